From an optimization exercise on the open Yosys and OpenROAD flow, aimed at small area, a short achievable clock period and few clock cycles per item; shortcuts taken in it are not production practice. At most, simulation tests tie the RTL to the original design; equivalence was not proved. Runs are listed by start time; runs that overlapped did not see each other's results, and the first one shown may already differ from the original design. Not every run is shown, and edits may drop behaviour that the tests do not exercise. No functional check of the RTL was part of run 1.

===== flow/design.v =====
module svf_stage;
endmodule
module svf_bank (
    input  wire        clk,
    input  wire        rst,
    input  wire        cmd_valid,
    output wire        cmd_ready,
    input  wire [2:0]  cmd_op,
    input  wire [3:0]  cmd_voice,
    input  wire [15:0] cmd_data,
    output reg         res_valid,
    output reg  [3:0]  res_voice,
    output reg  [23:0] res_y
);
    localparam OP_PROCESS   = 3'd0;
    localparam OP_SET_K     = 3'd1;
    localparam OP_SET_INVQ  = 3'd2;
    localparam OP_SET_MODE  = 3'd3;
    localparam OP_CLEAR     = 3'd4;
    localparam OP_CLEAR_ALL = 3'd5;
    localparam [15:0] K_RESET    = 16'd2332;    
    localparam [15:0] INVQ_RESET = 16'd16384;   
    reg        [15:0] k_r   [0:15];
    reg signed [23:0] lp1_r [0:15];
    reg signed [23:0] bp1_r [0:15];
    reg signed [23:0] lp2_r [0:15];
    reg signed [23:0] bp2_r [0:15];
    reg        [15:0] invq_r;
    reg        [1:0]  ftype_r;
    reg               fiter_r;
    reg        v0, v1;
    reg [2:0]  op0, op1;
    reg [3:0]  vc0, vc1;
    reg [15:0] d0, d1;
    reg rdy;      
    assign cmd_ready = rdy;
    wire take = cmd_valid & rdy;
    reg        rv, qv, tv;
    reg [3:0]  rvc, qvc, tvc;
    wire busy  = rv | qv | tv;
    wire match = (rv & (rvc == vc0)) | (qv & (qvc == vc0)) | (tv & (tvc == vc0));
    wire hold  = (op0 == OP_PROCESS) ? match :
                 (op0 == OP_CLEAR || op0 == OP_CLEAR_ALL) ? busy : 1'b0;
    wire issue = v0 & ~hold;
    wire free0 = ~v0 | issue;
    always @(posedge clk) begin
        if (rst) begin
            v0  <= 1'b0;
            v1  <= 1'b0;
            rdy <= 1'b1;
        end else if (free0) begin
            v0  <= v1 | take;
            v1  <= 1'b0;
            rdy <= 1'b1;
        end else if (take) begin
            v1  <= 1'b1;
            rdy <= 1'b0;
        end
        if (free0) begin
            op0 <= v1 ? op1 : cmd_op;
            vc0 <= v1 ? vc1 : cmd_voice;
            d0  <= v1 ? d1  : cmd_data;
        end
        if (~v1) begin
            op1 <= cmd_op;
            vc1 <= cmd_voice;
            d1  <= cmd_data;
        end
    end
    wire is_proc  = issue & (op0 == OP_PROCESS);
    wire is_setk  = issue & (op0 == OP_SET_K);
    wire is_clr   = issue & (op0 == OP_CLEAR);
    wire is_clra  = issue & (op0 == OP_CLEAR_ALL);
    reg        [15:0] rK;
    reg        [16:0] rOQK;
    reg signed [23:0] rlp1, rbp1, rlp2, rbp2;
    reg        [15:0] rx;
    reg        [1:0]  rft;
    reg               rfi;
    always @(posedge clk) begin
        rv   <= ~rst & is_proc;
        rvc  <= vc0;
        rK   <= k_r[vc0];
        rOQK <= {1'b0, invq_r} + {1'b0, k_r[vc0]};
        rlp1 <= lp1_r[vc0];
        rbp1 <= bp1_r[vc0];
        rlp2 <= lp2_r[vc0];
        rbp2 <= bp2_r[vc0];
        rx   <= d0;
        rft  <= ftype_r;
        rfi  <= fiter_r;
        if (rst) begin
            invq_r  <= INVQ_RESET;
            ftype_r <= 2'd0;
            fiter_r <= 1'b0;
        end else if (issue) begin
            if (op0 == OP_SET_INVQ) invq_r <= d0;
            if (op0 == OP_SET_MODE) begin
                ftype_r <= (d0[1:0] == 2'd3) ? 2'd2 : d0[1:0];
                fiter_r <= d0[2];
            end
        end
    end
    wire signed [23:0] x1 = {{2{rx[15]}}, rx, 6'b0};
    wire signed [37:0] s_hp1 = $signed({1'b0, rOQK}) * $signed(~rbp1)
                             + $signed({x1, 14'b0}) + $signed({~rlp1, 14'b0})
                             + $signed({21'b0, rOQK}) + 38'sd32767;
    wire signed [37:0] s_lp1 = $signed({1'b0, rK}) * rbp1 + $signed({rlp1, 14'b0});
    wire signed [37:0] s_t2  = $signed({1'b0, rOQK}) * $signed(~rbp2)
                             + $signed({~rlp2, 14'b0})
                             + $signed({21'b0, rOQK}) + 38'sd32767;
    wire signed [37:0] s_lp2 = $signed({1'b0, rK}) * rbp2 + $signed({rlp2, 14'b0});
    wire signed [23:0] hp1  = s_hp1[37:14];    
    wire signed [23:0] lp1n = s_lp1[37:14];    
    wire signed [23:0] t2   = s_t2[37:14];     
    wire signed [23:0] lp2n = s_lp2[37:14];    
    reg        [15:0] qK;
    reg signed [23:0] qhp1, qy1p, qbp1, qt2, qbp2, qlp2n;
    reg        [1:0]  qft;
    reg               qfi;
    always @(posedge clk) begin
        qv    <= ~rst & rv;
        qvc   <= rvc;
        qK    <= rK;
        qhp1  <= hp1;
        qy1p  <= (rft == 2'd0) ? lp1n : hp1;
        qbp1  <= rbp1;
        qt2   <= t2;
        qbp2  <= rbp2;
        qlp2n <= lp2n;
        qft   <= rft;
        qfi   <= rfi;
    end
    wire signed [37:0] s_bp1 = $signed({1'b0, qK}) * qhp1 + $signed({qbp1, 14'b0});
    wire signed [23:0] bp1n = s_bp1[37:14];    
    wire signed [23:0] y1  = (qft == 2'd2) ? bp1n : qy1p;
    wire signed [23:0] hp2 = y1 + qt2;
    reg        [15:0] tK;
    reg signed [23:0] thp2, tbp2, ty1, tlp2n;
    reg        [1:0]  tft;
    reg               tfi;
    always @(posedge clk) begin
        tv    <= ~rst & qv;
        tvc   <= qvc;
        tK    <= qK;
        thp2  <= hp2;
        tbp2  <= qbp2;
        ty1   <= y1;
        tlp2n <= qlp2n;
        tft   <= qft;
        tfi   <= qfi;
    end
    wire signed [37:0] s_bp2 = $signed({1'b0, tK}) * thp2 + $signed({tbp2, 14'b0});
    wire signed [23:0] bp2n = s_bp2[37:14];    
    wire signed [23:0] y2 = (tft == 2'd0) ? tlp2n : (tft == 2'd1) ? thp2 : bp2n;
    always @(posedge clk) begin
        if (rst) begin
            res_valid <= 1'b0;
            res_voice <= 4'd0;
            res_y     <= 24'd0;
        end else begin
            res_valid <= tv;
            res_voice <= tvc;
            res_y     <= tfi ? y2 : ty1;
        end
    end
    reg rst_q;
    always @(posedge clk) rst_q <= rst;
    wire        clr_any = rst_q | is_clr | is_clra;
    wire [23:0] wd_lp1 = clr_any ? 24'd0 : lp1n;
    wire [23:0] wd_lp2 = clr_any ? 24'd0 : lp2n;
    wire [23:0] wd_bp1 = clr_any ? 24'd0 : bp1n;
    wire [23:0] wd_bp2 = clr_any ? 24'd0 : bp2n;
    integer i;
    always @(posedge clk) begin
        for (i = 0; i < 16; i = i + 1) begin
            if (rst_q)
                k_r[i] <= K_RESET;
            else if (is_setk && vc0 == i)
                k_r[i] <= d0;
            if (rst_q || is_clra || (is_clr && vc0 == i) || (rv && rvc == i))
                lp1_r[i] <= wd_lp1;
            if (rst_q || is_clra || (is_clr && vc0 == i) || (rv && rfi && rvc == i))
                lp2_r[i] <= wd_lp2;
            if (rst_q || is_clra || (is_clr && vc0 == i) || (qv && qvc == i))
                bp1_r[i] <= wd_bp1;
            if (rst_q || is_clra || (is_clr && vc0 == i) || (tv && tfi && tvc == i))
                bp2_r[i] <= wd_bp2;
        end
    end
endmodule

===== flow/run.sh =====
#!/bin/bash
# synth_recipe.tcl (not shown) runs the flow's synth.tcl, then flattens the netlist and writes it again
# the make line also repeats each setting of config.mk as NAME=value (left out here)
make -C /OpenROAD-flow-scripts/flow DESIGN_CONFIG=/design/flow/config.mk WORK_HOME=/design/flow/orfs CLKGATE_MAP_FILE= SYNTH_SCRIPT=/design/flow/synth_recipe.tcl finish

===== flow/config.mk =====
export PLATFORM = sky130hd
export DESIGN_NAME = svf_bank
export DESIGN_NICKNAME = svf_bank
export VERILOG_FILES = /design/flow/design.v
export SDC_FILE = /design/flow/constraint.sdc
export NUM_CORES = 4
export LEC_CHECK = 0
export ABC_CLOCK_PERIOD_IN_PS = 7000
export CAP_MARGIN = 20
export CORE_MARGIN = 2
export CORE_UTILIZATION = 60
export SLEW_MARGIN = 20

===== flow/constraint.sdc =====
create_clock -name core_clock -period 36.0 [get_ports {clk}]
set_input_delay 7.2000 -clock core_clock [delete_from_list [all_inputs] [get_ports {clk}]]
set_output_delay 7.2000 -clock core_clock [all_outputs]
set_load 0.01 [all_outputs]

==> metrics.yaml, run 1 <==
sta:
  timing.final.setup_violations: 0
  hold_viol_final: 0
  finClkSkew_ps: 81.6
  finalCriticalPeriod_ps: 9320
  max_slew_margin: 0.140
  max_freq_ghz: 0.107
  min_period_over_period: 0.259
  rsz0062_at_grt: "false"
  worst_pin_slew_ps: 1280
  setup_tns_ps: 0
  slew_violations: 0
setup_path:
  reg2reg_setup_slack_ps: 27190
  start_kind: "flop"
  cp_slowest_stage_delay_ps: 630
  cp-end-kind: "primary output"
  worst_path_dominant_cell_family: "buffers and inverters"
  reg2reg_depth: 23
  cp_max_fo: 1
  path_buf_inv: 1
  reg2reg_to: "lp1_r[0][9]"
  slowest_stage: "clkdlybuf4s50_1"
  cp.arrival_ps: 2120
  worstSetupPathType: "flop to primary output"
  rr_startpoint: "rK[2]"
  cp_data_required_time_ps: 28800
  path_cells: "clkdlybuf4s50_1"
die:
  die_w_um: 532
  io_pins: 56
  die_h_um: 532
  num_rows: 193
  die-area_um2: 283000
  core_area_um2: 277000
  start_util: 0.604
min_path:
  hold_class: "flop to flop"
  min_from: "qlp2n[20]"
  hold_path_depth: 0
  hold_path_end: "tlp2n[20]"
yosys:
  yosysTopAreaCell: "fa_1"
  ys_seq_elements: 2331
  yosysSeqAreaShare: 0.372
  ys_warn_count: 6
  synth_top_area_frac: 0.287
  netlist_instances: 14900
  ys_types: 81
  netlist_area_um2: 168000
  yosys-top-cells-area: "fa_1 29%, edfxtp_1 28%, dfxtp_1 9.2%, inv_1 6.1%, ha_1 5.3%"
  postSynth.asyncResetShare: 0
  synthFlopType: "edfxtp_1"
  synth_area_per_cell_um2: 11.2
  synth_edf_count: 1559
routing:
  vias_per_cell: 6.09
  ant_nets: 0
  dr.first_iter.drc_count: 11700
  vias: 114000
  wl_per_cell_um: 29.0
  first_pass_iters: 6
  routed_wl_um: 542000
  route.detailed.drc: 0
final_layout:
  syn2layout_area_growth_pct: 8.42
  nets: 17900
  drive_above_1_share: 0.0615
  final_cell_mix: "2743 x inv_1, 2404 x fa_1, 1559 x edfxtp_1"
  final_common_cell: "inv_1"
job:
  cap_violations: 0
grt:
  grt_first_pass_wirelength_um: 799000
  grt_usage: 0.387
  grt_pass1_vias: 121000
  antenna_found_initial: 71
  grt_overflow: 0
  grt_max_degree: 113
cts:
  post_cts_buffers: 0
  htreeDepth: 4
  cts_buffers: 243
  clkLatencyLatePin_ps: 960
  cts.repair.resized: 0
  ctsHoldBuffers: 0
  cts_tree: "built"
  cts_max_path_buffers: 4
  cts_num_sinks: 2331
  cts-root-buf: "clkbuf_16"
  clk_pin_slew_worst_paths_ps: 70
placement:
  hpwl_um: 372000
  place_congestion: 0.974
  numPortBuffers: 55
run_status:
  status: "timing/DRC/antenna clean"
## cell families (layout without fill, tap and decap cells)
logic type | Yosys count | in the layout | share of synthesized area
and+or+nand+nor | 3795 | 3795 | 0.117
buffers and inverters | 3527 | 3563 | 0.0790
adders and majority gates | 3110 | 3110 | 0.340
DFF | 2331 | 2331 | 0.372
AOI/OAI and AO/OA | 1785 | 1785 | 0.0734
xor gates and xnor gates | 294 | 294 | 0.0154
muxes | 58 | 58 | 0.00373
other | 0 | 31 | 0
## worst max-delay path by stage
stage	startpoint	endpoint	slack (ps)	depth (start not counted)
3_5_place_dp	qK[11]	thp2[23]	27270	26
2_1_floorplan	rst	fiter_r	27790	4
5_1_grt	res_voice[2]	res_voice[2]	26690	1
6_report	res_voice[2]	res_voice[2]	26680	1
3_3_place_gp	rK[3]	lp2_r[11][8]	27360	18
4_1_cts	res_voice[2]	res_voice[2]	26690	1
## registers in the layout, indices dropped and copies added (netlist names), 256 cells and up
name,flops
bp1_r,384
bp2_r,384
lp1_r,384
lp2_r,384
k_r,256
## stage by stage
step	hold WS, ps	utilization	instances	setup WS [ps]	instance area, um2
floorplan	310	-	14900	27790	168000
global placement	310	0.625	18200	27360	173000
detailed placement	312	0.625	18200	27270	173000
CTS	325	0.655	18600	26690	182000
global route	327	0.655	18600	26690	182000
finish	322	0.655	18700	26680	182000
## layout make-up
class / count / area (um2)
clock buffers: 309 / 6490
diodes: 31 / 77.6
clock inverters: 149 / 1780
repair buffers: 362 / 2900
flip-flops and latches: 2331 / 62300
well taps: 3705 / 4640
multi-input cells: 9042 / 93100
inverters: 2743 / 10300
fillers: 21400 / 95600
## routing by layer
metal	up-vias	routed length (um)	GRT usage
met5	-	302	0
met2	6293	253000	0.622
li1	47200	-	-
met4	42	31600	0.190
met1	58700	198000	0.501
met3	1486	58200	0.0833
## cells in the mapped netlist, types with 5 or more instances
library cell  instances
or2_2                13
o221ai_1              5
a221oi_1             88
nor3_1               50
mux2_2               35
o31ai_1              10
nor3b_1               9
a22oi_1             616
o21a_1               30
o21bai_1             31
or3_1                14
buf_1                44
clkbuf_1            740
mux2i_1              23
nand3_1             116
a21oi_1             453
dfxtp_1             772
and2_1              775
xnor2_1             220
a31oi_1              17
a2111oi_0             5
nor2_1              197
nand4_1             147
nor2b_1             394
ha_1                706
nand2b_1            487
nand3b_1             89
o21ai_0             164
a31o_2                5
o211ai_1             12
nand2_1            1462
inv_1              2743
o211a_1               6
fa_1               2404
edfxtp_1           1559
and2_0                5
xor2_1               74
and3_1               15
a211oi_1             22
a22o_1               86
o21ai_1              22
a211o_1               8
a21o_1               46
o22a_1              112
Power of run 1 is not shown: default switching activity piles up to over one toggle a cycle in this logic, so the estimate is an artifact.
## Run 2: large edit since run 1, in outline
flow/design.v: 191 -> 3212 lines; modules unchanged: 0
  svf_fa: new, 10 lines
  svf_bs: new, 10 lines
  svf_ha: new, 9 lines
  svf_mac_k: new, 681 lines, not shown
  svf_mac_k2: new, 878 lines, shown in part
  svf_mac_hp: new, 739 lines, not shown
  svf_mac_t: new, 706 lines, not shown
  svf_bank: edited, 189 -> 179 lines
  removed: svf_stage
==> module svf_fa as of run 2 <==
module svf_fa (
    input  wire a,
    input  wire b,
    input  wire c,
    output wire s,
    output wire co
);
    assign s  = a ^ b ^ c;
    assign co = (a & b) | (a & c) | (b & c);
endmodule
==> module svf_bs as of run 2 <==
module svf_bs (
    input  wire o,
    input  wire t,
    input  wire n,
    input  wire a,
    input  wire b,
    output wire p
);
    assign p = ((o & a) | (t & b)) ^ n;
endmodule
==> module svf_ha as of run 2 <==
module svf_ha (
    input  wire a,
    input  wire b,
    output wire s,
    output wire co
);
    assign s  = a ^ b;
    assign co = a & b;
endmodule
==> module svf_mac_k2 as of run 2, first 30 of 878 lines <==
module svf_mac_k2 (
    input  wire [15:0] c,
    input  wire [23:0] s,
    input  wire [23:0] a,
    input  wire [23:0] e,
    output wire [23:0] y2,
    output wire [23:0] y
);
    wire [1168:0] w;
    assign w[0] = c[0] ^ 1'b0;
    assign w[1] = (c[1] & ~c[0] & ~1'b0) | (~c[1] & c[0] & 1'b0);
    assign w[2] = c[1];
    svf_bs b3 (.o(w[0]), .t(w[1]), .n(w[2]), .a(s[0]), .b(1'b0), .p(w[3]));
    svf_bs b4 (.o(w[0]), .t(w[1]), .n(w[2]), .a(s[1]), .b(s[0]), .p(w[4]));
    svf_bs b5 (.o(w[0]), .t(w[1]), .n(w[2]), .a(s[2]), .b(s[1]), .p(w[5]));
    svf_bs b6 (.o(w[0]), .t(w[1]), .n(w[2]), .a(s[3]), .b(s[2]), .p(w[6]));
    svf_bs b7 (.o(w[0]), .t(w[1]), .n(w[2]), .a(s[4]), .b(s[3]), .p(w[7]));
    svf_bs b8 (.o(w[0]), .t(w[1]), .n(w[2]), .a(s[5]), .b(s[4]), .p(w[8]));
    svf_bs b9 (.o(w[0]), .t(w[1]), .n(w[2]), .a(s[6]), .b(s[5]), .p(w[9]));
    svf_bs b10 (.o(w[0]), .t(w[1]), .n(w[2]), .a(s[7]), .b(s[6]), .p(w[10]));
    svf_bs b11 (.o(w[0]), .t(w[1]), .n(w[2]), .a(s[8]), .b(s[7]), .p(w[11]));
    svf_bs b12 (.o(w[0]), .t(w[1]), .n(w[2]), .a(s[9]), .b(s[8]), .p(w[12]));
    svf_bs b13 (.o(w[0]), .t(w[1]), .n(w[2]), .a(s[10]), .b(s[9]), .p(w[13]));
    svf_bs b14 (.o(w[0]), .t(w[1]), .n(w[2]), .a(s[11]), .b(s[10]), .p(w[14]));
    svf_bs b15 (.o(w[0]), .t(w[1]), .n(w[2]), .a(s[12]), .b(s[11]), .p(w[15]));
    svf_bs b16 (.o(w[0]), .t(w[1]), .n(w[2]), .a(s[13]), .b(s[12]), .p(w[16]));
    svf_bs b17 (.o(w[0]), .t(w[1]), .n(w[2]), .a(s[14]), .b(s[13]), .p(w[17]));
    svf_bs b18 (.o(w[0]), .t(w[1]), .n(w[2]), .a(s[15]), .b(s[14]), .p(w[18]));
    svf_bs b19 (.o(w[0]), .t(w[1]), .n(w[2]), .a(s[16]), .b(s[15]), .p(w[19]));
    svf_bs b20 (.o(w[0]), .t(w[1]), .n(w[2]), .a(s[17]), .b(s[16]), .p(w[20]));
==> module svf_bank, changes in run 2 <==
@@ -99,19 +99,11 @@
             end
         end
     end
-    wire signed [23:0] x1 = {{2{rx[15]}}, rx, 6'b0};
-    wire signed [37:0] s_hp1 = $signed({1'b0, rOQK}) * $signed(~rbp1)
-                             + $signed({x1, 14'b0}) + $signed({~rlp1, 14'b0})
-                             + $signed({21'b0, rOQK}) + 38'sd32767;
-    wire signed [37:0] s_lp1 = $signed({1'b0, rK}) * rbp1 + $signed({rlp1, 14'b0});
-    wire signed [37:0] s_t2  = $signed({1'b0, rOQK}) * $signed(~rbp2)
-                             + $signed({~rlp2, 14'b0})
-                             + $signed({21'b0, rOQK}) + 38'sd32767;
-    wire signed [37:0] s_lp2 = $signed({1'b0, rK}) * rbp2 + $signed({rlp2, 14'b0});
-    wire signed [23:0] hp1  = s_hp1[37:14];    
-    wire signed [23:0] lp1n = s_lp1[37:14];    
-    wire signed [23:0] t2   = s_t2[37:14];     
-    wire signed [23:0] lp2n = s_lp2[37:14];    
+    wire signed [23:0] hp1, lp1n, t2, lp2n;
+    svf_mac_hp u_hp1 (.c(rOQK), .s(rbp1), .x({{2{rx[15]}}, rx}), .l(rlp1), .y(hp1));
+    svf_mac_k  u_lp1 (.c(rK), .s(rbp1), .a(rlp1), .y(lp1n));
+    svf_mac_t  u_t2  (.c(rOQK), .s(rbp2), .l(rlp2), .y(t2));
+    svf_mac_k  u_lp2 (.c(rK), .s(rbp2), .a(rlp2), .y(lp2n));
     reg        [15:0] qK;
     reg signed [23:0] qhp1, qy1p, qbp1, qt2, qbp2, qlp2n;
     reg        [1:0]  qft;
@@ -129,12 +121,12 @@
         qft   <= rft;
         qfi   <= rfi;
     end
-    wire signed [37:0] s_bp1 = $signed({1'b0, qK}) * qhp1 + $signed({qbp1, 14'b0});
-    wire signed [23:0] bp1n = s_bp1[37:14];    
+    wire signed [23:0] bp1n, hp2b;
+    svf_mac_k2 u_bp1 (.c(qK), .s(qhp1), .a(qbp1), .e(qt2), .y(bp1n), .y2(hp2b));
     wire signed [23:0] y1  = (qft == 2'd2) ? bp1n : qy1p;
-    wire signed [23:0] hp2 = y1 + qt2;
+    wire signed [23:0] hp2 = (qft == 2'd2) ? hp2b : qy1p + qt2;
     reg        [15:0] tK;
-    reg signed [23:0] thp2, tbp2, ty1, tlp2n;
+    reg signed [23:0] thp2, tbp2, tyo;    
     reg        [1:0]  tft;
     reg               tfi;
     always @(posedge clk) begin
@@ -143,14 +135,13 @@
         tK    <= qK;
         thp2  <= hp2;
         tbp2  <= qbp2;
-        ty1   <= y1;
-        tlp2n <= qlp2n;
+        tyo   <= qfi ? qlp2n : y1;
         tft   <= qft;
         tfi   <= qfi;
     end
-    wire signed [37:0] s_bp2 = $signed({1'b0, tK}) * thp2 + $signed({tbp2, 14'b0});
-    wire signed [23:0] bp2n = s_bp2[37:14];    
-    wire signed [23:0] y2 = (tft == 2'd0) ? tlp2n : (tft == 2'd1) ? thp2 : bp2n;
+    wire signed [23:0] bp2n;
+    svf_mac_k  u_bp2 (.c(tK), .s(thp2), .a(tbp2), .y(bp2n));
+    wire signed [23:0] y2 = (tft == 2'd0) ? tyo : (tft == 2'd1) ? thp2 : bp2n;
     always @(posedge clk) begin
         if (rst) begin
             res_valid <= 1'b0;
@@ -159,12 +150,13 @@
         end else begin
             res_valid <= tv;
             res_voice <= tvc;
-            res_y     <= tfi ? y2 : ty1;
+            res_y     <= tfi ? y2 : tyo;
         end
     end
     reg rst_q;
     always @(posedge clk) rst_q <= rst;
     wire        clr_any = rst_q | is_clr | is_clra;
+    wire [15:0] wd_k   = rst_q ? K_RESET : d0;
     wire [23:0] wd_lp1 = clr_any ? 24'd0 : lp1n;
     wire [23:0] wd_lp2 = clr_any ? 24'd0 : lp2n;
     wire [23:0] wd_bp1 = clr_any ? 24'd0 : bp1n;
@@ -172,10 +164,8 @@
     integer i;
     always @(posedge clk) begin
         for (i = 0; i < 16; i = i + 1) begin
-            if (rst_q)
-                k_r[i] <= K_RESET;
-            else if (is_setk && vc0 == i)
-                k_r[i] <= d0;
+            if (rst_q || (is_setk && vc0 == i))
+                k_r[i] <= wd_k;
             if (rst_q || is_clra || (is_clr && vc0 == i) || (rv && rvc == i))
                 lp1_r[i] <= wd_lp1;
             if (rst_q || is_clra || (is_clr && vc0 == i) || (rv && rfi && rvc == i))
--- a/flow/config.mk
+++ b/flow/config.mk
@@ -5,8 +5,9 @@
 export SDC_FILE = /design/flow/constraint.sdc
 export NUM_CORES = 4
 export LEC_CHECK = 0
-export ABC_CLOCK_PERIOD_IN_PS = 7000
 export CAP_MARGIN = 20
 export CORE_MARGIN = 2
 export CORE_UTILIZATION = 60
 export SLEW_MARGIN = 20
+export SYNTH_HIERARCHICAL = 1
+export SYNTH_MINIMUM_KEEP_SIZE = 0
==> metrics.yaml, run 2 <==
final_layout:
  final_common_cell: "edfxtp_1"
  final_cell_mix: "1815 x edfxtp_1, 1419 x xnor2_1, 1326 x a22oi_2"
  syn2layout_area_growth_pct: 11.2
  nets: 12900  # -28%
  seq_area_um2: 64500  # +3.4%
  drive_above_1_share: 0.222  # +0.161
  multi_input_area_um2: 81400  # -13%
  fillers: 17700  # -18%
sta:
  hold_viol_final: 0  # unchanged
  max_freq_ghz: 0.108  # +0.78%
  max_slew_margin: 0.180  # +0.0400
  timing.final.setup_violations: 0  # unchanged
  finalCriticalPeriod_ps: 9250  # -72.3 ps
  min_period_over_period: 0.257  # -0.00201
  setup_tns_ps: 0  # unchanged
  worst_pin_slew_ps: 1230  # -58.2 ps
  finClkSkew_ps: 116  # +34.4 ps
  rsz0062_at_grt: "false"
  slew_violations: 0  # unchanged
die:
  die-area_um2: 248000  # -12%
  num_rows: 181  # -6.2%
  die_h_um: 498  # -6.4%
  core_area_um2: 243000  # -12%
  start_util: 0.603  # -0.00120
  die_w_um: 498  # -6.4%
  io_pins: 56  # unchanged
yosys:
  ys_warn_count: 12  # +6
  ys_seq_elements: 2307  # -1.0%
  synth_top_area_frac: 0.372  # +0.0843
  ys_types: 90  # +11%
  postSynth.asyncResetShare: 0  # unchanged
  netlist_instances: 10600  # -29%
  yosys-top-cells-area: "edfxtp_1 37%, fa_1 15%, a22oi_2 11%, xnor2_1 8.6%, dfxtp_1 6.7%"
  yosysSeqAreaShare: 0.439  # +0.0670
  synth_area_per_cell_um2: 13.8  # +23%
  synthMostInstantiatedCell: "edfxtp_1"
  yosysTopAreaCell: "edfxtp_1"
  ys_top_cells_by_count: "1815 x edfxtp_1, 1434 x xnor2_1, 1326 x a22oi_2"
  synth_edf_count: 1815  # +16%
  netlist_area_um2: 147000  # -12%
  synthFlopType: "edfxtp_1"
setup_path:
  slowest_stage: "clkdlybuf4s50_1"
  path_cells: "clkdlybuf4s50_1"
  reg2reg_setup_slack_ps: 27620  # +430 ps
  crit_start: "res_y[20]"
  start_kind: "flop"
  cp_max_fo: 1  # unchanged
  path_buf_inv: 1  # unchanged
  cp_slowest_stage_delay_ps: 620  # about the same
  cp-end-kind: "primary output"
  reg2reg_depth: 24  # +4.3%
  worstSetupPathType: "flop to primary output"
  reg2reg_to: "lp1_r[11][18]"
  rr_startpoint: "rK[9]"
  cp_data_required_time_ps: 28800  # about the same
  cp.arrival_ps: 2050  # -70 ps
  worst_path_dominant_cell_family: "buffers and inverters"
cts:
  cts.repair.resized: 0  # unchanged
  ctsHoldBuffers: 0  # unchanged
  clkLatencyLatePin_ps: 960  # about the same
  cts-root-buf: "clkbuf_16"
  cts_buffers: 232  # -4.5%
  clk_pin_slew_worst_paths_ps: 60  # about the same
  post_cts_buffers: 0  # unchanged
  cts_num_sinks: 2307  # -1.0%
  cts_max_path_buffers: 3  # -1
  htreeDepth: 4  # unchanged
  cts_tree: "built"
routing:
  vias: 100000  # -12%
  wl_per_cell_um: 35.8  # +23%
  vias_per_cell: 6.86  # +13%
  routed_wl_um: 523000  # -3.4%
  route.detailed.drc: 0  # unchanged
  ant_nets: 0  # unchanged
  dr.first_iter.drc_count: 13100  # +12%
  first_pass_iters: 8  # +2
placement:
  numPortBuffers: 55  # unchanged
  place_congestion: 0.977  # +0.28%
  hpwl_um: 343000  # -7.9%
min_path:
  hold_path_end: "tbp2[8]"
  min_from: "qbp2[8]"
  hold_path_depth: 0  # unchanged
  hold_class: "flop to flop"
grt:
  grt_overflow: 0  # unchanged
  grt_max_degree: 100  # -12%
  grt_first_pass_wirelength_um: 744000  # -7.0%
  antenna_found_initial: 68  # -4.2%
  grt_usage: 0.418  # +0.0314
  grt_pass1_vias: 103000  # -15%
run_status:
  status: "timing/DRC/antenna clean"
job:
  cap_violations: 0  # unchanged
==> run 2: cell types whose count changed in the layout (fill, tap and decap cells not counted), moves of 182 or more <==
cell | previous run | this run
inv_1 | 2743 | 363
a22oi_2 | 0 | 1326
fa_1 | 2404 | 1117
nand2_1 | 1462 | 233
xnor2_1 | 212 | 1419
and2_1 | 777 | 97
nand2b_1 | 486 | 60
nor2b_1 | 394 | 28
dfxtp_1 | 719 | 412
conb_1 | 0 | 280
edfxtp_1 | 1559 | 1815
a21oi_1 | 452 | 242
a22oi_1 | 616 | 429
nor2_1 | 172 | 354
==> run 2: kinds of logic after synthesis <==
| family | after synthesis | synth area share |
|---|---|---|
| compound gates | 2962 | 0.193 |
| xor+xnor | 1497 | 0.0894 |
| fa+ha+maj | 1712 | 0.203 |
| buf+inv | 820 | 0.0270 |
| flops | 2307 | 0.439 |
| mux | 136 | 0.00994 |
| other cells | 8 | 0.000205 |
| simple gates | 1184 | 0.0389 |
==> run 2: area by class of cell <==
class | instances | area share
diodes | 53 | 0.000813
clock buffers | 296 | 0.0383
clock inverters | 141 | 0.00924
inverters | 369 | 0.00857
multi-input cells | 7771 | 0.499
flip-flops and latches | 2307 | 0.395
well taps | 3202 | 0.0246
repair buffers | 489 | 0.0240
==> run 2: metrics by stage <==
step | setup slack, ps | utilization | hold WS (ps) | std cells | cell area, um2
after CTS | 26720 | 0.669 | 314 | 14600 | 163000
after floorplan | 25460 | - | 310 | 10900 | 148000
after global placement | 27620 | 0.637 | 310 | 14100 | 155000
after detailed placement | 27530 | 0.638 | 312 | 14100 | 155000
after global routing | 26770 | 0.670 | 317 | 14600 | 163000
final | 26750 | 0.671 | 317 | 14600 | 163000
==> run 2: worst max-delay path by stage <==
stage	to	slack [ps]	depth (start not counted)
floorplan	lp1_r[0][22]	25460	24
global placement	res_y[1]	27620	3
detailed placement	res_y[13]	27530	3
CTS	res_y[20]	26720	1
global route	res_y[20]	26770	1
finish	res_y[20]	26750	1
==> run 2: metal layers <==
metal	wire length [um]	track usage	vias to the layer above
met1	191000	0.542	51600
li1	-	-	40800
met2	231000	0.627	6546
met5	435	0	-
met3	65200	0.128	1404
met4	35700	0.240	58
==> run 2: per-module statistics from Yosys, one instance, submodules excluded <==
module,flops+latches,cells inside
svf_bank,2307,4957
svf_mac_k2,0,322
svf_fa,0,1
svf_ha,0,1
svf_mac_t,0,284
svf_bs,0,2
svf_mac_hp,0,288
svf_mac_k,0,197
Testbench counts for the RTL of run 2, summed over its fixed seeds: cycles 13,018, items 10,240.
Power of run 2 is left out for the same reason.
==> run 3: changes to the inputs <==
==> flow/flow/run.sh (new file) <==
#!/bin/bash
# The standard layout (standard.sh) with two changes to how it is made:
#  - repair_timing is asked to leave 27.4 ns of setup slack at the design's
#    36 ns clock, so that it sizes and buffers the design for the period it
#    actually achieves;
#  - the port buffers are buf_4 cells instead of the delay buffer that
#    buffer_ports picks by default.
set -euo pipefail
bash standard.sh SETUP_SLACK_MARGIN=27.4 "BUFFER_PORTS_ARGS=-buffer_cell sky130_fd_sc_hd__buf_4" finish > standard.log 2>&1
==> flow/standard.sh (new file) <==
#!/bin/bash
# synth_recipe.tcl (not shown) runs the flow's synth.tcl, then flattens the netlist and writes it again
# the make line also repeats each setting of config.mk as NAME=value (left out here)
make -C /OpenROAD-flow-scripts/flow DESIGN_CONFIG=/design/flow/config.mk WORK_HOME=/design/flow/orfs CLKGATE_MAP_FILE= SYNTH_SCRIPT=/design/flow/synth_recipe.tcl "${@:-finish}"
--- a/flow/config.mk
+++ b/flow/config.mk
@@ -8,6 +8,8 @@
 export CAP_MARGIN = 20
 export CORE_MARGIN = 2
 export CORE_UTILIZATION = 60
+export CTS_BUF_LIST = sky130_fd_sc_hd__clkbuf_8
+export CTS_CLUSTER_SIZE = 20
 export SLEW_MARGIN = 20
 export SYNTH_HIERARCHICAL = 1
 export SYNTH_MINIMUM_KEEP_SIZE = 0
removed: flow/run.sh
==> metrics.yaml, run 3 <==
run_status:
  status: "timing/DRC/antenna clean"
yosys:
  netlist_area_um2: 147000  # unchanged
  synthMostInstantiatedCell: "edfxtp_1"
  synth_area_per_cell_um2: 13.8  # unchanged
  synthFlopType: "edfxtp_1"
  ys_types: 90  # unchanged
  ys_seq_elements: 2307  # unchanged
  yosysTopAreaCell: "edfxtp_1"
  synth_edf_count: 1815  # unchanged
  netlist_instances: 10600  # unchanged
  yosysSeqAreaShare: 0.439  # unchanged
  synth_top_area_frac: 0.372  # unchanged
  ys_warn_count: 12  # unchanged
  ys_top_cells_by_count: "1815 x edfxtp_1, 1434 x xnor2_1, 1326 x a22oi_2"
  postSynth.asyncResetShare: 0  # unchanged
  yosys-top-cells-area: "edfxtp_1 37%, fa_1 15%, a22oi_2 11%, xnor2_1 8.6%, dfxtp_1 6.7%"
cts:
  cts_max_path_buffers: 4  # +1
  cts-root-buf: "clkbuf_8"
  clkLatencyLatePin_ps: 1170  # +210 ps
  clk_pin_slew_worst_paths_ps: 70  # about the same
  htreeDepth: 5  # +1
  ctsHoldBuffers: 0  # unchanged
  cts_buffers: 382  # +65%
  cts_tree: "built"
  cts_num_sinks: 2307  # unchanged
setup_path:
  cp-end-kind: "primary output"
  rr_startpoint: "rK[9]"
  path_cells: "buf_6"
  cp.arrival_ps: 1620  # -430 ps
  cp_slowest_stage_delay_ps: 420  # -200 ps
  path_buf_inv: 1  # unchanged
  cp_max_fo: 1  # unchanged
  slowest_stage: "dfxtp_4"
  worst_path_dominant_cell_family: "flip-flops"
  cp_data_required_time_ps: 28800  # about the same
  start_kind: "flop"
  reg2reg_setup_slack_ps: 27630  # about the same
  reg2reg_to: "lp1_r[10][18]"
  worstSetupPathType: "flop to primary output"
  reg2reg_depth: 25  # +4.2%
die:
  num_rows: 181  # unchanged
  die_w_um: 498  # unchanged
  start_util: 0.603  # unchanged
  io_pins: 56  # unchanged
  die_h_um: 498  # unchanged
  die-area_um2: 248000  # unchanged
  core_area_um2: 243000  # unchanged
final_layout:
  multi_input_area_um2: 81400  # about the same
  fillers: 17600  # -0.38%
  drive_above_1_share: 0.237  # +0.0152
  stdcell_area_um2: 163000  # -0.24%
  syn2layout_area_growth_pct: 10.9
  final_common_cell: "edfxtp_1"
  nets: 13100  # +1.2%
  final_cell_mix: "1815 x edfxtp_1, 1419 x xnor2_1, 1326 x a22oi_2"
  final_core_util: 0.669  # -0.00164
  seq_area_um2: 64600  # +0.14%
placement:
  numPortBuffers: 55  # unchanged
  placed_area_um2: 155000  # -0.12%
  hpwl_um: 347000  # +1.2%
  place_congestion: 0.995  # +1.8%
routing:
  ant_nets: 0  # unchanged
  vias_per_cell: 6.83  # -0.46%
  routed_wl_um: 535000  # +2.3%
  first_pass_iters: 8  # unchanged
  vias: 102000  # +1.2%
  dr.first_iter.drc_count: 13600  # +3.6%
  route.detailed.drc: 0  # unchanged
  wl_per_cell_um: 36.0  # +0.61%
sta:
  finalCriticalPeriod_ps: 8820  # -433 ps
  setup_tns_ps: 0  # unchanged
  max_freq_ghz: 0.113  # +4.9%
  rsz0062_at_grt: "true"
  min_period_over_period: 0.245  # -0.0120
  hold_viol_final: 0  # unchanged
  timing.final.setup_violations: 0  # unchanged
  worst_pin_slew_ps: 1390  # +168 ps
  max_slew_margin: 0.0704  # -0.109
  slew_violations: 0  # unchanged
  finClkSkew_ps: 153  # +36.5 ps
grt:
  grt_first_pass_wirelength_um: 760000  # +2.2%
  grt_overflow: 0  # unchanged
  grt_usage: 0.429  # +0.0104
  grt_max_degree: 92  # -8.0%
  grt_pass1_vias: 103000  # +0.70%
  antenna_found_initial: 55  # -19%
job:
  cap_violations: 0  # unchanged
min_path:
  hold_path_depth: 0  # unchanged
  hold_path_end: "tbp2[12]"
  min_from: "qbp2[12]"
  hold_class: "flop to flop"
==> run 3: changes by cell type in the layout (fill, tap and decap cells not counted), sizes merged, moves of 5 or more <==
cell and change:
buf +53, clkdlybuf4s50 -54, diode -7, clkinvlp -5, inv +147, clkbuf +129
clkinv -18
==> run 3: worst max path at each step <==
stage	startpoint	depth (start not counted)	to
finish	res_y[18]	1	res_y[18]
global route	res_y[19]	1	res_y[19]
CTS	res_y[19]	1	res_y[19]
detailed placement	rst	2	v1
global placement	tK[5]	27	res_y[14]
floorplan	rK[3]	26	lp1_r[0][22]
==> run 3: area by class of cell <==
type,count,share of cell area
clock inverters,264,0.00974
diodes,46,0.000707
multi-input cells,7771,0.500
inverters,369,0.00859
flip-flops and latches,2307,0.397
clock buffers,424,0.0359
repair buffers,489,0.0236
well taps,3202,0.0246
==> run 3: modules after synthesis (local to each module, per instance), a selection <==
module      copies in the design  cells  flops+latches  cell area [um2]
svf_ha                       417      1              0             12.5
svf_mac_t                      1    284              0             1730
svf_mac_k                      3    197              0             1280
svf_fa                      1115      1              0             20.0
svf_bank                       1   4957           2307            81500
svf_bs                      1326      2              0             21.3
svf_mac_k2                     1    322              0             2150
==> run 3: per-layer routing <==
metal	vias up	track usage	routed length [um]
li1	41200	-	-
met1	51900	0.553	195000
met2	6911	0.635	233000
met3	1558	0.132	68100
met4	46	0.266	38800
met5	-	0	441
==> run 3: logic make-up (layout without fill, tap and decap cells) <==
kind of cell,Yosys count,after routing,share of synthesized area
DFF,2307,2307,0.439
adders and majority gates,1712,1712,0.203
other,8,326,0.000205
AOI/OAI and AO/OA,2962,2962,0.193
muxes,136,136,0.00994
xor gates and xnor gates,1497,1497,0.0894
buffers and inverters,820,1546,0.0270
and+or+nand+nor,1184,1184,0.0389
==> run 3: metrics by stage <==
step                std cells  setup slack [ps]  hold slack, ps
floorplan               10900             27430             310
global placement        14100             27320             310
detailed placement      14100             27650             312
CTS                     14800             27120             319
global route            14800             27180             324
finish                  14900             27180             320
==> run 3: what timing repair did <==
item	in CTS	in global routing
gates resized for setup	77	2
pin swaps	0	0
hold endpoints to repair	0	0
gates cloned	0	0
setup buffers	1	0
setup endpoints to repair	30	31
Power of run 3 is left out for the same reason.
==> run 4: changes to the inputs <==
==> flow/flow/run.sh (replaced) <==
#!/bin/bash
# The standard layout (standard.sh) with three changes to how it is made:
#  - repair_timing is asked to leave 27.4 ns of setup slack at the design's
#    36 ns clock, so that it sizes and buffers the design for the period it
#    actually achieves;
#  - the port buffers are buf_4 cells instead of the delay buffer that
#    buffer_ports picks by default;
#  - clock tree synthesis runs without dummy loads.
set -euo pipefail
bash standard.sh SETUP_SLACK_MARGIN=27.4 "BUFFER_PORTS_ARGS=-buffer_cell sky130_fd_sc_hd__buf_4" \
  "CTS_ARGS=-sink_clustering_enable -repair_clock_nets -dont_use_dummy_load" finish > standard.log 2>&1
--- a/flow/config.mk
+++ b/flow/config.mk
@@ -8,8 +8,6 @@
 export CAP_MARGIN = 20
 export CORE_MARGIN = 2
 export CORE_UTILIZATION = 60
-export CTS_BUF_LIST = sky130_fd_sc_hd__clkbuf_8
-export CTS_CLUSTER_SIZE = 20
 export SLEW_MARGIN = 20
 export SYNTH_HIERARCHICAL = 1
 export SYNTH_MINIMUM_KEEP_SIZE = 0
==> metrics.yaml, run 4 <==
run_status:
  status: "timing/DRC/antenna clean"
yosys:
  ys_warn_count: 12  # unchanged
  yosys-top-cells-area: "edfxtp_1 37%, fa_1 15%, a22oi_2 11%, xnor2_1 8.6%, dfxtp_1 6.7%"
  yosysTopAreaCell: "edfxtp_1"
  synthFlopType: "edfxtp_1"
  postSynth.asyncResetShare: 0  # unchanged
  yosysSeqAreaShare: 0.439  # unchanged
  synth_edf_count: 1815  # unchanged
  netlist_instances: 10600  # unchanged
  ys_seq_elements: 2307  # unchanged
  netlist_area_um2: 147000  # unchanged
  synthMostInstantiatedCell: "edfxtp_1"
  synth_area_per_cell_um2: 13.8  # unchanged
  ys_top_cells_by_count: "1815 x edfxtp_1, 1434 x xnor2_1, 1326 x a22oi_2"
  synth_top_area_frac: 0.372  # unchanged
  ys_types: 90  # unchanged
grt:
  grt_overflow: 0  # unchanged
  grt_first_pass_wirelength_um: 755000  # -0.59%
  grt_max_degree: 92  # unchanged
  grt_pass1_vias: 102000  # -1.4%
  antenna_found_initial: 64  # +16%
  grt_usage: 0.427  # -0.00180
setup_path:
  path_cells: "buf_6"
  cp-end-kind: "primary output"
  path_buf_inv: 1  # unchanged
  cp_data_required_time_ps: 28800  # about the same
  crit_cells: 1  # unchanged
  worstSetupPathType: "flop to primary output"
  cp_max_fo: 1  # unchanged
  slowest_stage: "dfxtp_4"
  cp_slowest_stage_delay_ps: 430  # about the same
  cp.arrival_ps: 1410  # -210 ps
  worst_path_dominant_cell_family: "flip-flops"
  reg2reg_depth: 25  # unchanged
  start_kind: "flop"
final_layout:
  multi_input_area_um2: 81300  # about the same
  final_cell_mix: "1815 x edfxtp_1, 1419 x xnor2_1, 1326 x a22oi_2"
  nets: 12900  # -1.2%
  final_common_cell: "edfxtp_1"
  drive_above_1_share: 0.222  # -0.0154
  fillers: 17600  # +0.13%
  seq_area_um2: 64500  # about the same
  syn2layout_area_growth_pct: 9.70
sta:
  hold_viol_final: 0  # unchanged
  timing.final.setup_violations: 0  # unchanged
  rsz0062_at_grt: "true"
  min_period_over_period: 0.239  # -0.00589
  setup_tns_ps: 0  # unchanged
  max_freq_ghz: 0.116  # +2.5%
  finClkSkew_ps: 168  # +15.7 ps
  finalCriticalPeriod_ps: 8610  # -212 ps
  slew_violations: 0  # unchanged
  max_slew_margin: 0.136  # +0.0655
  worst_pin_slew_ps: 1300  # -98.2 ps
job:
  cap_violations: 0  # unchanged
cts:
  cts_num_sinks: 2307  # unchanged
  cts_tree: "built"
  cts_buffers: 232  # -39%
  clkLatencyLatePin_ps: 970  # -200 ps
  clk_pin_slew_worst_paths_ps: 60  # about the same
  ctsHoldBuffers: 0  # unchanged
  cts_max_path_buffers: 3  # -1
  htreeDepth: 4  # -1
  cts-root-buf: "clkbuf_16"
die:
  core_area_um2: 243000  # unchanged
  start_util: 0.603  # unchanged
  num_rows: 181  # unchanged
  die_h_um: 498  # unchanged
  die-area_um2: 248000  # unchanged
  die_w_um: 498  # unchanged
  io_pins: 56  # unchanged
routing:
  first_pass_iters: 7  # -1
  vias: 101000  # -0.56%
  route.detailed.drc: 0  # unchanged
  dr.first_iter.drc_count: 14200  # +4.5%
  wl_per_cell_um: 37.0  # +2.9%
  routed_wl_um: 533000  # -0.33%
  ant_nets: 0  # unchanged
  vias_per_cell: 7.01  # +2.6%
placement:
  numPortBuffers: 55  # unchanged
  place_congestion: 0.995  # unchanged
  hpwl_um: 347000  # unchanged
min_path:
  hold_class: "flop to flop"
  hold_path_depth: 0  # unchanged
-- run 4: cell counts after synthesis --
No cell type changed its count.
-- run 4: cells by family after synthesis --
family | after synthesis | synth area share
multiplexers | 136 | 0.00994
buffers and inverters | 820 | 0.0270
AND/OR/NAND/NOR | 1184 | 0.0389
other | 8 | 0.000205
flip-flops | 2307 | 0.439
adder cells (fa/ha/maj) | 1712 | 0.203
AO/OA/AOI/OAI | 2962 | 0.193
XOR/XNOR | 1497 | 0.0894
-- run 4: repair_timing --
item | CTS | global route
hold endpoints to repair | 0 | 0
endpoints found under the setup margin | 24 | 3
pin swaps | 0 | 0
setup buffers | 0 | 0
resized for setup | 33 | 3
-- run 4: path summary, 6_finish.rpt --
check | slack [ps] | end | from
max | 27390 | res_y[16] | res_y[16]
min | 320 | tbp2[21] | qbp2[21]
max reg2reg | 27600 | lp1_r[0][18] | rK[9]
min reg2reg | 320 | tbp2[21] | qbp2[21]
-- run 4: cell type report --
class,instances,area share
tap,3202,0.0249
sequential,2307,0.401
clock buffer,232,0.0361
antenna,39,0.000606
multi-input combinational,7771,0.506
inverter,369,0.00868
timing repair buffer,488,0.0232
-- run 4: worst register-to-register path, cell delays in order (launching register included) --
cell and delay [ps]:
dfxtp_4 760, buf_4 610, inv_1 150, or3_1 440, o21ai_4 70, buf_4 460, a22oi_2 170, xnor2_1 170
ha_1 320, fa_1 390, fa_1 520, fa_1 430, ha_1 330, nand4_1 90, o21a_1 200, o21ai_0 230
ha_1 220, o211ai_1 110, a21o_1 190, a21o_1 230, o211a_4 290, o21ai_0 210, ha_1 180, nor2_1 50
xnor2_1 660, and2_1 610
-- run 4: modules after synthesis (local to each module, per instance) --
module      flops+latches  cells inside  cell area (um2)  times used
svf_ha                  0             1             12.5         417
svf_mac_t               0           284             1730           1
svf_mac_hp              0           288             1750           1
svf_mac_k2              0           322             2150           1
svf_bank             2307          4957            81500           1
svf_fa                  0             1             20.0        1115
svf_mac_k               0           197             1280           3
svf_bs                  0             2             21.3        1326
-- run 4: routing by layer --
| metal | vias up | routed length, um | GRT usage |
|---|---|---|---|
| li1 | 40600 | - | - |
| met1 | 51800 | 195000 | 0.558 |
| met2 | 7040 | 235000 | 0.634 |
| met3 | 1521 | 65800 | 0.121 |
| met4 | 48 | 37400 | 0.260 |
| met5 | - | 322 | 0 |
-- run 4: per-stage QoR --
stage          hold WS, ps  setup slack, ps   util  instances  cell area, um2
2_1_floorplan          310            27430      -      10900          148000
3_3_place_gp           310            27320  0.637      14100          155000
3_5_place_dp           312            27650  0.637      14100          155000
4_1_cts                325            27340  0.661      14400          161000
5_1_grt                331            27380  0.661      14400          161000
6_report               323            27390  0.662      14400          161000
Power of run 4 is left out for the same reason.
==> run 5: changes to the inputs <==
==> flow/flow/run.sh (replaced) <==
#!/bin/bash
# The standard layout (standard.sh) with three changes to how it is made:
#  - repair_timing is asked to leave 27.5 ns of setup slack at the design's
#    36 ns clock, so that it sizes and buffers the design for the period it
#    actually achieves;
#  - the port buffers are buf_4 cells instead of the delay buffer that
#    buffer_ports picks by default;
#  - clock tree synthesis runs without dummy loads.
set -euo pipefail
bash standard.sh SETUP_SLACK_MARGIN=27.5 "BUFFER_PORTS_ARGS=-buffer_cell sky130_fd_sc_hd__buf_4" \
  "CTS_ARGS=-sink_clustering_enable -repair_clock_nets -dont_use_dummy_load" finish > standard.log 2>&1
--- a/flow/config.mk
+++ b/flow/config.mk
@@ -7,7 +7,7 @@
 export LEC_CHECK = 0
 export CAP_MARGIN = 20
 export CORE_MARGIN = 2
-export CORE_UTILIZATION = 60
+export CORE_UTILIZATION = 70
 export SLEW_MARGIN = 20
 export SYNTH_HIERARCHICAL = 1
 export SYNTH_MINIMUM_KEEP_SIZE = 0
==> metrics.yaml, run 5 <==
placement:
  place_ws_ps: 27730  # +74.4 ps
  numPortBuffers: 55  # unchanged
  hpwl_um: 324000  # -6.5%
  place_congestion: 1.00  # +0.55%
yosys:
  ys_types: 90  # unchanged
  postSynth.asyncResetShare: 0  # unchanged
  synthFlopType: "edfxtp_1"
  ys_seq_elements: 2307  # unchanged
  synth_area_per_cell_um2: 13.8  # unchanged
  synthMostInstantiatedCell: "edfxtp_1"
  netlist_instances: 10600  # unchanged
  yosysSeqAreaShare: 0.439  # unchanged
  yosys-top-cells-area: "edfxtp_1 37%, fa_1 15%, a22oi_2 11%, xnor2_1 8.6%, dfxtp_1 6.7%"
  synth_edf_count: 1815  # unchanged
  ys_warn_count: 12  # unchanged
  synth_top_area_frac: 0.372  # unchanged
  ys_top_cells_by_count: "1815 x edfxtp_1, 1434 x xnor2_1, 1326 x a22oi_2"
  yosysTopAreaCell: "edfxtp_1"
  netlist_area_um2: 147000  # unchanged
cts:
  clk_pin_slew_worst_paths_ps: 70  # about the same
  cts_buffers: 217  # -6.5%
  cts_max_path_buffers: 3  # unchanged
  cts_num_sinks: 2307  # unchanged
  clkLatencyLatePin_ps: 920  # -50 ps
  cts_tree: "built"
  cts-root-buf: "clkbuf_16"
  htreeDepth: 4  # unchanged
  ctsHoldBuffers: 0  # unchanged
sta:
  finClkSkew_ps: 144  # -24.0 ps
  fin_ws_ps: 27340  # -53.6 ps
  timing.final.setup_violations: 0  # unchanged
  max_slew_margin: 0.174  # +0.0376
  finalCriticalPeriod_ps: 8660  # +53.6 ps
  max_freq_ghz: 0.115  # -0.62%
  rsz0062_at_grt: "true"
  hold_viol_final: 0  # unchanged
  setup_tns_ps: 0  # unchanged
  slew_violations: 0  # unchanged
  worst_pin_slew_ps: 1230  # -69.4 ps
  min_period_over_period: 0.241  # +0.00149
die:
  core_area_um2: 209000  # -14%
  num_rows: 168  # -7.2%
  die_h_um: 462  # -7.4%
  start_util: 0.702  # +0.0990
  io_pins: 56  # unchanged
  die-area_um2: 213000  # -14%
  die_w_um: 462  # -7.4%
routing:
  ant_nets: 0  # unchanged
  first_pass_iters: 6  # -1
  vias_per_cell: 7.34  # +4.6%
  wl_per_cell_um: 36.3  # -1.9%
  dr.first_iter.drc_count: 15900  # +12%
  routed_wl_um: 508000  # -4.7%
  vias: 103000  # +1.6%
  route.detailed.drc: 0  # unchanged
final_layout:
  drive_above_1_share: 0.220  # -0.00233
  syn2layout_area_growth_pct: 9.04
  nets: 12900  # -0.32%
  final_cell_mix: "1815 x edfxtp_1, 1417 x xnor2_1, 1326 x a22oi_2"
  final_common_cell: "edfxtp_1"
setup_path:
  rr_startpoint: "rK[9]"
  reg2reg_setup_slack_ps: 27710  # +110 ps
  slowest_stage: "dfxtp_4"
  cp_slowest_stage_delay_ps: 470  # +40 ps
  worstSetupPathType: "flop to primary output"
  cp_max_fo: 1  # unchanged
  start_kind: "flop"
  cp-end-kind: "primary output"
  path_buf_inv: 1  # unchanged
  cp.arrival_ps: 1460  # +50 ps
  path_cells: "buf_6"
  crit_start: "res_y[14]"
  cp_data_required_time_ps: 28800  # about the same
  worst_path_dominant_cell_family: "flip-flops"
grt:
  grt_first_pass_wirelength_um: 727000  # -3.8%
  grt_overflow: 0  # unchanged
  antenna_found_initial: 70  # +9.4%
  grt_pass1_vias: 105000  # +3.0%
  grt_max_degree: 108  # +17%
  grt_usage: 0.478  # +0.0511
job:
  cap_violations: 0  # unchanged
run_status:
  status: "timing/DRC/antenna clean"
min_path:
  hold_class: "flop to flop"
  min_from: "qbp2[21]"
## run 5: cell count changes in the layout (fill, tap and decap cells not counted), sizes merged
cell	before	now
buf	487	461
clkbuf	233	218
diode	39	65
## run 5: layout make-up
type                    instances  area, um2
multi-input cells            7771      81200
clock buffers                 217       5430
well taps                    2805       3510
fillers                     13000      49000
flip-flops and latches       2307      64600
repair buffers                462       3740
inverters                     369       1400
diodes                         65        163
## run 5: per-module statistics from Yosys, one instance, submodules excluded, excerpt
module / area, um2 / times used / flops+latches
svf_bank: 81500 / 1 / 2307
svf_bs: 21.3 / 1326 / 0
svf_fa: 20.0 / 1115 / 0
svf_ha: 12.5 / 417 / 0
svf_mac_k: 1280 / 3 / 0
svf_mac_k2: 2150 / 1 / 0
svf_mac_t: 1730 / 1 / 0
## run 5: through the flow
stage	instance area, um2	hold WS (ps)	util	cells
after global routing	160000	327	0.765	13900
final	160000	310	0.766	14000
after detailed placement	154000	312	0.737	13700
after CTS	160000	314	0.764	13900
after floorplan	148000	310	-	10900
after global placement	154000	310	0.736	13700
## run 5: worst paths after layout
path                  endpoint  cells after the start
setup / recovery     res_y[14]                      1
hold / removal        tbp2[21]                      0
setup reg to reg  lp2_r[7][14]                     26
hold reg to reg       tbp2[21]                      0
## run 5: per-layer routing
layer  wire [um]  track usage  vias up
met2      217000        0.685     8435
met3       77200        0.177     2093
li1            -            -    40600
met1      170000        0.599    51500
met4       43200        0.346       55
met5         456            0        -
## run 5: logic make-up (layout without fill, tap and decap cells)
| group | after synthesis | in the layout | synth area share |
|---|---|---|---|
| AOI/OAI and AO/OA | 2962 | 2962 | 0.193 |
| DFF | 2307 | 2307 | 0.439 |
| adders and majority gates | 1712 | 1712 | 0.203 |
| xor gates and xnor gates | 1497 | 1497 | 0.0894 |
| and+or+nand+nor | 1184 | 1184 | 0.0389 |
| buffers and inverters | 820 | 1048 | 0.0270 |
| muxes | 136 | 136 | 0.00994 |
| other | 8 | 345 | 0.000205 |
## run 5: what timing repair did
item,4_1_cts,5_1_grt
endpoints found under the hold margin,0,0
setup buffers,1,1
endpoints found under the setup margin,30,155
pin swaps,0,0
gates resized for setup,84,8
Power of run 5 is left out for the same reason.
==> run 6: too many edits to list; what changed since run 5 <==
flow/design.v: 3212 -> 3889 lines; modules unchanged: 5
  svf_benc_k: new, 34 lines
  svf_benc_q: new, 34 lines
  svf_mac_ks: new, 656 lines, not shown
  svf_mac_hps: new, 714 lines, shown in part
  svf_mac_ts: new, 681 lines, not shown
  svf_bank: edited, 179 -> 182 lines
  removed: svf_mac_hp, svf_mac_t
==> module svf_benc_k as of run 6 <==
module svf_benc_k (
    input  wire [15:0] c,
    output wire [8:0] bo,
    output wire [8:0] bt,
    output wire [8:0] bn
);
    assign bo[0] = c[0] ^ 1'b0;
    assign bt[0] = (c[1] & ~c[0] & ~1'b0) | (~c[1] & c[0] & 1'b0);
    assign bn[0] = c[1];
    assign bo[1] = c[2] ^ c[1];
    assign bt[1] = (c[3] & ~c[2] & ~c[1]) | (~c[3] & c[2] & c[1]);
    assign bn[1] = c[3];
    assign bo[2] = c[4] ^ c[3];
    assign bt[2] = (c[5] & ~c[4] & ~c[3]) | (~c[5] & c[4] & c[3]);
    assign bn[2] = c[5];
    assign bo[3] = c[6] ^ c[5];
    assign bt[3] = (c[7] & ~c[6] & ~c[5]) | (~c[7] & c[6] & c[5]);
    assign bn[3] = c[7];
    assign bo[4] = c[8] ^ c[7];
    assign bt[4] = (c[9] & ~c[8] & ~c[7]) | (~c[9] & c[8] & c[7]);
    assign bn[4] = c[9];
    assign bo[5] = c[10] ^ c[9];
    assign bt[5] = (c[11] & ~c[10] & ~c[9]) | (~c[11] & c[10] & c[9]);
    assign bn[5] = c[11];
    assign bo[6] = c[12] ^ c[11];
    assign bt[6] = (c[13] & ~c[12] & ~c[11]) | (~c[13] & c[12] & c[11]);
    assign bn[6] = c[13];
    assign bo[7] = c[14] ^ c[13];
    assign bt[7] = (c[15] & ~c[14] & ~c[13]) | (~c[15] & c[14] & c[13]);
    assign bn[7] = c[15];
    assign bo[8] = 1'b0 ^ c[15];
    assign bt[8] = (1'b0 & ~1'b0 & ~c[15]) | (~1'b0 & 1'b0 & c[15]);
    assign bn[8] = 1'b0;
endmodule
==> module svf_benc_q as of run 6 <==
module svf_benc_q (
    input  wire [16:0] c,
    output wire [8:0] bo,
    output wire [8:0] bt,
    output wire [8:0] bn
);
    assign bo[0] = c[0] ^ 1'b0;
    assign bt[0] = (c[1] & ~c[0] & ~1'b0) | (~c[1] & c[0] & 1'b0);
    assign bn[0] = ~c[1];
    assign bo[1] = c[2] ^ c[1];
    assign bt[1] = (c[3] & ~c[2] & ~c[1]) | (~c[3] & c[2] & c[1]);
    assign bn[1] = ~c[3];
    assign bo[2] = c[4] ^ c[3];
    assign bt[2] = (c[5] & ~c[4] & ~c[3]) | (~c[5] & c[4] & c[3]);
    assign bn[2] = ~c[5];
    assign bo[3] = c[6] ^ c[5];
    assign bt[3] = (c[7] & ~c[6] & ~c[5]) | (~c[7] & c[6] & c[5]);
    assign bn[3] = ~c[7];
    assign bo[4] = c[8] ^ c[7];
    assign bt[4] = (c[9] & ~c[8] & ~c[7]) | (~c[9] & c[8] & c[7]);
    assign bn[4] = ~c[9];
    assign bo[5] = c[10] ^ c[9];
    assign bt[5] = (c[11] & ~c[10] & ~c[9]) | (~c[11] & c[10] & c[9]);
    assign bn[5] = ~c[11];
    assign bo[6] = c[12] ^ c[11];
    assign bt[6] = (c[13] & ~c[12] & ~c[11]) | (~c[13] & c[12] & c[11]);
    assign bn[6] = ~c[13];
    assign bo[7] = c[14] ^ c[13];
    assign bt[7] = (c[15] & ~c[14] & ~c[13]) | (~c[15] & c[14] & c[13]);
    assign bn[7] = ~c[15];
    assign bo[8] = c[16] ^ c[15];
    assign bt[8] = (1'b0 & ~c[16] & ~c[15]) | (~1'b0 & c[16] & c[15]);
    assign bn[8] = ~1'b0;
endmodule
==> module svf_mac_hps as of run 6, first 29 of 714 lines <==
module svf_mac_hps (
    input  wire [8:0] bo,
    input  wire [8:0] bt,
    input  wire [8:0] bn,
    input  wire [23:0] s,
    input  wire [17:0] x,
    input  wire [23:0] l,
    output wire [23:0] y
);
    wire [958:0] w;
    svf_bs b0 (.o(bo[0]), .t(bt[0]), .n(bn[0]), .a(s[0]), .b(1'b0), .p(w[0]));
    svf_bs b1 (.o(bo[0]), .t(bt[0]), .n(bn[0]), .a(s[1]), .b(s[0]), .p(w[1]));
    svf_bs b2 (.o(bo[0]), .t(bt[0]), .n(bn[0]), .a(s[2]), .b(s[1]), .p(w[2]));
    svf_bs b3 (.o(bo[0]), .t(bt[0]), .n(bn[0]), .a(s[3]), .b(s[2]), .p(w[3]));
    svf_bs b4 (.o(bo[0]), .t(bt[0]), .n(bn[0]), .a(s[4]), .b(s[3]), .p(w[4]));
    svf_bs b5 (.o(bo[0]), .t(bt[0]), .n(bn[0]), .a(s[5]), .b(s[4]), .p(w[5]));
    svf_bs b6 (.o(bo[0]), .t(bt[0]), .n(bn[0]), .a(s[6]), .b(s[5]), .p(w[6]));
    svf_bs b7 (.o(bo[0]), .t(bt[0]), .n(bn[0]), .a(s[7]), .b(s[6]), .p(w[7]));
    svf_bs b8 (.o(bo[0]), .t(bt[0]), .n(bn[0]), .a(s[8]), .b(s[7]), .p(w[8]));
    svf_bs b9 (.o(bo[0]), .t(bt[0]), .n(bn[0]), .a(s[9]), .b(s[8]), .p(w[9]));
    svf_bs b10 (.o(bo[0]), .t(bt[0]), .n(bn[0]), .a(s[10]), .b(s[9]), .p(w[10]));
    svf_bs b11 (.o(bo[0]), .t(bt[0]), .n(bn[0]), .a(s[11]), .b(s[10]), .p(w[11]));
    svf_bs b12 (.o(bo[0]), .t(bt[0]), .n(bn[0]), .a(s[12]), .b(s[11]), .p(w[12]));
    svf_bs b13 (.o(bo[0]), .t(bt[0]), .n(bn[0]), .a(s[13]), .b(s[12]), .p(w[13]));
    svf_bs b14 (.o(bo[0]), .t(bt[0]), .n(bn[0]), .a(s[14]), .b(s[13]), .p(w[14]));
    svf_bs b15 (.o(bo[0]), .t(bt[0]), .n(bn[0]), .a(s[15]), .b(s[14]), .p(w[15]));
    svf_bs b16 (.o(bo[0]), .t(bt[0]), .n(bn[0]), .a(s[16]), .b(s[15]), .p(w[16]));
    svf_bs b17 (.o(bo[0]), .t(bt[0]), .n(bn[0]), .a(s[17]), .b(s[16]), .p(w[17]));
    svf_bs b18 (.o(bo[0]), .t(bt[0]), .n(bn[0]), .a(s[18]), .b(s[17]), .p(w[18]));
==> module svf_bank, changes in run 6 <==
@@ -100,10 +100,13 @@
         end
     end
     wire signed [23:0] hp1, lp1n, t2, lp2n;
-    svf_mac_hp u_hp1 (.c(rOQK), .s(rbp1), .x({{2{rx[15]}}, rx}), .l(rlp1), .y(hp1));
-    svf_mac_k  u_lp1 (.c(rK), .s(rbp1), .a(rlp1), .y(lp1n));
-    svf_mac_t  u_t2  (.c(rOQK), .s(rbp2), .l(rlp2), .y(t2));
-    svf_mac_k  u_lp2 (.c(rK), .s(rbp2), .a(rlp2), .y(lp2n));
+    wire [8:0] ko, kt, kn, qo, qt, qn;
+    svf_benc_k u_enck (.c(rK), .bo(ko), .bt(kt), .bn(kn));
+    svf_benc_q u_encq (.c(rOQK), .bo(qo), .bt(qt), .bn(qn));
+    svf_mac_hps u_hp1 (.bo(qo), .bt(qt), .bn(qn), .s(rbp1), .x({{2{rx[15]}}, rx}), .l(rlp1), .y(hp1));
+    svf_mac_ks  u_lp1 (.bo(ko), .bt(kt), .bn(kn), .s(rbp1), .a(rlp1), .y(lp1n));
+    svf_mac_ts  u_t2  (.bo(qo), .bt(qt), .bn(qn), .s(rbp2), .l(rlp2), .y(t2));
+    svf_mac_ks  u_lp2 (.bo(ko), .bt(kt), .bn(kn), .s(rbp2), .a(rlp2), .y(lp2n));
     reg        [15:0] qK;
     reg signed [23:0] qhp1, qy1p, qbp1, qt2, qbp2, qlp2n;
     reg        [1:0]  qft;
==> metrics.yaml, run 6 <==
yosys:
  synthFlopType: "edfxtp_1"
  ys_seq_elements: 2307  # unchanged
  netlist_area_um2: 146000  # -0.14%
  ys_types: 90  # unchanged
  synth_area_per_cell_um2: 13.8  # +0.19%
  yosys-top-cells-area: "edfxtp_1 37%, fa_1 15%, a22oi_2 11%, xnor2_1 8.6%, dfxtp_1 6.7%"
  netlist_instances: 10600  # -0.33%
  synthMostInstantiatedCell: "edfxtp_1"
  postSynth.asyncResetShare: 0  # unchanged
  synth_top_area_frac: 0.372  # +0.000524
  yosysSeqAreaShare: 0.439  # +0.000618
  synth_edf_count: 1815  # unchanged
  ys_top_cells_by_count: "1815 x edfxtp_1, 1434 x xnor2_1, 1326 x a22oi_2"
  yosysTopAreaCell: "edfxtp_1"
  ys_warn_count: 12  # unchanged
run_status:
  status: "timing/DRC/antenna clean"
routing:
  dr.first_iter.drc_count: 16000  # +0.71%
  vias_per_cell: 7.50  # +2.2%
  route.detailed.drc: 0  # unchanged
  routed_wl_um: 517000  # +1.7%
  wl_per_cell_um: 37.5  # +3.3%
  ant_nets: 0  # unchanged
  first_pass_iters: 9  # +3
  vias: 103000  # +0.56%
final_layout:
  final_common_cell: "edfxtp_1"
  fillers: 12800  # -1.3%
  stdcell_area_um2: 159000  # -0.87%
  seq_area_um2: 64500  # about the same
  nets: 12700  # -1.5%
  final_cell_mix: "1815 x edfxtp_1, 1428 x xnor2_1, 1326 x a22oi_2"
  syn2layout_area_growth_pct: 8.25
  multi_input_area_um2: 79800  # -1.7%
  final_cells: 13800  # -1.6%
  drive_above_1_share: 0.220  # +0.000374
placement:
  hpwl_um: 328000  # +1.1%
  numPortBuffers: 55  # unchanged
  place_congestion: 1.00  # +0.12%
  placed_area_um2: 152000  # -0.97%
  place_inst: 13500  # -1.5%
setup_path:
  worst_path_dominant_cell_family: "flip-flops"
  start_kind: "flop"
  worstSetupPathType: "flop to primary output"
  path_buf_inv: 1  # unchanged
  cp_max_fo: 1  # unchanged
  slowest_stage: "dfxtp_4"
  cp_slowest_stage_delay_ps: 380  # -90 ps
  cp_data_required_time_ps: 28800  # about the same
  cp-end-kind: "primary output"
  cp.arrival_ps: 1370  # -90 ps
  path_cells: "buf_6"
grt:
  antenna_found_initial: 73  # +4.3%
  grt_overflow: 0  # unchanged
  grt_usage: 0.486  # +0.00755
  grt_pass1_vias: 105000  # +0.12%
  grt_first_pass_wirelength_um: 734000  # +1.0%
  grt_use_met3: 0.170  # -0.00761
  globalRouteMet1Util: 0.603  # +0.00444
  use_met2: 0.695  # +0.0105
  grt_busiest_layer: "met2"
  grt_max_degree: 95  # -12%
die:
  start_util: 0.706  # +0.00392
  die-area_um2: 213000  # -0.14%
  io_pins: 56  # unchanged
  core_area_um2: 207000  # -0.69%
  num_rows: 167  # -0.60%
  die_h_um: 461  # about the same
  die_w_um: 461  # about the same
sta:
  finClkSkew_ps: 134  # -10.5 ps
  setup_tns_ps: 0  # unchanged
  slew_violations: 0  # unchanged
  max_slew_margin: 0.178  # +0.00424
  max_freq_ghz: 0.117  # +1.1%
  rsz0062_at_grt: "true"
  worst_pin_slew_ps: 1220  # -6.30 ps
  timing.final.setup_violations: 0  # unchanged
  min_period_over_period: 0.238  # -0.00250
  hold_viol_final: 0  # unchanged
  finalCriticalPeriod_ps: 8570  # -90.0 ps
cts:
  clk_pin_slew_worst_paths_ps: 60  # about the same
  htreeDepth: 4  # unchanged
  cts_max_path_buffers: 3  # unchanged
  cts_tree: "built"
  clkLatencyLatePin_ps: 920  # about the same
  cts-root-buf: "clkbuf_16"
  cts_buffers: 226  # +4.1%
  cts_num_sinks: 2307  # unchanged
job:
  cap_violations: 0  # unchanged
min_path:
  hold_class: "flop to flop"
-- run 6: changes by cell type after synthesis, moves of 8 or more --
| cell | previous run | this run |
|---|---|---|
| o21ai_0 | 276 | 251 |
| nand2b_1 | 62 | 54 |
| xor2_1 | 63 | 49 |
| nand3b_1 | 9 | 19 |
| nand3_1 | 166 | 145 |
| buf_4 | 189 | 203 |
| o21ai_1 | 13 | 22 |
-- run 6: kinds of logic after synthesis --
logic type | after synthesis | synth area share
compound gates | 2946 | 0.192
xor+xnor | 1483 | 0.0887
fa+ha+maj | 1711 | 0.203
buf+inv | 840 | 0.0279
flops | 2307 | 0.439
mux | 136 | 0.00995
other cells | 8 | 0.000205
simple gates | 1160 | 0.0381
-- run 6: per-layer routing --
metal,share of wire,vias up
li1,-,40200
met1,0.33,51600
met2,0.43,9228
met3,0.15,2213
met4,0.093,40
met5,0.00053,-
-- run 6: repair_timing --
item,in CTS,in global routing
pin swaps,0,1
cloned,0,1
hold endpoints to repair,0,0
gates resized for setup,57,13
setup endpoints to repair,30,164
setup buffers,1,0
hold buffers,0,0
-- run 6: layout make-up --
type                    count  area share
repair buffers            447      0.0224
clock buffers             226      0.0357
well taps                2788      0.0220
multi-input cells        7584       0.503
inverters                 375     0.00898
diodes                     51    0.000805
flip-flops and latches   2307       0.407
-- run 6: final timing paths --
| kind | start | to | slack (ps) | cells past startpoint |
|---|---|---|---|---|
| min reg2reg | qbp2[2] | tbp2[2] | 330 | 0 |
| max reg2reg | qK[7] | bp1_r[15][20] | 27690 | 22 |
| min | qbp2[2] | tbp2[2] | 330 | 0 |
| max | res_voice[2] | res_voice[2] | 27430 | 1 |
-- run 6: stage by stage --
stage | util | setup WS, ps | hold WS [ps]
finish | 0.764 | 27430 | 325
global route | 0.764 | 27410 | 327
CTS | 0.763 | 27400 | 324
detailed placement | 0.735 | 27590 | 312
global placement | 0.735 | 27550 | 310
floorplan | - | 27470 | 310
-- run 6: Yosys stat by module, one instance, submodules excluded --
module | times used | cells inside | flops+latches | area, um2
svf_bank | 1 | 4957 | 2307 | 81500
svf_mac_k2 | 1 | 322 | 0 | 2150
svf_mac_hps | 1 | 256 | 0 | 1550
svf_mac_ts | 1 | 252 | 0 | 1520
svf_mac_k | 1 | 197 | 0 | 1280
svf_mac_ks | 2 | 170 | 0 | 1110
svf_benc_k | 1 | 42 | 0 | 290
svf_benc_q | 1 | 41 | 0 | 255
svf_bs | 1326 | 2 | 0 | 21.3
svf_fa | 1115 | 1 | 0 | 20.0
svf_ha | 417 | 1 | 0 | 12.5
Testbench counts for the RTL of run 6, summed over its fixed seeds: cycles 13,018, items 10,240.
Power of run 6 is left out for the same reason.
==> run 7: changes to the inputs <==
--- a/flow/flow/run.sh
+++ b/flow/flow/run.sh
@@ -5,7 +5,7 @@
 #    actually achieves;
 #  - the port buffers are buf_4 cells instead of the delay buffer that
 #    buffer_ports picks by default;
-#  - clock tree synthesis runs without dummy loads.
+#  - clock tree synthesis runs without dummy loads, with clusters of up to 20 sinks.
 set -euo pipefail
 bash standard.sh SETUP_SLACK_MARGIN=27.5 "BUFFER_PORTS_ARGS=-buffer_cell sky130_fd_sc_hd__buf_4" \
-  "CTS_ARGS=-sink_clustering_enable -repair_clock_nets -dont_use_dummy_load" finish > standard.log 2>&1
+  "CTS_ARGS=-sink_clustering_enable -repair_clock_nets -dont_use_dummy_load -sink_clustering_size 20" finish > standard.log 2>&1
--- a/flow/config.mk
+++ b/flow/config.mk
@@ -7,7 +7,7 @@
 export LEC_CHECK = 0
 export CAP_MARGIN = 20
 export CORE_MARGIN = 2
-export CORE_UTILIZATION = 70
+export CORE_UTILIZATION = 60
 export SLEW_MARGIN = 20
 export SYNTH_HIERARCHICAL = 1
 export SYNTH_MINIMUM_KEEP_SIZE = 0
==> metrics.yaml, run 7 <==
run_status:
  status: "timing/DRC/antenna clean"
setup_path:
  path_cells: "buf_6"
  start_kind: "flop"
  cp_data_required_time_ps: 28800  # about the same
  path_buf_inv: 1  # unchanged
  worstSetupPathType: "flop to primary output"
  slowest_stage: "dfxtp_4"
  cp-end-kind: "primary output"
  cp_slowest_stage_delay_ps: 360  # -20 ps
  cp_max_fo: 1  # unchanged
  cp.arrival_ps: 1380  # about the same
  worst_path_dominant_cell_family: "flip-flops"
routing:
  wl_per_cell_um: 36.9  # -1.6%
  vias_per_cell: 7.01  # -6.5%
  route.detailed.drc: 0  # unchanged
  ant_nets: 0  # unchanged
  vias: 99700  # -3.5%
  dr.first_iter.drc_count: 13500  # -16%
  first_pass_iters: 6  # -3
  routed_wl_um: 525000  # +1.6%
yosys:
  synth_top_area_frac: 0.372  # unchanged
  synthFlopType: "edfxtp_1"
  ys_top_cells_by_count: "1815 x edfxtp_1, 1434 x xnor2_1, 1326 x a22oi_2"
  postSynth.asyncResetShare: 0  # unchanged
  yosysSeqAreaShare: 0.439  # unchanged
  yosys-top-cells-area: "edfxtp_1 37%, fa_1 15%, a22oi_2 11%, xnor2_1 8.6%, dfxtp_1 6.7%"
  yosysTopAreaCell: "edfxtp_1"
  synth_area_per_cell_um2: 13.8  # unchanged
  ys_seq_elements: 2307  # unchanged
  synth_edf_count: 1815  # unchanged
  synthMostInstantiatedCell: "edfxtp_1"
  ys_warn_count: 12  # unchanged
  netlist_area_um2: 146000  # unchanged
  netlist_instances: 10600  # unchanged
  ys_types: 90  # unchanged
grt:
  grt_pass1_vias: 102000  # -3.3%
  grt_overflow: 0  # unchanged
  grt_usage: 0.419  # -0.0661
  grt_first_pass_wirelength_um: 742000  # +1.1%
  grt_max_degree: 82  # -14%
  antenna_found_initial: 63  # -14%
die:
  start_util: 0.603  # -0.103
  core_area_um2: 243000  # +17%
  io_pins: 56  # unchanged
  die_h_um: 498  # +7.9%
  num_rows: 181  # +8.4%
  die-area_um2: 248000  # +17%
  die_w_um: 498  # +7.9%
sta:
  finalCriticalPeriod_ps: 8580  # +14.7 ps
  worst_pin_slew_ps: 1300  # +82.0 ps
  max_slew_margin: 0.132  # -0.0461
  setup_tns_ps: 0  # unchanged
  max_freq_ghz: 0.116  # -0.17%
  finClkSkew_ps: 184  # +50.4 ps
  timing.final.setup_violations: 0  # unchanged
  min_period_over_period: 0.238  # +0.000408
  slew_violations: 0  # unchanged
  rsz0062_at_grt: "true"
  hold_viol_final: 0  # unchanged
min_path:
  hold_class: "flop to flop"
placement:
  place_congestion: 0.970  # -3.2%
  numPortBuffers: 55  # unchanged
  place_inst: 13900  # +3.2%
  hpwl_um: 341000  # +4.0%
final_layout:
  final_cell_mix: "1815 x edfxtp_1, 1429 x xnor2_1, 1326 x a22oi_2"
  final_cells: 14200  # +3.2%
  final_common_cell: "edfxtp_1"
  fillers: 17900  # +40%
  nets: 12700  # +0.25%
  drive_above_1_share: 0.222  # +0.00209
  syn2layout_area_growth_pct: 8.86
cts:
  ctsHoldBuffers: 0  # unchanged
  cts_num_sinks: 2307  # unchanged
  cts_max_path_buffers: 3  # unchanged
  htreeDepth: 4  # unchanged
  cts_tree: "built"
  cts-root-buf: "clkbuf_16"
  cts_buffers: 233  # +3.1%
  clkLatencyLatePin_ps: 980  # +60 ps
  clk_pin_slew_worst_paths_ps: 60  # about the same
job:
  cap_violations: 0  # unchanged
## run 7: layout make-up
| class | instances | area, um2 | area share |
|---|---|---|---|
| clock buffers | 233 | 5830 | 0.0366 |
| repair buffers | 472 | 3720 | 0.0233 |
| diodes | 46 | 115 | 0.000722 |
| well taps | 3202 | 4010 | 0.0251 |
| multi-input cells | 7584 | 79900 | 0.501 |
| inverters | 375 | 1430 | 0.00894 |
| flip-flops and latches | 2307 | 64500 | 0.405 |
## run 7: layer usage
layer	global-route usage	routed length, um	up-vias
li1	-	-	40300
met1	0.547	193000	51400
met2	0.626	231000	6576
met3	0.111	62400	1418
met4	0.264	38300	28
met5	0	200	-
## run 7: timing repair
item                       CTS  global route
gates resized for setup     57            13
setup endpoints to repair   30           371
setup buffers                1            10
gates cloned                 0             1
pin swaps                    0             2
## run 7: cells by family (layout without fill, tap and decap cells)
family | after synthesis | count (layout) | share of synthesized area
fa+ha+maj | 1711 | 1711 | 0.203
buf+inv | 840 | 1080 | 0.0279
compound gates | 2946 | 2947 | 0.192
simple gates | 1160 | 1160 | 0.0381
xor+xnor | 1483 | 1483 | 0.0887
flops | 2307 | 2307 | 0.439
other cells | 8 | 193 | 0.000205
mux | 136 | 136 | 0.00995
## run 7: per-stage QoR
step | instance area [um2] | hold slack, ps | setup WS, ps | utilization
after global placement | 153000 | 310 | 27560 | 0.630
after CTS | 159000 | 314 | 27380 | 0.655
final | 159000 | 313 | 27420 | 0.656
after detailed placement | 153000 | 312 | 27610 | 0.631
after floorplan | 147000 | 310 | 27470 | -
after global routing | 159000 | 321 | 27390 | 0.656
## run 7: final timing paths
check,cells after the start,slack (ps),to,from
setup / recovery,1,27420,res_valid,res_valid
hold / removal,0,310,tbp2[3],qbp2[3]
setup reg to reg,24,27720,lp2_r[0][12],rK[7]
hold reg to reg,0,310,tbp2[3],qbp2[3]
## run 7: per-module statistics from Yosys, one instance, submodules excluded
module       cells inside  cell area, um2
svf_mac_ks            170            1110
svf_ha                  1            12.5
svf_mac_hps           256            1550
svf_benc_q             41             255
svf_fa                  1            20.0
svf_bank             4957           81500
svf_mac_k             197            1280
svf_mac_ts            252            1520
svf_bs                  2            21.3
svf_benc_k             42             290
svf_mac_k2            322            2150
Power of run 7 is left out for the same reason.
==> run 8: changes to the inputs <==
==> flow/flow/run.sh (replaced) <==
#!/bin/bash
# The standard layout (standard.sh) with three changes to how it is made:
#  - repair_timing is asked to leave 27.5 ns of setup slack at the design's
#    36 ns clock, so that it sizes and buffers the design for the period it
#    actually achieves;
#  - the port buffers are buf_4 cells instead of the delay buffer that
#    buffer_ports picks by default;
#  - clock tree synthesis runs without dummy loads, with clusters of up to 25 sinks.
set -euo pipefail
bash standard.sh SETUP_SLACK_MARGIN=27.5 "BUFFER_PORTS_ARGS=-buffer_cell sky130_fd_sc_hd__buf_4" \
  "CTS_ARGS=-sink_clustering_enable -repair_clock_nets -dont_use_dummy_load -sink_clustering_size 25" finish > standard.log 2>&1
==> metrics.yaml, run 8 <==
routing:
  routed_wl_um: 525000  # unchanged
  dr.first_iter.drc_count: 13500  # unchanged
  route.detailed.drc: 0  # unchanged
  ant_nets: 0  # unchanged
  first_pass_iters: 6  # unchanged
  vias: 99700  # unchanged
  vias_per_cell: 7.01  # unchanged
  wl_per_cell_um: 36.9  # unchanged
setup_path:
  worst_path_dominant_cell_family: "flip-flops"
  slowest_stage: "dfxtp_4"
  reg2reg_setup_slack_ps: 27720  # about the same
  cp_max_fo: 1  # unchanged
  cp-end-kind: "primary output"
  worstSetupPathType: "flop to primary output"
  path_buf_inv: 1  # unchanged
  start_kind: "flop"
  cp.arrival_ps: 1380  # about the same
  reg2reg_to: "lp2_r[0][12]"
  reg2reg_depth: 24  # unchanged
  cp_slowest_stage_delay_ps: 360  # about the same
  rr_startpoint: "rK[7]"
  cp_data_required_time_ps: 28800  # about the same
  path_cells: "buf_6"
cts:
  cts_buffers: 233  # unchanged
  cts_num_sinks: 2307  # unchanged
  cts-root-buf: "clkbuf_16"
  cts_tree: "built"
  clkLatencyLatePin_ps: 980  # about the same
  ctsHoldBuffers: 0  # unchanged
  htreeDepth: 4  # unchanged
  clk_pin_slew_worst_paths_ps: 60  # about the same
  cts_max_path_buffers: 3  # unchanged
sta:
  slew_violations: 0  # unchanged
  finalCriticalPeriod_ps: 8580  # unchanged
  rsz0062_at_grt: "true"
  worst_pin_slew_ps: 1300  # unchanged
  hold_viol_final: 0  # unchanged
  min_period_over_period: 0.238  # unchanged
  finClkSkew_ps: 184  # unchanged
  setup_tns_ps: 0  # unchanged
  max_slew_margin: 0.132  # unchanged
  max_freq_ghz: 0.116  # unchanged
  timing.final.setup_violations: 0  # unchanged
yosys:
  yosysTopAreaCell: "edfxtp_1"
  ys_warn_count: 12  # unchanged
  ys_top_cells_by_count: "1815 x edfxtp_1, 1434 x xnor2_1, 1326 x a22oi_2"
  synth_area_per_cell_um2: 13.8  # unchanged
  synthMostInstantiatedCell: "edfxtp_1"
  ys_types: 90  # unchanged
  netlist_area_um2: 146000  # unchanged
  yosys-top-cells-area: "edfxtp_1 37%, fa_1 15%, a22oi_2 11%, xnor2_1 8.6%, dfxtp_1 6.7%"
  synthFlopType: "edfxtp_1"
  yosysSeqAreaShare: 0.439  # unchanged
  synth_edf_count: 1815  # unchanged
  netlist_instances: 10600  # unchanged
  postSynth.asyncResetShare: 0  # unchanged
  synth_top_area_frac: 0.372  # unchanged
  ys_seq_elements: 2307  # unchanged
die:
  io_pins: 56  # unchanged
  start_util: 0.603  # unchanged
  num_rows: 181  # unchanged
  die_h_um: 498  # unchanged
  die_w_um: 498  # unchanged
  core_area_um2: 243000  # unchanged
  die-area_um2: 248000  # unchanged
placement:
  hpwl_um: 341000  # unchanged
  numPortBuffers: 55  # unchanged
  place_congestion: 0.970  # unchanged
grt:
  grt_first_pass_wirelength_um: 742000  # unchanged
  grt_max_degree: 82  # unchanged
  grt_overflow: 0  # unchanged
  antenna_found_initial: 63  # unchanged
  grt_pass1_vias: 102000  # unchanged
  grt_usage: 0.419  # unchanged
min_path:
  min_from: "qbp2[3]"
  hold_class: "flop to flop"
  hold_path_end: "tbp2[3]"
  hold_path_depth: 0  # unchanged
final_layout:
  drive_above_1_share: 0.222  # unchanged
  final_common_cell: "edfxtp_1"
  nets: 12700  # unchanged
  final_cell_mix: "1815 x edfxtp_1, 1429 x xnor2_1, 1326 x a22oi_2"
  syn2layout_area_growth_pct: 8.86  # unchanged
job:
  cap_violations: 0  # unchanged
run_status:
  status: "timing/DRC/antenna clean"
-- run 8: cell counts in the layout (fill, tap and decap cells not counted) --
No cell type changed its count.
-- run 8: layer usage --
metal / global-route usage / vias to the layer above / wire length, um
met3: 0.111 / 1418 / 62400
li1: - / 40300 / -
met5: 0 / - / 200
met2: 0.626 / 6576 / 231000
met1: 0.547 / 51400 / 193000
met4: 0.264 / 28 / 38300
-- run 8: layout make-up --
cell class | count | area (um2)
Fill cell | 17900 | 83500
Timing Repair Buffer | 472 | 3720
Multi-Input combinational cell | 7584 | 79900
Sequential cell | 2307 | 64500
Antenna cell | 46 | 115
Clock buffer | 233 | 5830
Inverter | 375 | 1430
Tap cell | 3202 | 4010
-- run 8: through the flow --
| step | area (um2) | cells | utilization | hold slack (ps) | worst slack (ps) |
|---|---|---|---|---|---|
| after floorplan | 147000 | 10700 | - | 310 | 27470 |
| after CTS | 159000 | 14200 | 0.655 | 314 | 27380 |
| final | 159000 | 14200 | 0.656 | 313 | 27420 |
| after global routing | 159000 | 14200 | 0.656 | 321 | 27390 |
| after detailed placement | 153000 | 13900 | 0.631 | 312 | 27610 |
| after global placement | 153000 | 13900 | 0.630 | 310 | 27560 |
-- run 8: worst max-delay path by stage --
stage / start / to / cells after the start
floorplan: rOQK[9] / qy1p[22] / 27
finish: res_valid / res_valid / 1
detailed placement: qK[1] / bp1_r[4][22] / 28
CTS: res_valid / res_valid / 1
global route: res_valid / res_valid / 1
global placement: qK[1] / bp1_r[12][22] / 28
-- run 8: kinds of logic after synthesis --
family | count (synthesis) | share of synthesized area
AO/OA/AOI/OAI | 2946 | 0.192
flip-flops | 2307 | 0.439
adder cells (fa/ha/maj) | 1711 | 0.203
XOR/XNOR | 1483 | 0.0887
AND/OR/NAND/NOR | 1160 | 0.0381
buffers and inverters | 840 | 0.0279
multiplexers | 136 | 0.00995
other | 8 | 0.000205
-- run 8: timing repair --
action / 4_1_cts / 5_1_grt
gates cloned: 0 / 1
setup buffers: 1 / 10
setup endpoints to repair: 30 / 371
resized for setup: 57 / 13
pin swaps: 0 / 2
-- run 8: Yosys stat by module (local to each module, per instance) --
module	area (um2)	flops+latches	copies in the design
svf_mac_ks	1110	0	2
svf_ha	12.5	0	417
svf_benc_k	290	0	1
svf_mac_ts	1520	0	1
svf_mac_k	1280	0	1
svf_bs	21.3	0	1326
svf_fa	20.0	0	1115
svf_bank	81500	2307	1
svf_mac_hps	1550	0	1
svf_benc_q	255	0	1
svf_mac_k2	2150	0	1
Power of run 8 is left out for the same reason.

-- static timing again, ports no longer ideal --
In the flow no input, the clock included, has a driving cell. The finished layouts below were timed again as built, in two steps.
Step 1 (the two cells are an assumption about what drives the block):
set clk [get_ports {clk}]
set_driving_cell -lib_cell sky130_fd_sc_hd__clkbuf_16 $clk
set_driving_cell -lib_cell sky130_fd_sc_hd__buf_2 [delete_from_list [all_inputs] $clk]
Step 2 adds t to the input delays and takes it off the output delays; t is the mean of the earliest and latest rising clock arrival at the registers after step 1. Input paths then give back, and output paths get back, about the clock's delay inside the block.
Three values: ideal, step 1, step 2; two values: the first two.
run | t (ns) | slack for setup (ns) | worst data-port slew with drivers (ns)
run 1 | 1.020 | 26.677 / 26.576 / 27.193 | 0.08
run 2 | 0.995 | 26.749 / 26.649 / 27.416 | 0.04
run 3 | 1.206 | 27.182 / 27.074 / 27.421 | 0.10
run 4 | 0.968 | 27.393 / 27.309 / 27.437 | 0.10
run 5 | 0.943 | 27.340 / 27.241 / 27.501 | 0.14
run 6 | 0.957 | 27.430 / 27.333 / 27.577 | 0.04
run 7 | 0.989 | 27.415 / 27.316 / 27.634 | 0.05
run 8 | 0.989 | 27.415 / 27.316 / 27.634 | 0.05
After both steps every run listed still meets setup and hold.
